This design comes from an exercise in tuning for small area, a short achievable clock period and few clock cycles on the open sky130 flow, not from production work.
Where RTL was checked, it was by simulation tests only, not by an equivalence proof against the original.
Runs are listed by start time; runs that overlapped did not see each other's results, and the first one shown may already differ from the original design.
Some runs may be left out. An edit can pass the tests and still lose a function that they never use.
Only the layout flow was run in runs 2 and 3; the RTL was not checked for function there.
No activity file was given, so power comes from the tool's default toggle rates.

==> flow/design.v <==
module intdec (
    input  wire        clk,
    input  wire        rst,
    input  wire        start,
    input  wire [63:0] in_len,
    input  wire [63:0] out_cap,
    output wire        in_rd,
    output wire [12:0] in_raddr,
    input  wire [63:0] in_rdata,
    output reg         out_we,
    output reg  [15:0] out_addr,
    output reg  [63:0] out_wdata,
    output wire [13:0] status,
    output reg  [63:0] result_len,
    output reg  [63:0] err_info
);
    localparam [16:0] IN_MAX  = 17'd65536;
    localparam [16:0] OUT_MAX = 17'd65536;
    localparam [3:0] K_NONE = 4'd0, K_MLEN = 4'd1, K_SHORT = 4'd2,
                     K_VARINT = 4'd3, K_UNKNOWN = 4'd5, K_CAP = 4'd6,
                     K_RANGE = 4'd7;
    localparam [3:0] S_IDLE = 4'd0, S_CHK = 4'd1, S_HDR = 4'd2, S_DISP = 4'd3,
                     S_FIX = 4'd4, S_FIXD = 4'd5, S_PKCNT = 4'd6, S_PKCAP = 4'd7,
                     S_UNPK = 4'd8, S_VAR = 4'd9, S_RCAP = 4'd10, S_RFILL = 4'd11,
                     S_FIN = 4'd12;
    localparam [1:0] F_RAW = 2'd0, F_PKFIRST = 2'd1, F_PKWORD = 2'd2, F_RLEFIRST = 2'd3;
    reg        busy, done, st_err, st_empty;
    reg [3:0]  st_kind, st_nib;
    reg [1:0]  st_handler;
    assign status = {st_handler, st_nib, st_kind, st_empty, st_err, done, busy};
    reg [3:0]  state;
    reg [63:0] len;           
    reg [16:0] cap;           
    reg [16:0] pos;           
    reg [3:0]  nib;
    reg [1:0]  code;
    reg [63:0] wbuf;
    reg [12:0] wbuf_addr;
    reg        wbuf_valid;
    reg        rd_pend;
    reg [63:0] fld;
    reg [3:0]  bcnt;
    reg [1:0]  fpurpose;
    reg [63:0] acc;
    reg [63:0] delta;
    reg [64:0] nout;
    reg [16:0] idx;
    reg [12:0] mwords;        
    reg [12:0] wrem;          
    reg [59:0] uw;
    reg [3:0]  usel;
    reg [7:0]  ucnt;
    reg [63:0] vx;
    reg [3:0]  vi;
    reg        vfield;        
    reg [3:0]  f_kind;
    reg [63:0] f_info;
    reg        f_empty;
    wire [16:0] lp = len[16:0] - 17'd1;
    wire       hit = wbuf_valid && (wbuf_addr == pos[15:3]);
    wire [7:0] cur_byte = wbuf[63 - 8 * pos[2:0] -: 8];
    wire       need_byte = (state == S_HDR) || (state == S_FIX) || (state == S_PKCNT) ||
                           ((state == S_VAR) && (pos < len[16:0]) && (vi != 4'd10));
    assign in_rd    = need_byte && !hit && !rd_pend;
    assign in_raddr = pos[15:3];
    function [63:0] zigzag(input [63:0] w);
        zigzag = (w >> 1) ^ {64{w[0]}};
    endfunction
    function [7:0] s8b_count(input [3:0] sel);
        case (sel)
            4'd0:  s8b_count = 8'd240;
            4'd1:  s8b_count = 8'd120;
            4'd2:  s8b_count = 8'd60;
            4'd3:  s8b_count = 8'd30;
            4'd4:  s8b_count = 8'd20;
            4'd5:  s8b_count = 8'd15;
            4'd6:  s8b_count = 8'd12;
            4'd7:  s8b_count = 8'd10;
            4'd8:  s8b_count = 8'd8;
            4'd9:  s8b_count = 8'd7;
            4'd10: s8b_count = 8'd6;
            4'd11: s8b_count = 8'd5;
            4'd12: s8b_count = 8'd4;
            4'd13: s8b_count = 8'd3;
            4'd14: s8b_count = 8'd2;
            default: s8b_count = 8'd1;
        endcase
    endfunction
    function [5:0] s8b_bits(input [3:0] sel);
        case (sel)
            4'd0:  s8b_bits = 6'd0;
            4'd1:  s8b_bits = 6'd0;
            4'd2:  s8b_bits = 6'd1;
            4'd3:  s8b_bits = 6'd2;
            4'd4:  s8b_bits = 6'd3;
            4'd5:  s8b_bits = 6'd4;
            4'd6:  s8b_bits = 6'd5;
            4'd7:  s8b_bits = 6'd6;
            4'd8:  s8b_bits = 6'd7;
            4'd9:  s8b_bits = 6'd8;
            4'd10: s8b_bits = 6'd10;
            4'd11: s8b_bits = 6'd12;
            4'd12: s8b_bits = 6'd15;
            4'd13: s8b_bits = 6'd20;
            4'd14: s8b_bits = 6'd30;
            default: s8b_bits = 6'd60;
        endcase
    endfunction
    wire [5:0]  ubits  = s8b_bits(usel);
    wire [59:0] umask  = ~(60'hFFF_FFFF_FFFF_FFFF << ubits);
    wire [63:0] uval   = (usel < 4'd2) ? 64'd1 : {4'd0, uw & umask};
    wire [63:0] raw_acc  = acc + zigzag(fld);
    wire [63:0] unpk_acc = acc + zigzag(uval);
    wire [63:0] vpart    = {56'd0, 1'b0, cur_byte[6:0]} << (7 * vi);
    wire [63:0] vval     = vx | vpart;
    wire [64:0] cnt_plus = {1'b0, vval} + 65'd1;
    always @(posedge clk) begin
        if (rst) begin
            state      <= S_IDLE;
            busy       <= 1'b0;
            done       <= 1'b0;
            st_err     <= 1'b0;
            st_empty   <= 1'b0;
            st_kind    <= 4'd0;
            st_nib     <= 4'd0;
            st_handler <= 2'd0;
            result_len <= 64'd0;
            err_info   <= 64'd0;
            out_we     <= 1'b0;
            wbuf_valid <= 1'b0;
            rd_pend    <= 1'b0;
        end else begin
            out_we <= 1'b0;
            if (rd_pend) begin
                wbuf       <= in_rdata;
                wbuf_addr  <= pos[15:3];
                wbuf_valid <= 1'b1;
                rd_pend    <= 1'b0;
            end else if (in_rd) begin
                rd_pend    <= 1'b1;
            end
            case (state)
                S_IDLE: begin
                    if (start) begin
                        busy       <= 1'b1;
                        done       <= 1'b0;
                        st_err     <= 1'b0;
                        st_empty   <= 1'b0;
                        st_kind    <= 4'd0;
                        st_nib     <= 4'd0;
                        st_handler <= 2'd0;
                        result_len <= 64'd0;
                        err_info   <= 64'd0;
                        len        <= in_len;
                        cap        <= (out_cap > {47'd0, OUT_MAX}) ? OUT_MAX : out_cap[16:0];
                        code       <= 2'd0;
                        nib        <= 4'd0;
                        pos        <= 17'd0;
                        wbuf_valid <= 1'b0;
                        f_kind     <= K_NONE;
                        f_info     <= 64'd0;
                        f_empty    <= 1'b0;
                        nout       <= 65'd0;
                        state      <= S_CHK;
                    end
                end
                S_CHK: begin
                    if (len > {47'd0, IN_MAX}) begin
                        f_kind <= K_RANGE;
                        f_info <= len;
                        state  <= S_FIN;
                    end else if (len == 64'd0) begin
                        f_empty <= 1'b1;
                        state   <= S_FIN;
                    end else begin
                        state <= S_HDR;
                    end
                end
                S_HDR: begin
                    if (hit) begin
                        nib   <= cur_byte[7:4];
                        code  <= (cur_byte[7:4] <= 4'd2) ? cur_byte[5:4] : 2'd3;
                        pos   <= 17'd1;
                        state <= S_DISP;
                    end
                end
                S_DISP: begin
                    case (code)
                        2'd0: begin
                            if (lp[2:0] != 3'd0) begin
                                f_kind <= K_MLEN;
                                f_info <= {47'd0, lp};
                                state  <= S_FIN;
                            end else if ({3'd0, lp[16:3]} > cap) begin
                                f_kind <= K_CAP;
                                f_info <= {50'd0, lp[16:3]};
                                state  <= S_FIN;
                            end else if (lp == 17'd0) begin
                                state <= S_FIN;
                            end else begin
                                nout     <= {51'd0, lp[16:3]};
                                acc      <= 64'd0;
                                idx      <= 17'd0;
                                bcnt     <= 4'd0;
                                fpurpose <= F_RAW;
                                state    <= S_FIX;
                            end
                        end
                        2'd1: begin
                            if (lp < 17'd8) begin
                                f_kind <= K_SHORT;
                                f_info <= {47'd0, lp};
                                state  <= S_FIN;
                            end else begin
                                mwords <= lp[15:3] - 13'd1;
                                wrem   <= lp[15:3] - 13'd1;
                                nout   <= 65'd1;
                                pos    <= 17'd9;
                                state  <= (lp[15:3] == 13'd1) ? S_PKCAP : S_PKCNT;
                            end
                        end
                        2'd2: begin
                            if (lp < 17'd8) begin
                                f_kind <= K_SHORT;
                                f_info <= {47'd0, lp};
                                state  <= S_FIN;
                            end else begin
                                bcnt     <= 4'd0;
                                fpurpose <= F_RLEFIRST;
                                state    <= S_FIX;
                            end
                        end
                        default: begin
                            f_kind <= K_UNKNOWN;
                            f_info <= {60'd0, nib};
                            state  <= S_FIN;
                        end
                    endcase
                end
                S_FIX: begin
                    if (hit) begin
                        fld  <= {fld[55:0], cur_byte};
                        pos  <= pos + 17'd1;
                        bcnt <= bcnt + 4'd1;
                        if (bcnt == 4'd7)
                            state <= S_FIXD;
                    end
                end
                S_FIXD: begin
                    bcnt <= 4'd0;
                    case (fpurpose)
                        F_RAW: begin
                            acc       <= raw_acc;
                            out_we    <= 1'b1;
                            out_addr  <= idx[15:0];
                            out_wdata <= raw_acc;
                            idx       <= idx + 17'd1;
                            if ({48'd0, idx + 17'd1} == nout)
                                state <= S_FIN;
                            else
                                state <= S_FIX;
                        end
                        F_PKFIRST: begin
                            acc       <= zigzag(fld);
                            out_we    <= 1'b1;
                            out_addr  <= 16'd0;
                            out_wdata <= zigzag(fld);
                            idx       <= 17'd1;
                            wrem      <= mwords;
                            fpurpose  <= F_PKWORD;
                            if (mwords == 13'd0)
                                state <= S_FIN;
                            else
                                state <= S_FIX;
                        end
                        F_PKWORD: begin
                            usel  <= fld[63:60];
                            uw    <= fld[59:0];
                            ucnt  <= s8b_count(fld[63:60]);
                            state <= S_UNPK;
                        end
                        default: begin  
                            acc    <= zigzag(fld);
                            vx     <= 64'd0;
                            vi     <= 4'd0;
                            vfield <= 1'b0;
                            state  <= S_VAR;
                        end
                    endcase
                end
                S_PKCNT: begin
                    if (hit) begin
                        nout <= nout + {57'd0, s8b_count(cur_byte[7:4])};
                        pos  <= pos + 17'd8;
                        wrem <= wrem - 13'd1;
                        if (wrem == 13'd1)
                            state <= S_PKCAP;
                    end
                end
                S_PKCAP: begin
                    if (nout > {48'd0, cap}) begin
                        f_kind <= K_CAP;
                        f_info <= nout[63:0];
                        state  <= S_FIN;
                    end else begin
                        pos      <= 17'd1;
                        bcnt     <= 4'd0;
                        fpurpose <= F_PKFIRST;
                        state    <= S_FIX;
                    end
                end
                S_UNPK: begin
                    acc       <= unpk_acc;
                    out_we    <= 1'b1;
                    out_addr  <= idx[15:0];
                    out_wdata <= unpk_acc;
                    idx       <= idx + 17'd1;
                    uw        <= uw >> ubits;
                    ucnt      <= ucnt - 8'd1;
                    if (ucnt == 8'd1) begin
                        wrem <= wrem - 13'd1;
                        if (wrem == 13'd1)
                            state <= S_FIN;
                        else
                            state <= S_FIX;
                    end
                end
                S_VAR: begin
                    if (pos >= len[16:0] || vi == 4'd10) begin
                        f_kind <= K_VARINT;
                        f_info <= {63'd0, vfield};
                        state  <= S_FIN;
                    end else if (hit) begin
                        if (!cur_byte[7]) begin
                            if (vi == 4'd9 && cur_byte > 8'd1) begin
                                f_kind <= K_VARINT;
                                f_info <= {63'd0, vfield};
                                state  <= S_FIN;
                            end else begin
                                pos <= pos + 17'd1;
                                vx  <= 64'd0;
                                vi  <= 4'd0;
                                if (!vfield) begin
                                    delta  <= zigzag(vval);
                                    vfield <= 1'b1;
                                end else begin
                                    nout  <= cnt_plus;
                                    state <= S_RCAP;
                                end
                            end
                        end else begin
                            vx  <= vval;
                            vi  <= vi + 4'd1;
                            pos <= pos + 17'd1;
                        end
                    end
                end
                S_RCAP: begin
                    if (nout > {48'd0, cap}) begin
                        f_kind <= K_CAP;
                        f_info <= nout[64] ? 64'hFFFF_FFFF_FFFF_FFFF : nout[63:0];
                        state  <= S_FIN;
                    end else begin
                        idx   <= 17'd0;
                        state <= S_RFILL;
                    end
                end
                S_RFILL: begin
                    out_we    <= 1'b1;
                    out_addr  <= idx[15:0];
                    out_wdata <= acc;
                    acc       <= acc + delta;
                    idx       <= idx + 17'd1;
                    if ({48'd0, idx + 17'd1} == nout)
                        state <= S_FIN;
                end
                S_FIN: begin
                    busy       <= 1'b0;
                    done       <= 1'b1;
                    st_kind    <= f_kind;
                    st_err     <= (f_kind != K_NONE);
                    st_empty   <= f_empty;
                    st_nib     <= (f_kind == K_UNKNOWN) ? nib : 4'd0;
                    st_handler <= (f_kind == K_RANGE) ? 2'd0 : code;
                    result_len <= (f_kind == K_NONE) ? nout[63:0] : 64'd0;
                    err_info   <= f_info;
                    state      <= S_IDLE;
                end
                default: state <= S_IDLE;
            endcase
        end
    end
endmodule
==> flow/run.sh <==
#!/bin/bash
# synth_recipe.tcl (not shown) runs the flow's synth.tcl, then flattens the netlist and writes it again
# the make line also repeats each setting of config.mk as NAME=value (left out here)
make -C /OpenROAD-flow-scripts/flow DESIGN_CONFIG=/design/flow/config.mk WORK_HOME=/design/flow/orfs CLKGATE_MAP_FILE= SYNTH_SCRIPT=/design/flow/synth_recipe.tcl finish
==> flow/config.mk <==
export PLATFORM = sky130hd
export DESIGN_NAME = intdec
export DESIGN_NICKNAME = intdec
export VERILOG_FILES = /design/flow/design.v
export SDC_FILE = /design/flow/constraint.sdc
export NUM_CORES = 4
export LEC_CHECK = 0
export CAP_MARGIN = 20
export CORE_MARGIN = 2
export CORE_UTILIZATION = 40
export SLEW_MARGIN = 20
==> flow/constraint.sdc <==
create_clock -name core_clock -period 8.0 [get_ports {clk}]
set_input_delay 1.6000 -clock core_clock [delete_from_list [all_inputs] [get_ports {clk}]]
set_output_delay 1.6000 -clock core_clock [all_outputs]
set_load 0.01 [all_outputs]
==> summary.txt, run 1 <==
Outcome
  – Outcome: no timing/DRC/antenna violations

Synth
  – Complex-gate fraction of the synthesized area: 18.3%
  – Simple-gate share of the synthesized area: 16.4%
  – Post-synth top area cell: edfxtp_1
  – Post-synthesis mux area share: 3.44%
  – Largest family of logic cells by synthesized area: compound AO/OA/AOI/OAI gates
  – Most area-consuming cells after synthesis: edfxtp_1 (38%), ha_1 (5.8%), xnor2_1 (5.5%)
  – Adder-Cell Fraction of Synth Area: 5.93%
  – Synth top area share: 38.4%
  – Mean Syn Cell Area: 9.46 sq um
  – Mapped Area: 0.0607 sq mm
  – Predominant post-synthesis flop cell: edfxtp_1
  – Netlist cell types: 102
  – EDFF count, synth: 776
  – YS warnings: 1
  – Synth Register Bits: 938
  – Synth async-reset ratio: 0%
  – Seq/Total Area, Yosys: 43.8%
  – Synthesized instance count: 6410
  – Post-synthesis xor/xnor area fraction: 8.36%

Timing
  – Rel. slew slack: 24.4%
  – Final Hold Viols: 0
  – Hold Worst Slack: 466 ps
  – Clock skew: 105 ps
  – Final worst path period share: 83.8%
  – Peak Freq: 149 MHz
  – Final WS setup: 1290 ps
  – Final Setup Violations: 0
  – Minimum clock period: 6710 ps
  – RSZ-0062 raised after global routing: no
  – Setup_tns: 0 ps
  – Max Slew Vio Count: 0
  – Slew @ Worst Pin: 1130 ps

Floorplan
  – Die width: 393 um
  – # IOs: 432
  – Die Y: 393 um
  – Core area: 0.150 sq mm
  – Initial Util: 40.4%
  – Die Area: 0.155 sq mm
  – Placement row count: 142

Min path
  – Worst hold endpoint: err_info[55]
  – Hold_sp: err_info[55]
  – WHS Path Cells: 2
  – Hold Crit Class: flip-flop to flip-flop

Power and ir drop
  – Total power: 19.7 mW
  – VDD IR max: 0.241 mV
  – Pwr per Cell Area: 279 mW/mm^2
  – Leakage: 25.4 nW

Setup path
  – Crit-path leading delay family: compound AO/OA/AOI/OAI gates
  – WP data arrival: 7190 ps
  – RR Endpoint: nout[46]
  – Setup crit end kind: flip-flop
  – Startpoint Class: flip-flop
  – Critical path required time: 8480 ps
  – Worst Path Buf+Inv: 3
  – FF-to-FF setup slack: 1290 ps
  – Worst r2r src: pos[1]
  – CP peak stage delay: 740 ps
  – Critical path's slowest cell: o32ai_4
  – R2R cell count: 22
  – CP Cell Sequence: inv_1 > ha_1 > nor2b_1 > a221oi_1 > o32ai_4 > inv_1 > ha_1 > nand2_1 > o21ai_0 > inv_1 > fa_1 > nor2b_1 > o21ai_0 > a21boi_0 > o21ai_0 > a21boi_0 > o21a_1 > o21ai_1 > nor3_1 > nand3_1 > xor2_1 > o22ai_1
  – Worst setup path class: flip-flop to flip-flop
  – Crit Path Max Fanout: 19

CTS
  – Clock sinks: 938
  – CTS Buf Count: 107
  – CTS Root Cell: clkbuf_16
  – Post_cts resized: 0
  – Clock slew at reported path FFs: 60 ps
  – CTS tree: built
  – CTS Hold Bufs: 0
  – Clk buf depth: 3
  – Skew-Pair Late Insertion Delay: 810 ps
  – Setup bufs post-CTS: 0
  – H-tree levels: 3

Global routing
  – GRT Resource Usage Total: 28.8%
  – Number of global-route vias before repair: 50695
  – Grt ovf: 0
  – Initial antenna violation count: 5
  – First-pass GRT wire length: 339000 um
  – Pin count of the biggest net entering global routing: 100

Detailed routing
  – DR WL/cell: 26.6 um
  – Avg Vias per Cell: 6.07
  – Antenna viol nets, final: 0
  – Post-route DRC violation count: 0
  – Final wirelength: 232000 um
  – First-pass DRT Iterations: 8
  – Iter 0 DRT Violations: 6335
  – Vias: 53087

Placed design
  – Routability congestion estimate: 1.02
  – Port bufs: 430
  – Placed Cells: 8546
  – Post-Place Cell Area: 0.0669 sq mm
  – Pre-CTS setup slack: 1310 ps
  – Dpl hpwl: 174000 um

Cells and area
  – Post-route cell area: 0.0706 sq mm
  – N_diodes: 0
  – Final core utilization: 47.0%
  – Fin cells: 8747
  – Most frequent cells in the layout: nand2_1 (847), edfxtp_1 (776), nor2_1 (532), a21oi_1 (481), clkdlybuf4s50_1 (429)
  – Area grow syn2layout: 16.4%
  – Share of cells above drive strength 1: 6.36%
  – Commonest non-fill, non-tap cell in the layout: nand2_1
  – Nets: 7120

Run
  – MaxCap Viol Count: 0
[registers in the layout (all words and copies together) (netlist names), 64 cells and up, named ones only]
| name | flops |
|---|---|
| nout | 65 |
| err_info | 64 |
| wbuf | 64 |
| f_info | 64 |
| acc | 64 |
| len | 64 |
| fld | 64 |
| result_len | 64 |
| vx | 64 |
| delta | 64 |
| out_wdata | 64 |
[final cells by class]
type | instances | area (sq um)
Sequential cell | 938 | 26600
Timing Repair Buffer | 530 | 5080
Fill cell | 14200 | 79500
Clock buffer | 149 | 2990
Multi-Input combinational cell | 4894 | 32200
Inverter | 169 | 636
Tap cell | 2016 | 2520
Clock inverter | 51 | 652
[synthesized netlist by cell type, types with 58 or more instances]
| master | instances |
|---|---|
| ha_1 | 281 |
| o22ai_1 | 61 |
| mux2i_1 | 83 |
| nand2_1 | 851 |
| xor2_1 | 190 |
| o211ai_1 | 80 |
| nand4_1 | 97 |
| clkbuf_1 | 335 |
| a21oi_1 | 481 |
| nor2_1 | 543 |
| edfxtp_1 | 776 |
| o21a_1 | 58 |
| o21ai_0 | 346 |
| xnor2_1 | 383 |
| a21o_1 | 119 |
| dfxtp_1 | 162 |
| a22oi_1 | 118 |
| nor4_1 | 78 |
| inv_1 | 166 |
| nand3_1 | 203 |
| nor3_1 | 111 |
[power by group]
part / switching, mW / internal (mW)
clock network: 2.23 / 2.89
registers: 0.972 / 6.31
logic: 4.67 / 2.65
[routing by layer]
layer	track usage, %	share of wire [%]	vias to the layer above
met3	4.29	8.0	439
met4	11.8	4.5	2
met1	39.0	42	25974
met5	0	0.0056	-
met2	46.2	46	2545
li1	-	-	24127
[worst min-delay path: cells and delay by family (launching register included)]
family           cells  cell delay (ps)
AO/OA/AOI/OAI        1               60
flip-flops           1              300
AND/OR/NAND/NOR      1               60
[how the worst max path moves through the flow]
stage / startpoint / end / cells past startpoint
CTS: pos[1] / nout[46] / 22
finish: pos[1] / nout[46] / 22
global placement: pos[1] / nout[44] / 22
detailed placement: pos[1] / nout[46] / 22
global route: pos[1] / nout[46] / 22
floorplan: rst / out_wdata[0] / 3
[kinds of logic after synthesis]
family | Yosys count
AND/OR/NAND/NOR | 2174
AO/OA/AOI/OAI | 1712
flip-flops | 938
buffers and inverters | 578
XOR/XNOR | 576
adder cells (fa/ha/maj) | 285
multiplexers | 146
other | 1
Testbench counts, summed over its fixed seeds: cycles 87,845.
==> run 2, diff against run 1 <==
==> flow/design.v (replaced) <==
module intdec (
    input  wire        clk,
    input  wire        rst,
    input  wire        start,
    input  wire [63:0] in_len,
    input  wire [63:0] out_cap,
    output wire        in_rd,
    output wire [12:0] in_raddr,
    input  wire [63:0] in_rdata,
    output reg         out_we,
    output wire [15:0] out_addr,
    output wire [63:0] out_wdata,
    output wire [13:0] status,
    output wire [63:0] result_len,
    output wire [63:0] err_info
);
    localparam [2:0] K_NONE = 3'd0, K_MLEN = 3'd1, K_SHORT = 3'd2,
                     K_VARINT = 3'd3, K_UNKNOWN = 3'd5, K_CAP = 3'd6,
                     K_RANGE = 3'd7;
    localparam [3:0] S_IDLE = 4'd0, S_C0 = 4'd1, S_C1 = 4'd2, S_C2 = 4'd3,
                     S_STR = 4'd4, S_VAR = 4'd5, S_RCHK = 4'd6, S_RERR1 = 4'd7,
                     S_RERR2 = 4'd8, S_RFILL = 4'd9, S_CCHK = 4'd10;
    reg        busy, done, empty;
    reg [2:0]  kind;
    reg [3:0]  nib;
    reg [3:0]  state;
    reg [63:0] acc;           
    reg [63:0] w;             
    reg [63:0] prev;          
    reg [15:0] lp;            
    reg [16:0] oc;            
    reg [12:0] ra;            
    reg [2:0]  bo;            
    reg [3:0]  vi;            
    reg        vfield;        
    reg [7:0]  rem;           
    reg        full;          
    reg        first;         
    reg        wlast;         
    reg        fin;           
    reg        cmode;         
    reg        counted;       
    wire [1:0] code = (nib <= 4'd2) ? nib[1:0] : 2'd3;
    assign status     = {done ? code : 2'd0, (done && kind == K_UNKNOWN) ? nib : 4'd0,
                         1'b0, kind, empty, kind != K_NONE, done, busy};
    assign result_len = {47'd0, oc & {17{done && kind == K_NONE}}};
    assign err_info   = acc & {64{done && kind != K_NONE}};
    assign out_addr   = oc[15:0];
    assign out_wdata  = acc;
    function [7:0] s8b_count(input [3:0] sel);
        case (sel)
            4'd0:  s8b_count = 8'd240;
            4'd1:  s8b_count = 8'd120;
            4'd2:  s8b_count = 8'd60;
            4'd3:  s8b_count = 8'd30;
            4'd4:  s8b_count = 8'd20;
            4'd5:  s8b_count = 8'd15;
            4'd6:  s8b_count = 8'd12;
            4'd7:  s8b_count = 8'd10;
            4'd8:  s8b_count = 8'd8;
            4'd9:  s8b_count = 8'd7;
            4'd10: s8b_count = 8'd6;
            4'd11: s8b_count = 8'd5;
            4'd12: s8b_count = 8'd4;
            4'd13: s8b_count = 8'd3;
            4'd14: s8b_count = 8'd2;
            default: s8b_count = 8'd1;
        endcase
    endfunction
    function [4:0] s8b_shift(input [3:0] sel);
        case (sel)
            4'd2:  s8b_shift = 5'd1;
            4'd3:  s8b_shift = 5'd2;
            4'd4:  s8b_shift = 5'd3;
            4'd5:  s8b_shift = 5'd4;
            4'd6:  s8b_shift = 5'd5;
            4'd7:  s8b_shift = 5'd6;
            4'd8:  s8b_shift = 5'd7;
            4'd9:  s8b_shift = 5'd8;
            4'd10: s8b_shift = 5'd10;
            4'd11: s8b_shift = 5'd12;
            4'd12: s8b_shift = 5'd15;
            4'd13: s8b_shift = 5'd20;
            4'd14: s8b_shift = 5'd30;
            default: s8b_shift = 5'd0;
        endcase
    endfunction
    function [59:0] s8b_mask(input [3:0] sel);
        case (sel)
            4'd0, 4'd1: s8b_mask = 60'd0;
            4'd15:      s8b_mask = {60{1'b1}};
            default:    s8b_mask = ~({60{1'b1}} << s8b_shift(sel));
        endcase
    endfunction
    wire [3:0]  wsel   = w[63:60];
    wire [63:0] pk_val = {4'd0, w[59:0] & s8b_mask(wsel)} | {63'd0, wsel[3:1] == 3'd0};
    wire [63:0] wv     = full ? w : pk_val;
    wire [63:0] zzw    = {1'b0, wv[63:1]} ^ {64{wv[0]}};
    wire [63:0] field  = {prev[55:0], in_rdata[63:56]};
    wire [7:0]  cur_byte = in_rdata[63 - 8 * bo -: 8];
    wire [15:0] pos    = {ra, bo};
    reg  [63:0] vpart;
    integer j;
    always @(*) begin
        for (j = 0; j < 64; j = j + 1)
            vpart[j] = cur_byte[j % 7] && (vi == j / 7);
    end
    reg        a_keep;
    reg        b_zz, b_prev;
    reg [20:0] b_small;
    reg        produce, load, do_shift, var_w, var_p;
    reg        ra_inc, ra_zero;
    reg        fin_now;
    reg [2:0]  fin_kind;
    reg        fin_empty;
    wire [3:0] sel_next  = prev[55:52];
    wire       lp_short  = lp < 16'd8;
    wire       raw_cap   = {4'd0, lp[15:3]} > oc;
    wire       pk_fast   = counted || ({4'd0, lp[15:3]} <= {8'd0, oc[16:8]});
    wire       is_lastw  = (ra == lp[15:3]);
    wire       rle_cap   = (prev[63:17] != 47'd0) || (prev[16:0] >= oc);
    wire       cnt_cap   = acc[20:0] > {4'd0, oc};
    wire       var_end   = (pos > lp) || (vi == 4'd10);
    wire       var_stop  = !cur_byte[7];
    wire       var_bad   = (vi == 4'd9) && (cur_byte > 8'd1);
    wire       in_range  = (prev[63:17] != 47'd0) || (prev[16] && prev[15:0] != 16'd0);
    always @(*) begin
        a_keep    = 1'b1;
        b_zz      = 1'b0;
        b_prev    = 1'b0;
        b_small   = 21'd0;
        produce   = 1'b0;
        load      = 1'b0;
        do_shift  = 1'b0;
        var_w     = 1'b0;
        var_p     = 1'b0;
        ra_inc    = 1'b0;
        ra_zero   = 1'b0;
        fin_now   = 1'b0;
        fin_kind  = K_NONE;
        fin_empty = 1'b0;
        case (state)
            S_C0: begin
                if (in_range) begin
                    a_keep   = 1'b0;
                    b_prev   = 1'b1;
                    fin_now  = 1'b1;
                    fin_kind = K_RANGE;
                end else if (prev[16:0] == 17'd0) begin
                    fin_now   = 1'b1;
                    fin_empty = 1'b1;
                end
                ra_zero = 1'b1;
            end
            S_C1: ra_inc = 1'b1;
            S_C2: begin
                load = 1'b1;
                case (code)
                    2'd0: begin
                        if (lp[2:0] != 3'd0) begin
                            a_keep = 1'b0; b_small = {5'd0, lp};
                            fin_now = 1'b1; fin_kind = K_MLEN;
                        end else if (raw_cap) begin
                            a_keep = 1'b0; b_small = {8'd0, lp[15:3]};
                            fin_now = 1'b1; fin_kind = K_CAP;
                        end else if (lp == 16'd0) begin
                            fin_now = 1'b1;
                        end
                        ra_inc = 1'b1;
                    end
                    2'd1, 2'd2: begin
                        if (lp_short) begin
                            a_keep = 1'b0; b_small = {5'd0, lp};
                            fin_now = 1'b1; fin_kind = K_SHORT;
                        end
                        ra_inc = (code == 2'd1);
                    end
                    default: begin
                        a_keep = 1'b0; b_small = {17'd0, nib};
                        fin_now = 1'b1; fin_kind = K_UNKNOWN;
                    end
                endcase
            end
            S_STR: begin
                if (rem != 8'd0) begin
                    produce = 1'b1;
                    if (first) a_keep = 1'b0;
                    if (cmode) b_small = first ? 21'd1 : {13'd0, s8b_count(wsel)};
                    else       b_zz = 1'b1;
                    do_shift = !full;
                    if (rem == 8'd1 && !wlast) begin
                        load   = 1'b1;
                        ra_inc = 1'b1;
                    end
                end
                if (fin) fin_now = 1'b1;
            end
            S_VAR: begin
                if (first) begin
                    a_keep = 1'b0;
                    b_zz   = 1'b1;
                end
                if (var_end || (var_stop && var_bad)) begin
                    a_keep   = 1'b0;
                    b_zz     = 1'b0;
                    b_small  = {20'd0, vfield};
                    fin_now  = 1'b1;
                    fin_kind = K_VARINT;
                end else begin
                    var_w  = !vfield;
                    var_p  = vfield;
                    ra_inc = (bo == 3'd7);
                end
            end
            S_RCHK: begin
                if (rle_cap) begin
                    a_keep  = 1'b0;
                    b_small = 21'd1;
                end
            end
            S_RERR1: begin
                b_prev = 1'b1;
            end
            S_RERR2: begin
                a_keep   = 1'b0;
                b_prev   = 1'b1;
                fin_now  = 1'b1;
                fin_kind = K_CAP;
            end
            S_RFILL: begin
                if (oc[15:0] == lp) fin_now = 1'b1;
                else                b_zz = 1'b1;
            end
            S_CCHK: begin
                if (cnt_cap) begin
                    fin_now  = 1'b1;
                    fin_kind = K_CAP;
                end else begin
                    ra_zero = 1'b1;
                end
            end
            default: ;
        endcase
    end
    wire [63:0] opa = acc & {64{a_keep}};
    wire [63:0] opb = (zzw & {64{b_zz}}) | (prev & {64{b_prev}}) | {43'd0, b_small};
    wire [64:0] sum = {1'b0, opa} + {1'b0, opb};
    assign in_rd    = busy;
    assign in_raddr = ra_zero ? 13'd0 : ra + {12'd0, ra_inc};
    wire [59:0] w_shifted = w[59:0] >> s8b_shift(wsel);
    always @(posedge clk) begin
        acc <= sum[63:0];
        if (load)
            w <= field;
        else if (var_w)
            w <= (w & {64{vi != 4'd0}}) | vpart;
        else if (do_shift)
            w[59:0] <= w_shifted;
        if (start && !busy)
            prev <= in_len;
        else if (var_p)
            prev <= (prev & {64{vi != 4'd0}}) | vpart;
        else if (load || state == S_C1)
            prev[55:0] <= in_rdata[55:0];
        ra <= in_raddr;
        if (rst) begin
            state   <= S_IDLE;
            busy    <= 1'b0;
            done    <= 1'b0;
            kind    <= K_NONE;
            empty   <= 1'b0;
            nib     <= 4'd0;
            out_we  <= 1'b0;
            fin     <= 1'b0;
        end else begin
            out_we <= 1'b0;
            if (out_we)
                oc <= oc + 17'd1;
            if (produce) begin
                first <= 1'b0;
                rem   <= rem - 8'd1;
                if (!cmode) out_we <= 1'b1;
                if (rem == 8'd1 && wlast) begin
                    if (cmode) state <= S_CCHK;
                    else       fin   <= 1'b1;
                end
            end
            if (load) begin
                full  <= cmode || code != 2'd1 || state == S_C2;
                rem   <= (cmode || code != 2'd1 || state == S_C2) ? 8'd1 : s8b_count(sel_next);
                wlast <= is_lastw;
            end
            case (state)
                S_IDLE: begin
                    if (start) begin
                        busy    <= 1'b1;
                        done    <= 1'b0;
                        kind    <= K_NONE;
                        empty   <= 1'b0;
                        nib     <= 4'd0;
                        counted <= 1'b0;
                        oc      <= (out_cap[63:16] != 48'd0) ? 17'h10000 : {1'b0, out_cap[15:0]};
                        state   <= S_C0;
                    end
                end
                S_C0: begin
                    lp    <= prev[15:0] - 16'd1;
                    state <= S_C1;
                end
                S_C1: begin
                    nib   <= in_rdata[63:60];
                    state <= S_C2;
                end
                S_C2: begin
                    first  <= 1'b1;
                    cmode  <= 1'b0;
                    fin    <= 1'b0;
                    vi     <= 4'd0;
                    vfield <= 1'b0;
                    bo     <= 3'd1;
                    if (code == 2'd2) begin
                        state <= S_VAR;
                    end else begin
                        state <= S_STR;
                        if (code == 2'd1 && !pk_fast) cmode <= 1'b1;
                        else                          oc    <= 17'd0;
                    end
                end
                S_VAR: begin
                    first <= 1'b0;
                    bo    <= bo + 3'd1;
                    if (var_stop) begin
                        vi     <= 4'd0;
                        vfield <= 1'b1;
                        if (vfield) state <= S_RCHK;
                    end else begin
                        vi <= vi + 4'd1;
                    end
                end
                S_RCHK: begin
                    if (rle_cap) begin
                        state <= S_RERR1;
                    end else begin
                        lp     <= prev[15:0];
                        oc     <= 17'd0;
                        out_we <= 1'b1;
                        state  <= S_RFILL;
                    end
                end
                S_RERR1: begin
                    state <= sum[64] ? S_RERR2 : S_IDLE;
                    if (!sum[64]) begin
                        busy <= 1'b0;
                        done <= 1'b1;
                        kind <= K_CAP;
                    end
                end
                S_RFILL: begin
                    if (!fin_now) out_we <= 1'b1;
                end
                S_CCHK: begin
                    if (!cnt_cap) begin
                        counted <= 1'b1;
                        state   <= S_C1;
                    end
                end
                default: ;
            endcase
            if (fin_now) begin
                state <= S_IDLE;
                busy  <= 1'b0;
                done  <= 1'b1;
                kind  <= fin_kind;
                empty <= fin_empty;
                fin   <= 1'b0;
                if (fin_kind == K_NONE && state != S_STR && state != S_RFILL)
                    oc <= 17'd0;
            end
        end
    end
endmodule
==> summary.txt, run 2 <==
Outcome
  – Outcome: no timing/DRC/antenna violations

Synth
  – Seq/Total Area, Yosys: 29.2%
  – Most common cell in the netlist: nand2_1
  – Adder-Cell Fraction of Synth Area: 7.91%
  – Netlist cell types: 87
  – Post-synthesis xor/xnor area fraction: 5.88%
  – Simple-gate share of the synthesized area: 21.0%
  – Synth cell count leaders: nand2_1 (393), nor2_1 (237), o21ai_0 (185), edfxtp_1 (182), ha_1 (165)
  – Complex-gate fraction of the synthesized area: 22.2%
  – Synth async-reset ratio: 0%
  – Post-synth top area cell: edfxtp_1
  – Mapped Area: 0.0265 sq mm
  – Largest family of logic cells by synthesized area: compound AO/OA/AOI/OAI gates
  – Synth top area share: 20.6%
  – YS warnings: 1
  – Mean Syn Cell Area: 8.50 sq um
  – Predominant post-synthesis flop cell: edfxtp_1
  – Synthesized instance count: 3117
  – EDFF count, synth: 182
  – Most area-consuming cells after synthesis: edfxtp_1 (21%), dfxtp_1 (8.6%), ha_1 (7.8%)
  – Post-synthesis mux area share: 7.77%
  – Synth Register Bits: 296

CTS
  – Clk buf depth: 3
  – CTS Hold Bufs: 0
  – Clock slew at reported path FFs: 50 ps
  – Skew-Pair Late Insertion Delay: 600 ps
  – CTS tree: built
  – Setup bufs post-CTS: 0
  – Clock sinks: 296
  – CTS Root Cell: clkbuf_16
  – H-tree levels: 2
  – Post_cts resized: 0
  – CTS Buf Count: 40

Global routing
  – Number of global-route vias before repair: 25480
  – Grt peak-use layer: met2
  – GR Util met2: 50.8%
  – Met3 Resource Use GR: 4.88%
  – Pin count of the biggest net entering global routing: 87
  – First-pass GRT wire length: 170000 um
  – GRT Resource Usage Total: 33.5%
  – Grt ovf: 0
  – Met1 Track Usage GR: 45.7%
  – Initial antenna violation count: 3

Power and ir drop
  – Pwr per Cell Area: 256 mW/mm^2
  – Leakage: 13.2 nW
  – VDD IR max: 0.156 mV

Floorplan
  – Die Y: 261 um
  – Die width: 261 um
  – # IOs: 432
  – Initial Util: 40.4%
  – Placement row count: 94
  – Die Area: 0.0683 sq mm
  – Core area: 0.0656 sq mm

Detailed routing
  – Post-route DRC violation count: 0
  – Antenna viol nets, final: 0
  – Iter 0 DRT Violations: 3383
  – First-pass DRT Iterations: 9
  – Final wirelength: 119000 um
  – Avg Vias per Cell: 6.31
  – DR WL/cell: 27.6 um
  – Vias: 27153

Setup path
  – Critical path required time: 6400 ps
  – Startpoint Class: input port
  – Setup crit end kind: primary output
  – Critical Path Start: in_rdata[49]
  – Worst setup path class: input port to primary output
  – WP data arrival: 6120 ps
  – Crit Path Max Fanout: 8
  – Worst r2r src: bo[0]

Timing
  – Rel. slew slack: 20.4%
  – Minimum clock period: 7720 ps
  – Final worst path period share: 96.5%
  – RSZ-0062 raised after global routing: no
  – Final Setup Violations: 0
  – Peak Freq: 130 MHz
  – Max Slew Vio Count: 0
  – Setup_tns: 0 ps
  – Slew @ Worst Pin: 1190 ps
  – Clock skew: 36.6 ps
  – Final Hold Viols: 0

Placed design
  – Dpl hpwl: 92000 um
  – Placed Cells: 4230
  – Port bufs: 383
  – Post-Place Cell Area: 0.0310 sq mm
  – Routability congestion estimate: 0.982

Cells and area
  – Nets: 3769
  – Area grow syn2layout: 22.0%
  – Fin cells: 4304
  – Most frequent cells in the layout: nand2_1 (392), clkdlybuf4s50_1 (383), nor2_1 (234), o21ai_0 (183), edfxtp_1 (182)
  – Final core utilization: 49.2%
  – Share of cells above drive strength 1: 7.27%
  – Post-route cell area: 0.0323 sq mm
  – Commonest non-fill, non-tap cell in the layout: nand2_1

Min path
  – Hold_sp: empty
  – Hold Crit Class: flip-flop to flip-flop

Run
  – MaxCap Viol Count: 0
## run 2: changes by cell type in the layout (fill, tap and decap cells not counted), moves of 116 or more
cell / previous run / this run
edfxtp_1: 776 / 182
nand2_1: 847 / 392
a21oi_1: 481 / 147
nor2_1: 532 / 234
xnor2_1: 383 / 125
o21ai_0: 346 / 183
xor2_1: 190 / 53
nand3_1: 199 / 82
ha_1: 281 / 165
## run 2: layout make-up
type | count | area, sq um
clock inverters | 14 | 154
repair buffers | 459 | 4430
well taps | 864 | 1080
inverters | 90 | 338
clock buffers | 58 | 1120
fillers | 6363 | 33300
flip-flops and latches | 296 | 7750
diodes | 2 | 5.00
multi-input cells | 2521 | 17400
## run 2: power by group
part           leakage (nW)  internal [mW]  switching [mW]
registers              2.66           2.05           0.584
logic                  9.91           1.65            2.21
clock network         0.623           1.01           0.775
## run 2: cell families (layout without fill, tap and decap cells)
kind of cell	Yosys count	count (layout)
compound gates	839	839
xor+xnor	178	178
fa+ha+maj	167	167
buf+inv	347	621
flops	296	296
mux	135	135
other cells	1	50
simple gates	1154	1154
## run 2: final timing paths
path              slack, ps  cells after the start      endpoint
setup / recovery        280                     16  in_raddr[10]
hold / removal          530                      2         empty
setup reg to reg        730                     23       acc[63]
hold reg to reg         530                      2         empty
## run 2: per-layer routing
layer  up-vias  share of wire [%]
met1     13163                 41
met3       308                8.5
met5         -              0.015
met2      1523                 44
met4         2                5.9
li1      12157                  -
## run 2: metrics by stage
stage	hold WS (ps)	setup slack, ps	power (mW)
6_report	527	281	8.28
3_5_place_dp	508	229	6.42
4_1_cts	521	366	8.22
2_1_floorplan	456	1370	4.76
3_3_place_gp	500	317	6.36
5_1_grt	549	88.7	8.68
## run 2: worst max-delay path: stages
cell             delay (ps)
clkdlybuf4s50_1         430
mux4_2                  470
nand2b_1                170
a32oi_1                 590
a21oi_1                 210
nor4_4                  440
buf_4                   280
nand2_1                 100
o2111ai_1               120
ha_1                    250
ha_1                    220
and3_1                  270
nand3_1                 110
xor2_1                  160
nor2_1                  140
clkdlybuf4s50_1         570
==> run 3, diff against run 2 <==
==> flow/design.v (replaced) <==
module intdec (
    input  wire        clk,
    input  wire        rst,
    input  wire        start,
    input  wire [63:0] in_len,
    input  wire [63:0] out_cap,
    output wire        in_rd,
    output wire [12:0] in_raddr,
    input  wire [63:0] in_rdata,
    output reg         out_we,
    output wire [15:0] out_addr,
    output wire [63:0] out_wdata,
    output wire [13:0] status,
    output wire [63:0] result_len,
    output wire [63:0] err_info
);
    localparam [2:0] K_NONE = 3'd0, K_MLEN = 3'd1, K_SHORT = 3'd2,
                     K_VARINT = 3'd3, K_UNKNOWN = 3'd5, K_CAP = 3'd6,
                     K_RANGE = 3'd7;
    localparam [3:0] S_IDLE = 4'd0, S_C0 = 4'd1, S_C1 = 4'd2, S_C2 = 4'd3,
                     S_STR = 4'd4, S_VAR = 4'd5, S_RCHK = 4'd6, S_RE0 = 4'd7,
                     S_RE1 = 4'd8, S_RE2 = 4'd9, S_RFILL = 4'd10, S_CCHK = 4'd11,
                     S_ERR = 4'd12;
    reg        busy, done, empty;
    reg [2:0]  kind;
    reg [3:0]  nib;
    reg [3:0]  state;
    reg [63:0] acc;           
    reg [63:0] w;             
    reg [63:0] prev;          
    reg [15:0] lp;            
    reg [16:0] oc;            
    reg [12:0] ra;            
    reg [2:0]  bo;            
    reg [3:0]  vi;            
    reg        vfield;        
    reg [7:0]  rem;           
    reg        rem1;          
    reg        full;          
    reg        wlast;         
    reg        fin;           
    reg        cmode;         
    reg        counted;       
    reg        r_keep, r_zz, r_prev, r_cnt, r_one, r_lp, r_n, r_nib;
    wire [1:0] code = (nib <= 4'd2) ? nib[1:0] : 2'd3;
    assign status     = {done ? code : 2'd0, (done && kind == K_UNKNOWN) ? nib : 4'd0,
                         1'b0, done ? kind : 3'd0, empty, done && kind != K_NONE, done, busy};
    assign result_len = {47'd0, oc & {17{done && kind == K_NONE}}};
    assign err_info   = acc & {64{done && kind != K_NONE}};
    assign out_addr   = oc[15:0];
    assign out_wdata  = acc;
    function [7:0] s8b_count(input [3:0] sel);
        case (sel)
            4'd0:  s8b_count = 8'd240;
            4'd1:  s8b_count = 8'd120;
            4'd2:  s8b_count = 8'd60;
            4'd3:  s8b_count = 8'd30;
            4'd4:  s8b_count = 8'd20;
            4'd5:  s8b_count = 8'd15;
            4'd6:  s8b_count = 8'd12;
            4'd7:  s8b_count = 8'd10;
            4'd8:  s8b_count = 8'd8;
            4'd9:  s8b_count = 8'd7;
            4'd10: s8b_count = 8'd6;
            4'd11: s8b_count = 8'd5;
            4'd12: s8b_count = 8'd4;
            4'd13: s8b_count = 8'd3;
            4'd14: s8b_count = 8'd2;
            default: s8b_count = 8'd1;
        endcase
    endfunction
    function [4:0] s8b_shift(input [3:0] sel);
        case (sel)
            4'd2:  s8b_shift = 5'd1;
            4'd3:  s8b_shift = 5'd2;
            4'd4:  s8b_shift = 5'd3;
            4'd5:  s8b_shift = 5'd4;
            4'd6:  s8b_shift = 5'd5;
            4'd7:  s8b_shift = 5'd6;
            4'd8:  s8b_shift = 5'd7;
            4'd9:  s8b_shift = 5'd8;
            4'd10: s8b_shift = 5'd10;
            4'd11: s8b_shift = 5'd12;
            4'd12: s8b_shift = 5'd15;
            4'd13: s8b_shift = 5'd20;
            4'd14: s8b_shift = 5'd30;
            default: s8b_shift = 5'd0;
        endcase
    endfunction
    function [59:0] s8b_mask(input [3:0] sel);
        case (sel)
            4'd0, 4'd1: s8b_mask = 60'd0;
            4'd15:      s8b_mask = {60{1'b1}};
            default:    s8b_mask = ~({60{1'b1}} << s8b_shift(sel));
        endcase
    endfunction
    wire [3:0]  wsel   = w[63:60];
    wire [63:0] pk_val = {4'd0, w[59:0] & s8b_mask(wsel)} | {63'd0, wsel[3:1] == 3'd0};
    wire [63:0] wv     = full ? w : pk_val;
    wire [63:0] zzw    = {1'b0, wv[63:1]} ^ {64{wv[0]}};
    wire [20:0] smallv  = ({5'd0, lp} & {21{r_lp}}) | ({8'd0, lp[15:3]} & {21{r_n}}) |
                         ({17'd0, nib} & {21{r_nib}}) | {20'd0, r_one} |
                         ({13'd0, s8b_count(wsel)} & {21{r_cnt}});
    wire [63:0] opa    = acc & {64{r_keep}};
    wire [63:0] opb    = (zzw & {64{r_zz}}) | (prev & {64{r_prev}}) | {43'd0, smallv};
    wire [64:0] sum    = {1'b0, opa} + {1'b0, opb};
    wire [63:0] field    = {prev[55:0], in_rdata[63:56]};
    wire [7:0]  cur_byte = in_rdata[63 - 8 * bo -: 8];
    reg  [63:0] vpart;
    integer j;
    always @(*) begin
        for (j = 0; j < 64; j = j + 1)
            vpart[j] = cur_byte[j % 7] && (vi == j / 7);
    end
    reg  [20:0] cmp_x;
    reg         cmp_ge;
    always @(*) begin
        case (state)
            S_C2:    begin cmp_x = {8'd0, lp[15:3]}; cmp_ge = 1'b0; end
            S_RCHK:  begin cmp_x = {4'd0, prev[16:0]}; cmp_ge = 1'b1; end
            default: begin cmp_x = acc[20:0]; cmp_ge = 1'b0; end
        endcase
    end
    wire        cap_over = ({cmp_x, cmp_ge} > {4'd0, oc, 1'b0}) ||
                           (state == S_RCHK && prev[63:17] != 47'd0);
    wire        in_range = (prev[63:17] != 47'd0) || (prev[16] && prev[15:0] != 16'd0);
    wire        pk_fast  = counted || (oc[16] && lp[15:11] == 5'd0);
    wire        is_lastw = (ra == lp[15:3]);
    wire        var_end  = ((lp[15:5] == 11'd0) && (ra[1:0] > lp[4:3] ||
                           (ra[1:0] == lp[4:3] && bo > lp[2:0]))) || (vi == 4'd10);
    wire        var_stop = !cur_byte[7];
    wire        var_bad  = (vi == 4'd9) && (cur_byte[6:1] != 6'd0);
    wire        str_load = (state == S_STR) && rem1 && !wlast;
    wire        c2_load  = (state == S_C2);
    wire        load     = str_load || c2_load;
    wire        ra_inc   = (state == S_C1) || str_load ||
                           (state == S_C2 && code != 2'd2) ||
                           (state == S_VAR && bo == 3'd7);
    assign in_rd    = busy;
    assign in_raddr = (state == S_C0 || state == S_CCHK) ? 13'd0 : ra + {12'd0, ra_inc};
    wire [59:0] w_shifted = w[59:0] >> s8b_shift(wsel);
    always @(posedge clk) begin
        acc <= sum[63:0];
        ra  <= in_raddr;
        if (load)
            w <= field;
        else if (state == S_VAR && !vfield)
            w <= (w & {64{vi != 4'd0}}) | vpart;
        else if (state == S_STR && !full)
            w[59:0] <= w_shifted;
        if (start && !busy)
            prev <= in_len;
        else if (state == S_VAR && vfield)
            prev <= (prev & {64{vi != 4'd0}}) | vpart;
        else if (load || state == S_C1)
            prev[55:0] <= in_rdata[55:0];
        if (load) begin
            full  <= cmode || code != 2'd1 || c2_load;
            rem   <= (cmode || code != 2'd1 || c2_load) ? 8'd1 : s8b_count(prev[55:52]);
            rem1  <= (cmode || code != 2'd1 || c2_load) ? 1'b1 : (prev[55:52] == 4'd15);
            wlast <= is_lastw;
        end else if (state == S_STR) begin
            rem  <= rem - 8'd1;
            rem1 <= (rem == 8'd2);
        end
        if (out_we)
            oc <= oc + 17'd1;
        if (rst) begin
            state  <= S_IDLE;
            busy   <= 1'b0;
            done   <= 1'b0;
            kind   <= K_NONE;
            empty  <= 1'b0;
            nib    <= 4'd0;
            out_we <= 1'b0;
            fin    <= 1'b0;
            r_keep <= 1'b1;
            r_zz   <= 1'b0;
            r_prev <= 1'b0;
            r_cnt  <= 1'b0;
            r_one  <= 1'b0;
            r_lp   <= 1'b0;
            r_n    <= 1'b0;
            r_nib  <= 1'b0;
        end else begin
            out_we <= 1'b0;
            r_keep <= 1'b1;
            r_zz   <= 1'b0;
            r_prev <= 1'b0;
            r_cnt  <= 1'b0;
            r_one  <= 1'b0;
            r_lp   <= 1'b0;
            r_n    <= 1'b0;
            r_nib  <= 1'b0;
            case (state)
                S_IDLE: begin
                    if (start) begin
                        busy    <= 1'b1;
                        done    <= 1'b0;
                        kind    <= K_NONE;
                        empty   <= 1'b0;
                        nib     <= 4'd0;
                        counted <= 1'b0;
                        oc      <= (out_cap[63:16] != 48'd0) ? 17'h10000 : {1'b0, out_cap[15:0]};
                        state   <= S_C0;
                        r_keep  <= 1'b0;        
                        r_prev  <= 1'b1;
                    end
                end
                S_C0: begin
                    lp <= prev[15:0] - 16'd1;
                    if (in_range) begin
                        kind  <= K_RANGE;
                        busy  <= 1'b0;
                        done  <= 1'b1;
                        state <= S_IDLE;
                    end else if (prev[16:0] == 17'd0) begin
                        empty <= 1'b1;
                        oc    <= 17'd0;
                        busy  <= 1'b0;
                        done  <= 1'b1;
                        state <= S_IDLE;
                    end else begin
                        state <= S_C1;
                    end
                end
                S_C1: begin
                    nib   <= in_rdata[63:60];
                    state <= S_C2;
                end
                S_C2: begin
                    cmode  <= 1'b0;
                    fin    <= 1'b0;
                    vi     <= 4'd0;
                    vfield <= 1'b0;
                    bo     <= 3'd1;
                    case (code)
                        2'd0: begin
                            if (lp[2:0] != 3'd0) begin
                                kind <= K_MLEN; r_keep <= 1'b0; r_lp <= 1'b1; state <= S_ERR;
                            end else if (cap_over) begin
                                kind <= K_CAP; r_keep <= 1'b0; r_n <= 1'b1; state <= S_ERR;
                            end else if (lp == 16'd0) begin
                                oc    <= 17'd0;
                                busy  <= 1'b0;
                                done  <= 1'b1;
                                state <= S_IDLE;
                            end else begin
                                oc     <= 17'd0;
                                r_keep <= 1'b0;
                                r_zz   <= 1'b1;
                                state  <= S_STR;
                            end
                        end
                        2'd1: begin
                            if (lp[15:3] == 13'd0) begin
                                kind <= K_SHORT; r_keep <= 1'b0; r_lp <= 1'b1; state <= S_ERR;
                            end else begin
                                r_keep <= 1'b0;
                                state  <= S_STR;
                                if (pk_fast) begin
                                    oc   <= 17'd0;
                                    r_zz <= 1'b1;
                                end else begin
                                    cmode <= 1'b1;
                                    r_one <= 1'b1;
                                end
                            end
                        end
                        2'd2: begin
                            if (lp[15:3] == 13'd0) begin
                                kind <= K_SHORT; r_keep <= 1'b0; r_lp <= 1'b1; state <= S_ERR;
                            end else begin
                                r_keep <= 1'b0;    
                                r_zz   <= 1'b1;
                                state  <= S_VAR;
                            end
                        end
                        default: begin
                            kind <= K_UNKNOWN; r_keep <= 1'b0; r_nib <= 1'b1; state <= S_ERR;
                        end
                    endcase
                end
                S_STR: begin
                    if (fin) begin
                        busy  <= 1'b0;
                        done  <= 1'b1;
                        fin   <= 1'b0;
                        state <= S_IDLE;
                    end else begin
                        if (!cmode) out_we <= 1'b1;
                        if (rem1 && wlast) begin
                            if (cmode) state <= S_CCHK;
                            else       fin   <= 1'b1;
                        end else begin
                            r_zz  <= !cmode;
                            r_cnt <= cmode;
                        end
                    end
                end
                S_VAR: begin
                    bo <= bo + 3'd1;
                    if (var_end || (var_stop && var_bad)) begin
                        kind   <= K_VARINT;
                        r_keep <= 1'b0;
                        r_one  <= vfield;
                        state  <= S_ERR;
                    end else if (var_stop) begin
                        vi     <= 4'd0;
                        vfield <= 1'b1;
                        if (vfield) state <= S_RCHK;
                    end else begin
                        vi <= vi + 4'd1;
                    end
                end
                S_RCHK: begin
                    if (cap_over) begin
                        r_keep <= 1'b0;      
                        r_one  <= 1'b1;
                        state  <= S_RE0;
                    end else begin
                        lp     <= prev[15:0];
                        oc     <= 17'd0;
                        out_we <= 1'b1;
                        r_zz   <= 1'b1;
                        state  <= S_RFILL;
                    end
                end
                S_RE0: begin                   
                    r_prev <= 1'b1;
                    state  <= S_RE1;
                end
                S_RE1: begin
                    if (sum[64]) begin         
                        r_keep <= 1'b0;
                        r_prev <= 1'b1;
                        state  <= S_RE2;
                    end else begin
                        kind  <= K_CAP;
                        busy  <= 1'b0;
                        done  <= 1'b1;
                        state <= S_IDLE;
                    end
                end
                S_RE2: begin
                    kind  <= K_CAP;
                    busy  <= 1'b0;
                    done  <= 1'b1;
                    state <= S_IDLE;
                end
                S_RFILL: begin
                    if (oc[15:0] == lp) begin
                        busy  <= 1'b0;
                        done  <= 1'b1;
                        state <= S_IDLE;
                    end else begin
                        out_we <= 1'b1;
                        r_zz   <= 1'b1;
                    end
                end
                S_CCHK: begin
                    if (cap_over) begin
                        kind  <= K_CAP;
                        busy  <= 1'b0;
                        done  <= 1'b1;
                        state <= S_IDLE;
                    end else begin
                        counted <= 1'b1;
                        state   <= S_C1;
                    end
                end
                S_ERR: begin
                    busy  <= 1'b0;
                    done  <= 1'b1;
                    state <= S_IDLE;
                end
                default: state <= S_IDLE;
            endcase
        end
    end
endmodule
--- a/flow/config.mk
+++ b/flow/config.mk
@@ -8,4 +8,5 @@
 export CAP_MARGIN = 20
 export CORE_MARGIN = 2
-export CORE_UTILIZATION = 40
+export CORE_UTILIZATION = 55
+export SETUP_SLACK_MARGIN = 3
 export SLEW_MARGIN = 20
==> summary.txt, run 3 <==
Floorplan
  – Core area: 0.0468 sq mm
  – Die Area: 0.0494 sq mm
  – Die Y: 222 um
  – Initial Util: 56.0%
  – # IOs: 432
  – Placement row count: 79
  – Die width: 222 um

Synth
  – Simple-gate share of the synthesized area: 21.6%
  – Seq/Total Area, Yosys: 29.5%
  – Post-synthesis xor/xnor area fraction: 6.45%
  – EDFF count, synth: 165
  – Complex-gate fraction of the synthesized area: 22.4%
  – Mapped Area: 0.0262 sq mm
  – Post-synthesis mux area share: 7.78%
  – Synthesized instance count: 3185
  – Largest family of logic cells by synthesized area: compound AO/OA/AOI/OAI gates
  – Synth async-reset ratio: 0%
  – Synth top area share: 18.9%
  – YS warnings: 1
  – Mean Syn Cell Area: 8.23 sq um
  – Netlist cell types: 105
  – Predominant post-synthesis flop cell: edfxtp_1
  – Synth cell count leaders: nand2_1 (441), a21oi_1 (228), nor2_1 (224), o21ai_0 (180)
  – Adder-Cell Fraction of Synth Area: 5.57%
  – Post-synth top area cell: edfxtp_1
  – Most area-consuming cells after synthesis: edfxtp_1 (19%), dfxtp_1 (11%), nand2_1 (6.3%)
  – Synth Register Bits: 304
  – Most common cell in the netlist: nand2_1

Placed design
  – Dpl hpwl: 79100 um
  – Port bufs: 383
  – Routability congestion estimate: 1.03

Cells and area
  – Commonest non-fill, non-tap cell in the layout: nand2_1
  – Largest reg by FF count: acc
  – Max FFs per register: 64
  – Nets: 3772
  – Final core utilization: 68.8%
  – Regs by FF count: acc: 64 flops, prev: 57 flops, w: 57 flops
  – Area grow syn2layout: 22.7%
  – Most frequent cells in the layout: nand2_1 (437), clkdlybuf4s50_1 (376), a21oi_1 (223), nor2_1 (214), o21ai_0 (177)
  – Share of cells above drive strength 1: 10.6%

Timing
  – Final Hold Viols: 0
  – Hold Worst Slack: 469 ps
  – Max Slew Vio Count: 0
  – Slew @ Worst Pin: 1080 ps
  – Clock skew: 15.7 ps
  – Final worst path period share: 61.9%
  – Minimum clock period: 4950 ps
  – RSZ-0062 raised after global routing: yes
  – Setup_tns: 0 ps
  – Final Setup Violations: 0
  – Rel. slew slack: 27.7%
  – Peak Freq: 202 MHz

Detailed routing
  – DR WL/cell: 26.0 um
  – Avg Vias per Cell: 6.81
  – Final wirelength: 107000 um
  – Iter 0 DRT Violations: 4671
  – Vias: 27914
  – First-pass DRT Iterations: 11
  – Post-route DRC violation count: 0
  – Antenna viol nets, final: 0

Min path
  – Worst hold endpoint: empty
  – Hold_sp: empty
  – WHS Path Cells: 2
  – Hold Crit Class: flip-flop to flip-flop

Outcome
  – Outcome: no timing/DRC/antenna violations

Setup path
  – Worst r2r src: w[63]
  – Worst setup path class: flip-flop to flip-flop
  – CP Cell Sequence: nand4_1 > buf_6 > nand2b_4 > nor2_4 > nand3_4 > o21ai_4 > buf_12 > nand2_8 > xnor2_1 > nand2_1 > nand2_1 > ha_2 > a21o_1 > a21o_1 > a2111o_1 > o311ai_4 > nand3_2 > a41oi_4 > o41ai_4 > a221o_1 > a21oi_2 > xnor2_1
  – Worst Path Buf+Inv: 2
  – Setup crit end kind: flip-flop
  – WP data arrival: 5450 ps
  – Crit Path Max Fanout: 7
  – Crit-path leading delay family: compound AO/OA/AOI/OAI gates
  – R2R cell count: 22
  – Critical path required time: 8500 ps
  – FF-to-FF setup slack: 3050 ps
  – CP peak stage delay: 490 ps
  – RR Endpoint: acc[61]
  – Startpoint Class: flip-flop
  – Critical path's slowest cell: edfxtp_1

CTS
  – Skew-Pair Late Insertion Delay: 570 ps
  – CTS Root Cell: clkbuf_16
  – Clock sinks: 304
  – Clock slew at reported path FFs: 60 ps
  – H-tree levels: 2
  – Clk buf depth: 3
  – CTS tree: built
  – CTS Buf Count: 38
  – CTS Hold Bufs: 0

Global routing
  – Pin count of the biggest net entering global routing: 113
  – Number of global-route vias before repair: 26019
  – First-pass GRT wire length: 157000 um
  – Initial antenna violation count: 5
  – Grt ovf: 0
  – GRT Resource Usage Total: 41.2%

Power and ir drop
  – Leakage: 12.9 nW
  – VDD IR max: 0.149 mV
  – Pwr per Cell Area: 177 mW/mm^2

Run
  – MaxCap Viol Count: 0
[run 3: changes by cell type in the layout (fill, tap and decap cells not counted), moves of 22 or more]
cell and change:
ha_1 -59, a221o_1 -62, o21ai_1 +22, nor2b_1 -71, a21oi_1 +76, a21o_1 +24, and2_1 +132, nand2_1 +45
and3_1 -89, nand3_1 +29
[run 3: worst max-delay path by stage]
| stage | slack, ps | startpoint | depth (start not counted) | endpoint |
|---|---|---|---|---|
| 2_1_floorplan | 2790 | start | 9 | flip-flop |
| 3_3_place_gp | 2330 | full | 19 | acc[59] |
| 3_5_place_dp | 2120 | full | 19 | acc[62] |
| 4_1_cts | 2880 | state[3] | 14 | in_raddr[10] |
| 5_1_grt | 2830 | w[63] | 22 | acc[61] |
| 6_report | 3050 | w[63] | 22 | acc[61] |
[run 3: layout make-up]
cell class                 count  area, sq um
inverter                      88          332
sequential                   304         7770
clock buffer                  54         1120
multi-input combinational   2552        17400
clock inverter                13         68.8
antenna                        2         5.00
fill                        3777        14600
tap                          607          759
timing repair buffer         477         4680
[run 3: per-layer routing]
metal | part of all wire [%] | wire length [um] | global-route usage, %
met1 | 38 | 40700 | 55.8
met2 | 42 | 44800 | 59.7
met3 | 15 | 16000 | 13.7
met4 | 4.4 | 4650 | 17.4
met5 | 0.26 | 279 | 1.37
[run 3: cells by family (layout without fill, tap and decap cells)]
logic type,after synthesis,count (layout)
other,1,50
multiplexers,139,139
adder cells (fa/ha/maj),116,116
AND/OR/NAND/NOR,1186,1188
flip-flops,304,304
XOR/XNOR,192,192
AO/OA/AOI/OAI,869,869
buffers and inverters,378,632
[run 3: timing repair]
action / in CTS / in global routing
cloned: 1 / 2
resized for setup: 70 / 50
pin swaps: 14 / 26
hold endpoints to repair: 0 / 0
setup endpoints to repair: 66 / 53
setup buffers: 16 / 31
[run 3: through the flow]
step           power (mW)  worst slack (ps)  instances  cell area, sq um
2_1_floorplan        3.10              2790       3232             26400
3_3_place_gp         3.86              2330       3976             30000
3_5_place_dp         3.91              2120       3976             30000
4_1_cts              5.61              2880       4060             31600
5_1_grt              5.90              2830       4095             32100
6_report             5.70              3050       4097             32200
[run 3: worst min-delay path: cells and delay by family (launching register included)]
family	cells	cell delay (ps)
compound gates	1	50
flops	1	310
simple gates	1	50
[run 3: where the power goes]
part,leakage [nW],total [mW],internal (mW),switching (mW)
clock,0.594,1.72,0.978,0.737
combinational,9.62,1.85,0.895,0.960
sequential,2.70,2.13,1.86,0.279
==> run 4, diff against run 3 <==
==> flow/design.v (replaced) <==
module intdec (
    input  wire        clk,
    input  wire        rst,
    input  wire        start,
    input  wire [63:0] in_len,
    input  wire [63:0] out_cap,
    output wire        in_rd,
    output wire [12:0] in_raddr,
    input  wire [63:0] in_rdata,
    output reg         out_we,
    output wire [15:0] out_addr,
    output wire [63:0] out_wdata,
    output wire [13:0] status,
    output wire [63:0] result_len,
    output wire [63:0] err_info
);
    localparam [2:0] K_NONE = 3'd0, K_MLEN = 3'd1, K_SHORT = 3'd2,
                     K_VARINT = 3'd3, K_UNKNOWN = 3'd5, K_CAP = 3'd6,
                     K_RANGE = 3'd7;
    localparam [3:0] S_IDLE = 4'd0, S_C0 = 4'd1, S_C1 = 4'd2, S_C2 = 4'd3,
                     S_STR = 4'd4, S_VAR = 4'd5, S_RCHK = 4'd6, S_RE0 = 4'd7,
                     S_RFILL = 4'd8, S_CCHK = 4'd9, S_ERR = 4'd10, S_RE1 = 4'd11,
                     S_VERR = 4'd12, S_CCHK0 = 4'd13;
    reg        busy, done, empty;
    reg [2:0]  kind;          
    reg [2:0]  ek;            
    reg        se, sr;        
    reg [1:0]  sc;            
    reg [3:0]  sn;            
    reg [3:0]  nib;
    reg [3:0]  state;
    reg [63:0] acc;           
    reg [63:0] v;             
    reg        r_keep;        
    reg [63:0] w;             
    reg [63:0] prev;          
    reg [15:0] lp;            
    reg [16:0] oc;            
    reg [12:0] ra;            
    reg [12:0] ar;            
    reg [2:0]  bo;            
    reg [3:0]  vi;            
    reg        vfield;        
    reg        efield;        
    reg [7:0]  rem;           
    reg        rem0, rle1;    
    reg        cap_r;         
    reg        rl;            
    reg        full;          
    reg        wl;            
    reg        vv;            
    reg        vlast;         
    reg        fin;           
    reg        cmode;         
    reg        counted;       
    wire [1:0] code = (nib <= 4'd2) ? nib[1:0] : 2'd3;
    assign status     = {sc, sn, 1'b0, kind, empty, se, done, busy};
    assign result_len = {47'd0, oc & {17{sr}}};
    assign err_info   = acc & {64{se}};
    assign out_addr   = oc[15:0];
    assign out_wdata  = acc;
    function [7:0] s8b_count(input [3:0] sel);
        case (sel)
            4'd0:  s8b_count = 8'd240;
            4'd1:  s8b_count = 8'd120;
            4'd2:  s8b_count = 8'd60;
            4'd3:  s8b_count = 8'd30;
            4'd4:  s8b_count = 8'd20;
            4'd5:  s8b_count = 8'd15;
            4'd6:  s8b_count = 8'd12;
            4'd7:  s8b_count = 8'd10;
            4'd8:  s8b_count = 8'd8;
            4'd9:  s8b_count = 8'd7;
            4'd10: s8b_count = 8'd6;
            4'd11: s8b_count = 8'd5;
            4'd12: s8b_count = 8'd4;
            4'd13: s8b_count = 8'd3;
            4'd14: s8b_count = 8'd2;
            default: s8b_count = 8'd1;
        endcase
    endfunction
    function [63:0] add64(input [63:0] a, input [63:0] b);
        reg [63:0] g, p, gg, pp, g2, p2;
        integer l, q, d;
        begin
            g = a & b; p = a ^ b;
            gg = g; pp = p;
            for (l = 0; l < 6; l = l + 1) begin
                d = 1 << l;
                g2 = gg; p2 = pp;
                for (q = 0; q < 64; q = q + 1) begin
                    if ((q / d) % 2 == 1) begin
                        g2[q] = gg[q] | (pp[q] & gg[(q / d) * d - 1]);
                        p2[q] = pp[q] & pp[(q / d) * d - 1];
                    end
                end
                gg = g2; pp = p2;
            end
            add64 = p ^ {gg[62:0], 1'b0};
        end
    endfunction
    wire [3:0]  wsel     = w[63:60];
    reg  [4:0]  wbits;
    always @(*) begin
        case (wsel)
            4'd2:  wbits = 5'd1;
            4'd3:  wbits = 5'd2;
            4'd4:  wbits = 5'd3;
            4'd5:  wbits = 5'd4;
            4'd6:  wbits = 5'd5;
            4'd7:  wbits = 5'd6;
            4'd8:  wbits = 5'd7;
            4'd9:  wbits = 5'd8;
            4'd10: wbits = 5'd10;
            4'd11: wbits = 5'd12;
            4'd12: wbits = 5'd15;
            4'd13: wbits = 5'd20;
            4'd14: wbits = 5'd30;
            default: wbits = 5'd0;
        endcase
    end
    wire [59:0] wmask    = (wsel[3:1] == 3'd0) ? 60'd0 :
                           (wsel == 4'd15) ? {60{1'b1}} : ~({60{1'b1}} << wbits);
    wire [63:0] pk_val   = {4'd0, w[59:0] & wmask} | {63'd0, wsel[3:1] == 3'd0};
    wire [63:0] wv       = full ? w : pk_val;
    wire [63:0] field    = {prev[55:0], in_rdata[63:56]};
    wire [7:0]  cur_byte = in_rdata[63 - 8 * bo -: 8];
    wire [63:0] sum      = add64(acc, v);
    reg  [63:0] vpart;
    integer j;
    always @(*) begin
        for (j = 0; j < 64; j = j + 1)
            vpart[j] = cur_byte[j % 7] && (vi == j / 7);
    end
    reg  [20:0] cmp_x;
    reg         cmp_ge;
    always @(*) begin
        case (state)
            S_C1:    begin cmp_x = {8'd0, lp[15:3]}; cmp_ge = 1'b0; end
            S_RCHK:  begin cmp_x = {4'd0, prev[16:0]}; cmp_ge = 1'b1; end
            default: begin cmp_x = acc[20:0]; cmp_ge = 1'b0; end
        endcase
    end
    wire        cap_over = ({cmp_x, cmp_ge} > {4'd0, oc, 1'b0}) ||
                           (state == S_RCHK && prev[63:17] != 47'd0);
    wire        in_range = (prev[63:17] != 47'd0) || (prev[16] && prev[15:0] != 16'd0);
    wire        pk_fast  = counted || (oc[16] && lp[15:11] == 5'd0);
    wire        is_lastw = (ra == lp[15:3]);
    wire        var_end  = ((lp[15:5] == 11'd0) && ({ra[1:0], bo} > lp[4:0])) || (vi == 4'd10);
    wire        var_stop = !cur_byte[7];
    wire        var_bad  = (vi == 4'd9) && (cur_byte[6:1] != 6'd0);
    wire        var_err  = var_end || (var_stop && var_bad);
    wire        rem1     = rle1 && !rem0;
    wire        c2_err   = (code == 2'd3) || ((code == 2'd0) ? (lp[2:0] != 3'd0 || cap_r)
                                                              : (lp[15:3] == 13'd0));
    reg        x_field;       
    reg        v_zz, v_prev;  
    reg [20:0] v_small;       
    reg        w_load, w_shift;
    always @(*) begin
        x_field = 1'b0;
        v_zz    = 1'b0;
        v_prev  = 1'b0;
        v_small = 21'd0;
        w_load  = 1'b0;
        w_shift = 1'b0;
        case (state)
            S_C0: v_prev = 1'b1;
            S_C2: begin
                case (code)
                    2'd0: begin
                        if (lp[2:0] != 3'd0)  v_small = {5'd0, lp};
                        else if (cap_r)       v_small = {8'd0, lp[15:3]};
                        else begin x_field = 1'b1; v_zz = 1'b1; end
                    end
                    2'd1: begin
                        if (lp[15:3] == 13'd0) v_small = {5'd0, lp};
                        else if (!pk_fast)     v_small = 21'd1;
                        else begin x_field = 1'b1; v_zz = 1'b1; end
                    end
                    2'd2: begin
                        if (lp[15:3] == 13'd0) v_small = {5'd0, lp};
                        else begin x_field = 1'b1; v_zz = 1'b1; end
                    end
                    default: v_small = {17'd0, nib};
                endcase
            end
            S_STR: begin
                if (code == 2'd0) begin
                    if (!wl) begin
                        x_field = 1'b1;
                        v_zz    = 1'b1;
                    end
                end else begin
                    if (!rem0) begin
                        if (cmode) v_small = {13'd0, s8b_count(wsel)};
                        else       v_zz    = 1'b1;
                        w_shift = !cmode;
                    end
                    if (rle1 && !wl) begin
                        w_load = 1'b1;
                    end
                end
            end
            S_VERR: begin
                v_small = {20'd0, efield};
            end
            S_RCHK:  v_zz    = 1'b1;
            S_RE0:   v_small = {20'd0, prev != {64{1'b1}}};
            S_RE1:   v_prev  = 1'b1;
            S_RFILL: v_zz   = 1'b1;
            default: ;
        endcase
    end
    wire [63:0] x   = x_field ? field : wv;
    wire [63:0] zzx = {1'b0, x[63:1]} ^ {64{x[0]}};
    wire [16:0] oc_inc = oc + 17'd1;
    wire        w_dec  = w_shift || (state == S_STR && cmode && !rem0);
    wire        rle1_n = w_load ? (cmode || prev[55:52] == 4'd15) :
                         w_dec  ? ((rem == 8'd2) || rem1) :
                         (state == S_C2) ? 1'b1 : rle1;
    wire        wl_n   = (w_load || state == S_C2 || (state == S_STR && code == 2'd0 && !wl)) ?
                         is_lastw : wl;
    wire        prev_ld = (state == S_C1) || (state == S_C2) ||
                          (state == S_STR && (code == 2'd0 || w_load));
    wire        ar_zero = (state == S_IDLE && start) ||
                          (state == S_CCHK0);
    wire        ar_inc  = (state == S_C0) || (state == S_CCHK) ||
                          (state == S_C1 && in_rdata[63:60] != 4'd2) ||
                          (((state == S_C2 && code != 2'd2) || state == S_STR) &&
                           (code == 2'd0 || (rle1_n && !wl_n))) ||
                          (state == S_VAR && bo == 3'd6);
    wire        fin_now = (state == S_C0 && !in_range && prev[16:0] == 17'd0) ||
                          (state == S_C2 && !c2_err && code == 2'd0 && lp == 16'd0) ||
                          (state == S_STR && fin) ||
                          (state == S_RFILL && rl) ||
                          (state == S_CCHK && cap_r) ||
                          (state == S_ERR);
    wire [2:0]  fin_kind = (state == S_ERR) ? ek : (state == S_CCHK) ? K_CAP : K_NONE;
    assign in_rd    = busy;
    assign in_raddr = ar;
    wire [59:0] w_shifted = w[59:0] >> wbits;
    always @(posedge clk) begin
        acc <= r_keep ? sum : v;
        v   <= (zzx & {64{v_zz}}) | (prev & {64{v_prev}}) | {43'd0, v_small};
        ra  <= ar;
        ar  <= ar_zero ? 13'd0 : (ar_inc ? ar + 13'd1 : ar);
        if (w_load)
            w <= field;
        else if (state == S_VAR && !vfield)
            w <= (w & {64{vi != 4'd0}}) | vpart;
        else if (w_shift)
            w[59:0] <= w_shifted;
        if (start && !busy)
            prev <= in_len;
        else if (state == S_VAR && vfield)
            prev <= (prev & {64{vi != 4'd0}}) | vpart;
        else if (prev_ld)
            prev[55:0] <= in_rdata[55:0];
        rle1 <= rle1_n;
        wl   <= wl_n;
        if (w_load) begin
            rem  <= cmode ? 8'd1 : s8b_count(prev[55:52]);
            rem0 <= 1'b0;
        end else if (w_dec) begin
            rem  <= rem - 8'd1;
            rem0 <= rem1;
        end
        cap_r <= cap_over;
        if (out_we)
            oc <= oc_inc;
        if (rst) begin
            state  <= S_IDLE;
            busy   <= 1'b0;
            done   <= 1'b0;
            kind   <= K_NONE;
            empty  <= 1'b0;
            nib    <= 4'd0;
            se     <= 1'b0;
            sr     <= 1'b0;
            sc     <= 2'd0;
            sn     <= 4'd0;
            out_we <= 1'b0;
            fin    <= 1'b0;
            vv     <= 1'b0;
            r_keep <= 1'b1;
        end else begin
            out_we <= 1'b0;
            r_keep <= 1'b1;
            vv     <= 1'b0;
            case (state)
                S_IDLE: begin
                    if (start) begin
                        busy    <= 1'b1;
                        done    <= 1'b0;
                        kind    <= K_NONE;
                        empty   <= 1'b0;
                        nib     <= 4'd0;
                        se      <= 1'b0;
                        sr      <= 1'b0;
                        sc      <= 2'd0;
                        sn      <= 4'd0;
                        counted <= 1'b0;
                        oc      <= (out_cap[63:16] != 48'd0) ? 17'h10000 : {1'b0, out_cap[15:0]};
                        state   <= S_C0;
                    end
                end
                S_C0: begin                        
                    lp     <= prev[15:0] - 16'd1;
                    r_keep <= 1'b0;
                    if (in_range) begin
                        ek    <= K_RANGE;
                        state <= S_ERR;
                    end else if (prev[16:0] == 17'd0) begin
                        empty <= 1'b1;
                        oc    <= 17'd0;
                        busy  <= 1'b0;
                        done  <= 1'b1;
                        state <= S_IDLE;
                    end else begin
                        state <= S_C1;
                    end
                end
                S_C1: begin
                    nib   <= in_rdata[63:60];
                    state <= S_C2;
                end
                S_C2: begin
                    cmode  <= 1'b0;
                    fin    <= 1'b0;
                    vi     <= 4'd0;
                    vfield <= 1'b0;
                    bo     <= 3'd1;
                    full   <= (code == 2'd2);
                    rem    <= 8'd0;
                    rem0   <= 1'b1;
                    vlast  <= is_lastw;
                    r_keep <= 1'b0;
                    if (c2_err) begin
                        state <= S_ERR;
                        case (code)
                            2'd0:    ek <= (lp[2:0] != 3'd0) ? K_MLEN : K_CAP;
                            2'd3:    ek <= K_UNKNOWN;
                            default: ek <= K_SHORT;
                        endcase
                    end else if (code == 2'd2) begin
                        ek    <= K_VARINT;
                        state <= S_VAR;
                    end else if (code == 2'd0 && lp == 16'd0) begin
                        oc    <= 17'd0;
                        busy  <= 1'b0;
                        done  <= 1'b1;
                        state <= S_IDLE;
                    end else begin
                        vv    <= 1'b1;
                        state <= S_STR;
                        if (code == 2'd1 && !pk_fast) cmode <= 1'b1;
                        else                          oc    <= 17'd0;
                    end
                end
                S_STR: begin
                    if (fin) begin
                        busy  <= 1'b0;
                        done  <= 1'b1;
                        fin   <= 1'b0;
                        state <= S_IDLE;
                    end else begin
                        if (vv && !cmode) out_we <= 1'b1;
                        if (vv && vlast) begin
                            if (cmode) state <= S_CCHK0;
                            else       fin   <= 1'b1;
                        end
                        if (code == 2'd0) begin
                            if (!wl) begin
                                vv    <= 1'b1;
                                vlast <= is_lastw;
                            end
                        end else if (!rem0) begin
                            vv    <= 1'b1;
                            vlast <= rem1 && wl;
                        end
                    end
                end
                S_VAR: begin
                    bo     <= bo + 3'd1;
                    efield <= vfield;
                    if (var_stop) begin
                        vi     <= 4'd0;
                        vfield <= 1'b1;
                    end else begin
                        vi <= vi + 4'd1;
                    end
                    if (var_err)
                        state <= S_VERR;
                    else if (var_stop && vfield)
                        state <= S_RCHK;
                end
                S_VERR: begin                      
                    r_keep <= 1'b0;
                    state  <= S_ERR;
                end
                S_RCHK: begin
                    lp <= prev[15:0];
                    oc <= 17'd0;
                    rl <= (prev[15:0] == 16'd0);
                    if (cap_over) begin
                        state  <= S_RE0;
                    end else begin
                        out_we <= 1'b1;
                        state  <= S_RFILL;
                    end
                end
                S_RE0: begin                       
                    r_keep <= 1'b0;
                    state  <= S_RE1;
                end
                S_RE1: begin                       
                    ek    <= K_CAP;
                    state <= S_ERR;
                end
                S_RFILL: begin
                    rl <= (oc_inc[15:0] == lp);
                    if (!rl) out_we <= 1'b1;
                end
                S_CCHK0: state <= S_CCHK;      
                S_CCHK: begin
                    if (cap_r) begin
                        busy  <= 1'b0;
                        done  <= 1'b1;
                        state <= S_IDLE;
                    end else begin
                        counted <= 1'b1;
                        state   <= S_C1;
                    end
                end
                S_ERR: begin                       
                    busy  <= 1'b0;
                    done  <= 1'b1;
                    state <= S_IDLE;
                end
                default: state <= S_IDLE;
            endcase
            if (fin_now) begin
                busy  <= 1'b0;
                done  <= 1'b1;
                state <= S_IDLE;
                kind  <= fin_kind;
                se    <= fin_kind != K_NONE;
                sr    <= fin_kind == K_NONE;
                sc    <= code;
                sn    <= (fin_kind == K_UNKNOWN) ? nib : 4'd0;
            end
        end
    end
endmodule
==> flow/flow/run.sh (new file) <==
#!/bin/bash
# The standard layout (standard.sh, unchanged synthesis and steps), with the
# port buffers that global placement inserts made of the smallest plain buffer cell
# (sky130_fd_sc_hd__buf_1) instead of the one buffer_ports picks by default.
set -euo pipefail
export BUFFER_PORTS_ARGS="-buffer_cell sky130_fd_sc_hd__buf_1"
bash standard.sh > standard_flow.log 2>&1
==> flow/standard.sh (new file) <==
#!/bin/bash
# synth_recipe.tcl (not shown) runs the flow's synth.tcl, then flattens the netlist and writes it again
# the make line also repeats each setting of config.mk as NAME=value (left out here)
make -C /OpenROAD-flow-scripts/flow DESIGN_CONFIG=/design/flow/config.mk WORK_HOME=/design/flow/orfs CLKGATE_MAP_FILE= SYNTH_SCRIPT=/design/flow/synth_recipe.tcl "${@:-finish}"
--- a/flow/config.mk
+++ b/flow/config.mk
@@ -8,5 +8,6 @@
 export CAP_MARGIN = 20
 export CORE_MARGIN = 2
-export CORE_UTILIZATION = 55
-export SETUP_SLACK_MARGIN = 3
+export CORE_UTILIZATION = 45
+export SETUP_SLACK_MARGIN = 4.6
 export SLEW_MARGIN = 20
+export TNS_END_PERCENT = 15
removed: flow/run.sh
==> summary.txt, run 4 <==
Synth
  – YS warnings: 1
  – Most area-consuming cells after synthesis: edfxtp_1 (17%), dfxtp_1 (16%), nand2_1 (5.1%)
  – Mapped Area: 0.0285 sq mm
  – Netlist cell types: 95
  – Mean Syn Cell Area: 8.61 sq um
  – Post-synth top area cell: edfxtp_1
  – Synth Register Bits: 391
  – Synth async-reset ratio: 0%
  – Synth cell count leaders: nand2_1 (388), nor2_1 (272), o21ai_0 (251), dfxtp_1 (230), clkbuf_1 (192)
  – EDFF count, synth: 161
  – Most common cell in the netlist: nand2_1
  – Synth top area share: 16.9%
  – Seq/Total Area, Yosys: 33.1%
  – Predominant post-synthesis flop cell: dfxtp_1
  – Synthesized instance count: 3313

CTS
  – H-tree levels: 2
  – CTS tree: built
  – Skew-Pair Late Insertion Delay: 600 ps
  – Clk buf depth: 3
  – Clock slew at reported path FFs: 60 ps
  – CTS Buf Count: 45
  – CTS Root Cell: clkbuf_16
  – Clock sinks: 391

Global routing
  – Initial antenna violation count: 0
  – Grt ovf: 0
  – Pin count of the biggest net entering global routing: 97
  – Number of global-route vias before repair: 25952
  – GRT Resource Usage Total: 32.6%
  – First-pass GRT wire length: 164000 um

Setup path
  – Startpoint Class: input port
  – Worst Path Buf+Inv: 2
  – Setup crit end kind: flip-flop
  – Crit Path Max Fanout: 15
  – CP Cell Sequence: buf_1 > nand2_1 > o21ai_2 > buf_4 > a21oi_1 > o31ai_4 > mux4_2
  – Worst setup path class: input port to flip-flop
  – CP peak stage delay: 600 ps
  – Critical path required time: 8460 ps
  – WP data arrival: 3960 ps
  – Crit-path leading delay family: buffers and inverters
  – Critical path's slowest cell: buf_1

Timing
  – Peak Freq: 286 MHz
  – Minimum clock period: 3500 ps
  – Final Hold Viols: 0
  – Final WS setup: 4500 ps
  – Max Slew Vio Count: 0
  – Setup_tns: 0 ps
  – Final Setup Violations: 0
  – Final worst path period share: 43.8%
  – Slew @ Worst Pin: 1150 ps
  – Clock skew: 27.6 ps
  – RSZ-0062 raised after global routing: yes
  – Rel. slew slack: 22.6%
  – Hold Worst Slack: 391 ps

Detailed routing
  – Final wirelength: 113000 um
  – Avg Vias per Cell: 6.23
  – Post-route DRC violation count: 0
  – DR WL/cell: 25.2 um
  – Iter 0 DRT Violations: 3832
  – First-pass DRT Iterations: 12
  – Antenna viol nets, final: 0
  – Vias: 27897

Cells and area
  – Post-route cell area: 0.0328 sq mm
  – Nets: 3913
  – Fin cells: 4480
  – N_diodes: 0
  – Commonest non-fill, non-tap cell in the layout: nand2_1
  – Final core utilization: 52.2%
  – Share of cells above drive strength 1: 12.0%
  – Regs by FF count: acc: 64 flops, v: 64 flops
  – Most frequent cells in the layout: nand2_1 (383), buf_1 (378), nor2_1 (266), o21ai_0 (245), dfxtp_1 (222)
  – Area grow syn2layout: 15.1%

Placed design
  – Port bufs: 383
  – Routability congestion estimate: 0.968
  – Dpl hpwl: 79700 um
  – Pre-CTS setup slack: 3200 ps
  – Placed Cells: 4324
  – Post-Place Cell Area: 0.0302 sq mm

Power and ir drop
  – Total power: 10.3 mW
  – Pwr per Cell Area: 314 mW/mm^2
  – Leakage: 12.6 nW
  – VDD IR max: 0.179 mV

Min path
  – Hold Crit Class: flip-flop to flip-flop

Floorplan
  – Die Area: 0.0654 sq mm
  – Die Y: 256 um
  – Die width: 256 um
  – Initial Util: 45.4%
  – Core area: 0.0629 sq mm
  – # IOs: 432
  – Placement row count: 92

Run
  – MaxCap Viol Count: 0

Outcome
  – Outcome: no timing/DRC/antenna violations
run 4: logic make-up after synthesis:
group           count (synthesis)  synth area share [%]
compound gates                870                  20.3
xor+xnor                      255                  7.83
fa+ha+maj                     119                  5.38
buf+inv                       413                  6.51
flops                         391                  33.1
mux                           188                  9.20
other cells                     1                0.0131
simple gates                 1076                  17.7
run 4: worst paths after layout:
check / startpoint / to / slack, ps / depth (start not counted)
max: in_rdata[61] / flip-flop / 4500 / 7
min: ar[12] / ra[12] / 390 / 0
max reg2reg: state[2] / flip-flop / 4510 / 13
min reg2reg: ar[12] / ra[12] / 390 / 0
run 4: where the power goes:
part           internal, mW  switching [mW]
clock                  1.18           0.886
sequential             2.75           0.921
combinational          1.99            2.59
run 4: repair_timing:
action                                  CTS  global route
hold endpoints to repair                  0             0
resized for setup                        92            25
pin swaps                                16             4
cloned                                    4             3
setup buffers                            43            24
endpoints found under the setup margin  450           206
hold buffers                              0             0
run 4: cell type report:
cell class / instances / area, sq um
Fill cell: 6068 / 30000
Multi-Input combinational cell: 2557 / 17800
Sequential cell: 391 / 9460
Timing Repair Buffer: 511 / 2710
Clock buffer: 65 / 1330
Tap cell: 846 / 1060
Inverter: 93 / 349
Clock inverter: 17 / 116
run 4: layer usage:
layer / track usage, % / part of all wire, % / up-vias
met2: 48.5 / 43 / 1841
met5: 0 / 0 / -
met4: 13.5 / 4.5 / 0
met1: 44.8 / 40 / 13188
li1: - / - / 12547
met3: 8.33 / 12 / 321
Testbench counts for the RTL of run 4, summed over its fixed seeds: cycles 29,181.
==> run 5, diff against run 4 <==
==> flow/run.sh (new file) <==
#!/bin/bash
# synth_recipe.tcl (not shown) runs the flow's synth.tcl, then flattens the netlist and writes it again
# the make line also repeats each setting of config.mk as NAME=value (left out here)
make -C /OpenROAD-flow-scripts/flow DESIGN_CONFIG=/design/flow/config.mk WORK_HOME=/design/flow/orfs CLKGATE_MAP_FILE= SYNTH_SCRIPT=/design/flow/synth_recipe.tcl finish
removed: flow/flow/run.sh
removed: flow/standard.sh
==> summary.txt, run 5 <==
Cells and area
  – Reg area: 0.00947 sq mm
  – Nets: 3984
  – Regs by FF count: acc: 64 flops, v: 64 flops
  – Share of cells above drive strength 1: 16.0%
  – Final core utilization: 57.8%
  – Multi-input gate area: 0.0182 sq mm
  – Area grow syn2layout: 27.3%
  – N_diodes: 0
  – Fill count: 5704
  – Commonest non-fill, non-tap cell in the layout: nand2_1
  – Post-route cell area: 0.0363 sq mm
  – Most frequent cells in the layout: nand2_1 (378), clkdlybuf4s50_1 (345), nor2_1 (261), o21ai_0 (233), dfxtp_1 (213)

Synth
  – Most area-consuming cells after synthesis: edfxtp_1 (17%), dfxtp_1 (16%), nand2_1 (5.1%)
  – Synth Register Bits: 391
  – EDFF count, synth: 161
  – Post-synth top area cell: edfxtp_1
  – Synthesized instance count: 3313
  – Mapped Area: 0.0285 sq mm
  – Seq/Total Area, Yosys: 33.1%
  – Synth async-reset ratio: 0%
  – Synth cell count leaders: nand2_1 (388), nor2_1 (272), o21ai_0 (251), dfxtp_1 (230), clkbuf_1 (192)
  – Predominant post-synthesis flop cell: dfxtp_1
  – Netlist cell types: 95
  – Synth top area share: 16.9%
  – Most common cell in the netlist: nand2_1
  – Mean Syn Cell Area: 8.61 sq um
  – YS warnings: 1

Detailed routing
  – Avg Vias per Cell: 6.42
  – Final wirelength: 126000 um
  – DR WL/cell: 27.6 um
  – WL met1: 52000 um
  – Vias: 29202
  – Post-route DRC violation count: 0
  – Iter 0 DRT Violations: 4362
  – Highest metal used: met5
  – First-pass DRT Iterations: 7
  – WL met2: 53500 um
  – WL met3: 14700 um
  – Antenna viol nets, final: 0

Timing
  – Max Slew Vio Count: 0
  – Peak Freq: 283 MHz
  – Final Setup Violations: 0
  – Clock skew: 32.1 ps
  – Final worst path period share: 44.2%
  – Final Hold Viols: 0
  – Minimum clock period: 3540 ps
  – Setup_tns: 0 ps
  – Rel. slew slack: 23.3%
  – Slew @ Worst Pin: 1150 ps
  – RSZ-0062 raised after global routing: yes

Floorplan
  – Die Y: 256 um
  – # IOs: 432
  – Initial Util: 45.4%
  – Core area: 0.0629 sq mm
  – Die Area: 0.0654 sq mm
  – Die width: 256 um
  – Placement row count: 92

Min path
  – Hold Crit Class: flip-flop to flip-flop
  – Hold_sp: ar[12]

CTS
  – Clk buf depth: 3
  – Skew-Pair Late Insertion Delay: 620 ps
  – Clock sinks: 391
  – Clock slew at reported path FFs: 60 ps
  – CTS Hold Bufs: 0
  – CTS tree: built
  – H-tree levels: 2
  – CTS Root Cell: clkbuf_16
  – CTS Buf Count: 47

Setup path
  – Crit Path Max Fanout: 16
  – Startpoint Class: flip-flop
  – WP data arrival: 1940 ps
  – Worst r2r src: wbits[1]
  – Crit-path leading delay family: buffers and inverters
  – CP peak stage delay: 580 ps
  – Critical path required time: 6400 ps
  – Worst setup path class: flip-flop to primary output
  – Critical Path Start: se
  – Worst Path Buf+Inv: 2
  – Setup crit end kind: primary output
  – Critical path's slowest cell: clkdlybuf4s50_1
  – CP Cell Sequence: buf_12 > and2_1 > clkdlybuf4s50_1

Global routing
  – Pin count of the biggest net entering global routing: 98
  – Initial antenna violation count: 6
  – Grt ovf: 0
  – Number of global-route vias before repair: 27315
  – GRT Resource Usage Total: 36.0%
  – First-pass GRT wire length: 179000 um

Placed design
  – Routability congestion estimate: 0.978
  – Port bufs: 383
  – Post-Place Cell Area: 0.0327 sq mm
  – Dpl hpwl: 88500 um

Power and ir drop
  – Pwr per Cell Area: 309 mW/mm^2
  – Leakage: 14.1 nW
  – VDD IR max: 0.203 mV

Run
  – MaxCap Viol Count: 0

Outcome
  – Outcome: no timing/DRC/antenna violations
==> run 5: cell counts after synthesis <==
No cell type changed its count.
==> run 5: logic make-up (layout without fill, tap and decap cells) <==
group | Yosys count | count (layout) | synth area share [%]
simple gates | 1076 | 1077 | 17.7
xor+xnor | 255 | 255 | 7.83
flops | 391 | 391 | 33.1
compound gates | 870 | 871 | 20.3
mux | 188 | 188 | 9.20
buf+inv | 413 | 757 | 6.51
other cells | 1 | 48 | 0.0131
fa+ha+maj | 119 | 119 | 5.38
==> run 5: worst paths after layout <==
check                               endpoint  slack, ps  cells past startpoint
worst min register to register        ra[12]        390                      0
worst max register to register         w[46]       4490                      8
worst min-delay path                  ra[12]        390                      0
worst max-delay path            err_info[11]       4460                      3
==> run 5: area by class of cell <==
| cell class | instances | area share, % |
|---|---|---|
| clock buffers | 57 | 3.37 |
| clock inverters | 28 | 1.07 |
| inverters | 93 | 0.971 |
| multi-input cells | 2558 | 50.1 |
| flip-flops and latches | 391 | 26.1 |
| well taps | 846 | 2.91 |
| repair buffers | 579 | 15.5 |
==> run 5: metrics by stage <==
stage	power [mW]	setup slack (ps)	hold WS (ps)	instances
after CTS	10.9	4310	392	4498
after global placement	8.08	2710	387	4332
after global routing	11.7	4420	406	4552
final	11.2	4460	389	4552
after floorplan	6.35	2990	404	3360
after detailed placement	8.24	2600	383	4332
==> run 5: power breakdown <==
group          switching, mW  internal (mW)
Clock                  0.955           1.36
Combinational           2.91           2.41
Sequential             0.821           2.76
==> run 5: routing by layer <==
layer	up-vias	global-route usage (%)
li1	12710	-
met1	14187	50.5
met2	1969	53.6
met3	332	8.53
met4	4	13.6
met5	-	0
==> run 5: repair_timing <==
item                                    in CTS  in global routing
cloned                                       5                  6
endpoints found under the setup margin     465                312
setup buffers                               76                 48
resized for setup                          174                154
endpoints found under the hold margin        0                  0
pin swaps                                   34                 46
==> run 6, diff against run 5 <==
==> flow/flow/run.sh (new file) <==
#!/bin/bash
# The standard layout (standard.sh, unchanged synthesis and steps), with the
# port buffers that global placement inserts made of the smallest plain buffer cell
# (sky130_fd_sc_hd__buf_1) instead of the one buffer_ports picks by default.
set -euo pipefail
export BUFFER_PORTS_ARGS="-buffer_cell sky130_fd_sc_hd__buf_1"
bash standard.sh > standard_flow.log 2>&1
==> flow/standard.sh (new file) <==
#!/bin/bash
# synth_recipe.tcl (not shown) runs the flow's synth.tcl, then flattens the netlist and writes it again
# the make line also repeats each setting of config.mk as NAME=value (left out here)
make -C /OpenROAD-flow-scripts/flow DESIGN_CONFIG=/design/flow/config.mk WORK_HOME=/design/flow/orfs CLKGATE_MAP_FILE= SYNTH_SCRIPT=/design/flow/synth_recipe.tcl "${@:-finish}"
--- a/flow/config.mk
+++ b/flow/config.mk
@@ -9,4 +9,5 @@
 export CORE_MARGIN = 2
 export CORE_UTILIZATION = 45
+export CTS_BUF_LIST = sky130_fd_sc_hd__clkbuf_4 sky130_fd_sc_hd__clkbuf_8
 export SETUP_SLACK_MARGIN = 4.6
 export SLEW_MARGIN = 20
removed: flow/run.sh
==> summary.txt, run 6 <==
Synth
  – Predominant post-synthesis flop cell: dfxtp_1
  – Synth Register Bits: 391
  – Synth async-reset ratio: 0%
  – Seq/Total Area, Yosys: 33.1%
  – Netlist cell types: 95
  – EDFF count, synth: 161
  – Synth top area share: 16.9%
  – Mapped Area: 0.0285 sq mm
  – Synth cell count leaders: nand2_1 (388), nor2_1 (272), o21ai_0 (251), dfxtp_1 (230), clkbuf_1 (192)
  – Most common cell in the netlist: nand2_1
  – YS warnings: 1
  – Most area-consuming cells after synthesis: edfxtp_1 (17%), dfxtp_1 (16%), nand2_1 (5.1%)
  – Synthesized instance count: 3313
  – Mean Syn Cell Area: 8.61 sq um
  – Post-synth top area cell: edfxtp_1

Timing
  – Minimum clock period: 3490 ps
  – Slew @ Worst Pin: 1030 ps
  – Peak Freq: 287 MHz
  – Max Slew Vio Count: 0
  – Final Setup Violations: 0
  – Setup_tns: 0 ps
  – Final worst path period share: 43.6%
  – Clock skew: 59.6 ps
  – Rel. slew slack: 31.5%
  – Final Hold Viols: 0
  – RSZ-0062 raised after global routing: yes

Setup path
  – WP data arrival: 4020 ps
  – Critical path required time: 8530 ps
  – Setup crit end kind: flip-flop
  – Worst setup path class: flip-flop to flip-flop
  – Crit Path Max Fanout: 6
  – Startpoint Class: flip-flop

Detailed routing
  – Vias: 28393
  – Final wirelength: 115000 um
  – First-pass DRT Iterations: 10
  – Antenna viol nets, final: 0
  – Iter 0 DRT Violations: 4219
  – Post-route DRC violation count: 0
  – Avg Vias per Cell: 6.24
  – DR WL/cell: 25.2 um

Cells and area
  – Most frequent cells in the layout: nand2_1 (382), buf_1 (379), nor2_1 (266), o21ai_0 (245), dfxtp_1 (220)
  – Final core utilization: 52.8%
  – Area grow syn2layout: 16.4%
  – Regs by FF count: acc: 64 flops, v: 64 flops
  – Fin cells: 4547
  – Commonest non-fill, non-tap cell in the layout: nand2_1
  – Nets: 3958
  – Share of cells above drive strength 1: 13.9%

Floorplan
  – Core area: 0.0629 sq mm
  – # IOs: 432
  – Die width: 256 um
  – Die Area: 0.0654 sq mm
  – Die Y: 256 um
  – Initial Util: 45.4%
  – Placement row count: 92

CTS
  – Clk buf depth: 3
  – Clock slew at reported path FFs: 70 ps
  – CTS tree: built
  – Skew-Pair Late Insertion Delay: 700 ps
  – CTS Root Cell: clkbuf_8
  – H-tree levels: 3
  – Clock sinks: 391
  – CTS Buf Count: 73

Global routing
  – GRT Resource Usage Total: 33.1%
  – Grt ovf: 0
  – Pin count of the biggest net entering global routing: 97
  – Number of global-route vias before repair: 26282
  – First-pass GRT wire length: 166000 um
  – Initial antenna violation count: 2

Outcome
  – Outcome: no timing/DRC/antenna violations

Placed design
  – Port bufs: 383
  – Routability congestion estimate: 0.968
  – Dpl hpwl: 79700 um
  – Placed Cells: 4324

Power and ir drop
  – Leakage: 12.8 nW
  – Pwr per Cell Area: 311 mW/mm^2
  – VDD IR max: 0.130 mV

Run
  – MaxCap Viol Count: 0

Min path
  – Hold Crit Class: flip-flop to flip-flop
## run 6: cell counts after synthesis
No cell type changed its count.
## run 6: cell type report
| class | instances | area [sq um] |
|---|---|---|
| Antenna cell | 2 | 5.00 |
| Clock buffer | 112 | 1350 |
| Clock inverter | 18 | 116 |
| Fill cell | 6069 | 29700 |
| Inverter | 93 | 353 |
| Multi-Input combinational cell | 2557 | 17900 |
| Sequential cell | 391 | 9470 |
| Tap cell | 846 | 1060 |
| Timing Repair Buffer | 528 | 2990 |
## run 6: final timing paths
check             to  cells past startpoint  slack, ps   start
max          acc[61]                     14       4510  acc[0]
min           ra[12]                      0        390  ar[12]
min reg2reg   ra[12]                      0        390  ar[12]
max reg2reg  acc[61]                     14       4510  acc[0]
## run 6: cells by family (layout without fill, tap and decap cells)
| group | after synthesis | in the layout | share of synthesized area [%] |
|---|---|---|---|
| buffers and inverters | 413 | 751 | 6.51 |
| multiplexers | 188 | 188 | 9.20 |
| XOR/XNOR | 255 | 255 | 7.83 |
| AO/OA/AOI/OAI | 870 | 870 | 20.3 |
| AND/OR/NAND/NOR | 1076 | 1077 | 17.7 |
| flip-flops | 391 | 391 | 33.1 |
| adder cells (fa/ha/maj) | 119 | 119 | 5.38 |
| other | 1 | 50 | 0.0131 |
## run 6: power by group
group | internal [mW] | total, mW | switching (mW)
clock | 1.11 | 2.02 | 0.911
sequential | 2.76 | 3.67 | 0.910
combinational | 2.02 | 4.63 | 2.60
## run 6: critical path, stage by stage (launching register included)
cell and delay [ps]:
dfxtp_4 400, ha_1 150, inv_1 50, fa_1 390, nand2b_1 180, a21o_1 190, a31oi_2 190, a31o_4 220
a41oi_4 150, o21ai_2 250, a41o_4 300, a31oi_4 130, o21ba_2 270, o2111a_1 230, a221o_1 250
## run 6: what timing repair did
item,CTS,global route
pin swaps,13,14
setup buffers,49,30
gates cloned,7,5
gates resized for setup,92,40
setup endpoints to repair,453,199
hold buffers,0,0
## run 6: layer usage
layer / vias to the layer above / GRT usage (%) / part of all wire [%]
met5: - / 0 / 0
met4: 0 / 14.0 / 4.8
met3: 344 / 8.92 / 13
met2: 1995 / 49.4 / 42
met1: 13406 / 45.1 / 40
li1: 12648 / - / -
## run 6: stage by stage
step           area [sq um]  power, mW  setup WS, ps  hold WS (ps)
2_1_floorplan         28800       6.35          2990           404
3_3_place_gp          30200       7.75          3260           388
3_5_place_dp          30200       7.80          3200           384
4_1_cts               32600       10.1          4490           392
5_1_grt               33200       10.9          4410           404
6_report              33200       10.3          4510           393
==> run 7, diff against run 6 <==
--- a/flow/design.v
+++ b/flow/design.v
@@ -37,5 +37,6 @@
     reg [15:0] lp;            
     reg [16:0] oc;            
-    reg [12:0] ra;            
+    reg [1:0]  ra;            
+    reg        last_r;        
     reg [12:0] ar;            
     reg [2:0]  bo;            
@@ -146,5 +147,5 @@
     wire        in_range = (prev[63:17] != 47'd0) || (prev[16] && prev[15:0] != 16'd0);
     wire        pk_fast  = counted || (oc[16] && lp[15:11] == 5'd0);
-    wire        is_lastw = (ra == lp[15:3]);
+    wire        is_lastw = last_r;
     wire        var_end  = ((lp[15:5] == 11'd0) && ({ra[1:0], bo} > lp[4:0])) || (vi == 4'd10);
     wire        var_stop = !cur_byte[7];
@@ -244,5 +245,6 @@
         acc <= r_keep ? sum : v;
         v   <= (zzx & {64{v_zz}}) | (prev & {64{v_prev}}) | {43'd0, v_small};
-        ra  <= ar;
+        ra     <= ar[1:0];
+        last_r <= (ar == lp[15:3]);
         ar  <= ar_zero ? 13'd0 : (ar_inc ? ar + 13'd1 : ar);
         if (w_load)
--- a/flow/config.mk
+++ b/flow/config.mk
@@ -9,5 +9,4 @@
 export CORE_MARGIN = 2
 export CORE_UTILIZATION = 45
-export CTS_BUF_LIST = sky130_fd_sc_hd__clkbuf_4 sky130_fd_sc_hd__clkbuf_8
 export SETUP_SLACK_MARGIN = 4.6
 export SLEW_MARGIN = 20
==> summary.txt, run 7 <==
Synth
  – Synth cell count leaders: nand2_1 (451), a21oi_1 (273), o21ai_0 (259), dfxtp_1 (220), nor2_1 (217)
  – EDFF count, synth: 161
  – Mapped Area: 0.0281 sq mm
  – Most area-consuming cells after synthesis: edfxtp_1 (17%), dfxtp_1 (16%), nand2_1 (6.0%)
  – Netlist cell types: 88
  – Predominant post-synthesis flop cell: dfxtp_1
  – Synthesized instance count: 3345
  – Most common cell in the netlist: nand2_1
  – Synth async-reset ratio: 0%
  – YS warnings: 1
  – Synth Register Bits: 381
  – Seq/Total Area, Yosys: 32.9%
  – Synth top area share: 17.2%
  – Mean Syn Cell Area: 8.40 sq um
  – Post-synth top area cell: edfxtp_1

Placed design
  – Dpl hpwl: 88400 um
  – Pre-CTS setup slack: 3310 ps
  – Port bufs: 383
  – Routability congestion estimate: 0.994

Detailed routing
  – Iter 0 DRT Violations: 4497
  – DR WL/cell: 26.7 um
  – Antenna viol nets, final: 0
  – Post-route DRC violation count: 0
  – Vias: 28811
  – First-pass DRT Iterations: 8
  – Avg Vias per Cell: 6.39
  – Final wirelength: 120000 um

Timing
  – RSZ-0062 raised after global routing: yes
  – Clock skew: 24.1 ps
  – Slew @ Worst Pin: 1180 ps
  – Rel. slew slack: 20.3%
  – Final worst path period share: 45.4%
  – Final WS setup: 4370 ps
  – Hold Worst Slack: 457 ps
  – Peak Freq: 275 MHz
  – Setup_tns: 0 ps
  – Final Setup Violations: 0
  – Minimum clock period: 3630 ps
  – Max Slew Vio Count: 0
  – Final Hold Viols: 0

Setup path
  – Setup crit end kind: flip-flop
  – Critical Path Start: in_rdata[40]
  – Worst r2r src: nib[3]
  – End of the critical path: w[21]
  – Critical path required time: 8310 ps
  – FF-to-FF setup slack: 4450 ps
  – Worst setup path class: input port to flip-flop
  – Crit Path Max Fanout: 6
  – R2R cell count: 11
  – Startpoint Class: input port
  – WP data arrival: 3940 ps
  – RR Endpoint: v[38]

CTS
  – Clk buf depth: 3
  – Clock slew at reported path FFs: 60 ps
  – CTS Buf Count: 45
  – CTS Root Cell: clkbuf_16
  – Skew-Pair Late Insertion Delay: 610 ps
  – CTS tree: built
  – Clock sinks: 381
  – H-tree levels: 2

Power and ir drop
  – Clock share of power: 23.7%
  – Leakage: 12.4 nW
  – P_int: 5.55 mW
  – Sequential share of power: 36.0%
  – Sw power: 3.99 mW
  – Pwr per Cell Area: 291 mW/mm^2
  – Combinational share of power: 40.3%
  – Total power: 9.55 mW
  – VDD IR max: 0.177 mV
  – Sw frac: 41.8%

Global routing
  – GRT Resource Usage Total: 35.8%
  – First-pass GRT wire length: 171000 um
  – Pin count of the biggest net entering global routing: 103
  – Number of global-route vias before repair: 25696
  – Initial antenna violation count: 7
  – Grt ovf: 0

Cells and area
  – Most frequent cells in the layout: nand2_1 (441), buf_1 (377), a21oi_1 (262), o21ai_0 (250), dfxtp_1 (208)
  – Regs by FF count: acc: 64 flops, v: 64 flops
  – Area grow syn2layout: 16.9%
  – Commonest non-fill, non-tap cell in the layout: nand2_1
  – Share of cells above drive strength 1: 12.9%
  – Nets: 3947

Floorplan
  – Core area: 0.0617 sq mm
  – # IOs: 432
  – Initial Util: 45.5%
  – Placement row count: 91
  – Die Y: 254 um
  – Die Area: 0.0645 sq mm
  – Die width: 254 um

Outcome
  – Outcome: no timing/DRC/antenna violations

Run
  – MaxCap Viol Count: 0

Min path
  – Hold Crit Class: flip-flop to flip-flop
  – Hold_sp: ar[1]
run 7: cell types whose count changed after synthesis, sizes merged, moves of 14 or more:
cell,delta
nand2,+63
and3,+30
nor2,-56
a22oi,-44
nor3,+22
xor2,-59
a21oi,+96
or3,+14
run 7: kinds of logic after synthesis:
| family | count (synthesis) | share of synthesized area, % |
|---|---|---|
| AO/OA/AOI/OAI | 932 | 21.1 |
| XOR/XNOR | 185 | 5.77 |
| adder cells (fa/ha/maj) | 119 | 5.46 |
| buffers and inverters | 401 | 6.38 |
| flip-flops | 381 | 32.9 |
| multiplexers | 182 | 8.96 |
| other | 1 | 0.0133 |
| AND/OR/NAND/NOR | 1144 | 19.4 |
run 7: per-layer routing:
| layer | GRT usage (%) | up-vias | wire length (um) |
|---|---|---|---|
| li1 | - | 12724 | - |
| met1 | 50.9 | 13735 | 49300 |
| met2 | 50.4 | 2028 | 49300 |
| met3 | 11.4 | 320 | 16700 |
| met4 | 12.9 | 4 | 4940 |
| met5 | 0 | - | 27 |
run 7: per-stage QoR:
step	cell area, sq um	cells	utilization, %
2_1_floorplan	28500	3392	-
3_5_place_dp	29900	4344	48.4
3_3_place_gp	29900	4344	48.4
6_report	32900	4509	53.2
5_1_grt	32800	4506	53.2
4_1_cts	32300	4472	52.3
run 7: power by group through the flow:
| stage | registers, mW | clock network, mW | logic [mW] |
|---|---|---|---|
| 4_1_cts | 3.39 | 2.27 | 3.57 |
| 3_5_place_dp | 3.46 | 0 | 3.34 |
| 6_report | 3.43 | 2.27 | 3.85 |
| 5_1_grt | 3.44 | 2.35 | 4.20 |
| 2_1_floorplan | 3.02 | 0 | 2.52 |
| 3_3_place_gp | 3.47 | 0 | 3.30 |
run 7: worst min-delay path by stage:
stage | slack (ps) | end | cells past startpoint
2_1_floorplan | 430 | acc[41] | 2
4_1_cts | 460 | ra[1] | 0
6_report | 460 | ra[1] | 0
5_1_grt | 490 | ra[1] | 0
3_3_place_gp | 460 | acc[12] | 1
3_5_place_dp | 450 | ra[1] | 0
run 7: worst max-delay path, cell delays in order:
cell,delay (ps)
buf_1,100
mux4_2,580
nand2b_1,200
a32o_4,390
buf_4,190
nand2_1,120
a21oi_1,80
a21oi_1,410
o21ai_0,260
run 7: cell type report:
cell class	count	area, sq um
Antenna cell	3	7.51
Multi-Input combinational cell	2611	18000
Fill cell	5972	28900
Clock buffer	59	1340
Clock inverter	24	274
Inverter	93	364
Sequential cell	381	9270
Timing Repair Buffer	501	2570
Tap cell	837	1050
run 7: timing repair:
item | in CTS | in global routing
hold buffers | 0 | 0
gates cloned | 1 | 3
endpoints found under the hold margin | 0 | 0
setup endpoints to repair | 448 | 201
resized for setup | 112 | 53
pin swaps | 21 | 22
setup buffers | 44 | 31
Testbench counts for the RTL of run 7, summed over its fixed seeds: cycles 29,181.
==> run 8, diff against run 7 <==
--- a/flow/config.mk
+++ b/flow/config.mk
@@ -11,3 +11,3 @@
 export SETUP_SLACK_MARGIN = 4.6
 export SLEW_MARGIN = 20
-export TNS_END_PERCENT = 15
+export TNS_END_PERCENT = 5
==> summary.txt, run 8 <==
Synth
  – Seq/Total Area, Yosys: 32.9%
  – Simple-gate share of the synthesized area: 19.4%
  – Complex-gate fraction of the synthesized area: 21.1%
  – Mapped Area: 0.0281 sq mm
  – Most common cell in the netlist: nand2_1
  – Mean Syn Cell Area: 8.40 sq um
  – Adder-Cell Fraction of Synth Area: 5.46%
  – Synth Register Bits: 381
  – Most area-consuming cells after synthesis: edfxtp_1 (17%), dfxtp_1 (16%), nand2_1 (6.0%)
  – EDFF count, synth: 161
  – Synth cell count leaders: nand2_1 (451), a21oi_1 (273), o21ai_0 (259), dfxtp_1 (220), nor2_1 (217)
  – Predominant post-synthesis flop cell: dfxtp_1
  – Post-synth top area cell: edfxtp_1
  – Post-synthesis mux area share: 8.96%
  – Largest family of logic cells by synthesized area: compound AO/OA/AOI/OAI gates
  – Synthesized instance count: 3345
  – Synth top area share: 17.2%
  – Netlist cell types: 88
  – Synth async-reset ratio: 0%
  – Post-synthesis xor/xnor area fraction: 5.77%
  – YS warnings: 1

Power and ir drop
  – Sw frac: 42.3%
  – Leakage: 12.2 nW
  – Combinational share of power: 40.0%
  – Pwr per Cell Area: 289 mW/mm^2
  – VDD IR max: 0.161 mV
  – Clock share of power: 23.6%
  – Sw power: 3.98 mW
  – P_int: 5.43 mW
  – Sequential share of power: 36.4%

Timing
  – Minimum clock period: 3580 ps
  – Rel. slew slack: 26.1%
  – Setup_tns: 0 ps
  – Max Slew Vio Count: 0
  – Peak Freq: 279 MHz
  – Final Setup Violations: 0
  – Final Hold Viols: 0
  – Hold Worst Slack: 464 ps
  – Clock skew: 38.9 ps
  – RSZ-0062 raised after global routing: yes
  – Final worst path period share: 44.8%
  – Slew @ Worst Pin: 1090 ps

Setup path
  – Worst Path Buf+Inv: 3
  – Crit Path Max Fanout: 6
  – Startpoint Class: input port
  – CP Cell Sequence: buf_1 > mux4_2 > nand2_2 > o21ai_2 > a22o_4 > buf_4 > nand2_1 > inv_1 > a222oi_1 > nand2_1
  – Crit-path most repeated cell: nand2_1
  – Setup crit end kind: flip-flop
  – WP data arrival: 3930 ps
  – Worst setup path class: input port to flip-flop
  – Critical path's slowest cell: mux4_2
  – Critical path required time: 8350 ps
  – CP peak stage delay: 520 ps
  – Crit-path leading delay family: compound AO/OA/AOI/OAI gates

CTS
  – Skew-Pair Late Insertion Delay: 630 ps
  – CTS Hold Bufs: 0
  – Clock slew at reported path FFs: 60 ps
  – Clock sinks: 381
  – H-tree levels: 2
  – CTS tree: built
  – CTS Buf Count: 47
  – CTS Root Cell: clkbuf_16
  – Clk buf depth: 3

Cells and area
  – Share of cells above drive strength 1: 12.1%
  – Most frequent cells in the layout: nand2_1 (444), buf_1 (377), a21oi_1 (267), o21ai_0 (253), nor2_1 (210)
  – Area grow syn2layout: 15.7%
  – Regs by FF count: acc: 64 flops, v: 64 flops
  – Commonest non-fill, non-tap cell in the layout: nand2_1
  – Nets: 3941

Detailed routing
  – Post-route DRC violation count: 0
  – DR WL/cell: 26.6 um
  – Iter 0 DRT Violations: 4298
  – Final wirelength: 120000 um
  – Antenna viol nets, final: 0
  – Avg Vias per Cell: 6.30
  – Vias: 28389
  – First-pass DRT Iterations: 10

Min path
  – Hold Crit Class: flip-flop to flip-flop

Global routing
  – GRT Resource Usage Total: 35.8%
  – Initial antenna violation count: 8
  – Grt ovf: 0
  – Number of global-route vias before repair: 25532
  – Pin count of the biggest net entering global routing: 105
  – First-pass GRT wire length: 171000 um

Run
  – MaxCap Viol Count: 0

Placed design
  – Routability congestion estimate: 0.984
  – Port bufs: 383
  – Dpl hpwl: 88900 um

Floorplan
  – Placement row count: 91
  – Core area: 0.0617 sq mm
  – Die width: 254 um
  – # IOs: 432
  – Die Y: 254 um
  – Initial Util: 45.5%
  – Die Area: 0.0645 sq mm

Outcome
  – Outcome: no timing/DRC/antenna violations
-- run 8: area by class of cell --
| type | count | area [sq um] |
|---|---|---|
| Timing Repair Buffer | 494 | 2430 |
| Inverter | 93 | 364 |
| Sequential cell | 381 | 9270 |
| Fill cell | 5997 | 29200 |
| Multi-Input combinational cell | 2610 | 17800 |
| Clock inverter | 21 | 204 |
| Clock buffer | 67 | 1390 |
| Tap cell | 837 | 1050 |
| Antenna cell | 5 | 12.5 |
-- run 8: power groups by stage --
stage	clock [mW]	sequential, mW	combinational (mW)
floorplan	0	3.02	2.52
global placement	0	3.46	3.35
detailed placement	0	3.46	3.37
CTS	2.24	3.38	3.56
global route	2.30	3.44	4.12
finish	2.22	3.42	3.76
-- run 8: repair_timing --
item                                    in CTS  in global routing
gates resized for setup                     98                 53
setup buffers                               32                 34
pin swaps                                   17                 18
endpoints found under the setup margin     454                270
gates cloned                                 0                  1
-- run 8: worst paths after layout --
kind / start / slack (ps) / depth (start not counted) / end
setup reg to reg: prev[36] / 4420 / 9 / sn[0]
hold / removal: v[13] / 460 / 1 / acc[13]
hold reg to reg: v[13] / 460 / 1 / acc[13]
setup / recovery: in_rdata[35] / 4420 / 10 / w[38]
-- run 8: cells by family after synthesis --
group / after synthesis
adders and majority gates: 119
other: 1
DFF: 381
and+or+nand+nor: 1144
buffers and inverters: 401
muxes: 182
xor gates and xnor gates: 185
AOI/OAI and AO/OA: 932
-- run 8: worst register-to-register path: cells and delay by family (launching register included) --
kind | cells | cell delay (ps)
AOI/OAI and AO/OA | 2 | 490
DFF | 1 | 680
and+or+nand+nor | 7 | 2270
-- run 8: stage by stage --
stage / utilization (%) / power, mW / cells / area (sq um) / setup slack [ps]
after floorplan: - / 5.54 / 3392 / 28400 / 3980
after global placement: 48.3 / 6.81 / 4348 / 29800 / 3310
after detailed placement: 48.3 / 6.82 / 4348 / 29800 / 3160
after CTS: 51.9 / 9.18 / 4468 / 32000 / 4470
after global routing: 52.7 / 9.85 / 4503 / 32500 / 4410
final: 52.7 / 9.40 / 4508 / 32500 / 4420
-- run 8: layer usage --
layer,global-route usage (%),part of all wire [%],vias up
met5,0.927,0.089,-
met4,15.0,4.9,8
met3,10.2,13,382
met2,49.5,40,1887
met1,51.6,41,13383
li1,-,-,12729

==> what the ideal ports hide <==
The flow's constraints put no driver on any port. The routed layouts listed below were extracted and timed again, unchanged, in two steps.
Step 1 assumes that a clkbuf_16 drives the clock port and a buf_2 every other input.
Step 2 adds t to the input delays and takes it off the output delays; t is the mean of the earliest and latest rising clock arrival at the registers after step 1. Input paths then give back, and output paths get back, about the clock's delay inside the block.
a / b / c = ideal ports / drivers / drivers and shift; a / b = the first two.
run	t (ns)	slack for setup (ns)	latest minus earliest clock arrival (ns)
run 1	0.845	1.293 / 1.293 / 1.293	0.105 / 0.106
run 2	0.649	0.281 / 0.244 / 0.081	0.036 / 0.037
run 3	0.628	3.052 / 3.044 / 2.772	0.019 / 0.018
run 4	0.657	4.500 / 4.507 / 3.884	0.027 / 0.028
run 5	0.673	4.463 / 4.394 / 3.877	0.033 / 0.032
run 6	0.730	4.510 / 4.510 / 3.874	0.059 / 0.060
run 7	0.667	4.366 / 4.406 / 3.740	0.025 / 0.025
run 8	0.677	4.420 / 4.424 / 3.786	0.039 / 0.039
After both steps setup and hold are still met in every run listed. For run 6, which loses most, drivers alone change the setup slack by 0.000 ns; drivers and shift together by -0.636 ns.
